Source: an optimization exercise on an open RTL-to-GDS flow (aim: small area, a short achievable clock period and few clock cycles). Production flows keep margins and buffers that such runs may drop.
RTL that was checked went through simulation tests only; none was proved equivalent to the original.
The runs stand in the order in which they began. Some may have run side by side, so a run need not build on the results above it, and the first need not be the original design.
The series may have gaps, and a smaller design here may also do less where the tests do not look.
Function not checked in runs 2 to 6: the RTL went through the layout flow alone.
No activity file was given, so power comes from the tool's default toggle rates.

File: flow/run.sh
#!/bin/bash
# synth_recipe.tcl (not shown) runs the flow's synth.tcl, then flattens the netlist and writes it again
# the make line also repeats each setting of config.mk as NAME=value (left out here)
make -C /OpenROAD-flow-scripts/flow DESIGN_CONFIG=/design/flow/config.mk WORK_HOME=/design/flow/orfs CLKGATE_MAP_FILE= SYNTH_SCRIPT=/design/flow/synth_recipe.tcl finish
File: flow/config.mk
export PLATFORM = sky130hd
export DESIGN_NAME = bcc_writer
export DESIGN_NICKNAME = bcc_writer
export VERILOG_FILES = /design/flow/design.v
export SDC_FILE = /design/flow/constraint.sdc
export NUM_CORES = 8
export LEC_CHECK = 0
export CAP_MARGIN = 20
export CORE_MARGIN = 2
export CORE_UTILIZATION = 25
export PLACE_DENSITY = 0.45
export SLEW_MARGIN = 20
File: flow/constraint.sdc
create_clock -name core_clock -period 12.0 [get_ports {clk}]
set_input_delay 2.4000 -clock core_clock [delete_from_list [all_inputs] [get_ports {clk}]]
set_output_delay 2.4000 -clock core_clock [all_outputs]
set_load 0.01 [all_outputs]
File: flow/design.v
module bcc_writer (
    input  wire        clk,
    input  wire        rst,         
    input  wire        cmd_valid,
    output wire        cmd_ready,
    input  wire [31:0] cmd,
    input  wire [63:0] din,
    output wire        sout_valid,
    input  wire        sout_ready,
    output reg  [63:0] sout_data,
    output reg         rsp_valid,
    output reg  [3:0]  rsp_status,
    input  wire [3:0]  stat_sel,
    output reg  [31:0] stat_data
);
    localparam OUT_CAP = 32;
    localparam [7:0] OP_BITS  = 8'h20;
    localparam [7:0] OP_U8    = 8'h21;
    localparam [7:0] OP_U16   = 8'h22;
    localparam [7:0] OP_U32   = 8'h23;
    localparam [7:0] OP_U64   = 8'h24;
    localparam [7:0] OP_F32   = 8'h25;
    localparam [7:0] OP_SKIP  = 8'h2A;
    localparam [7:0] OP_FLUSH = 8'h2B;
    localparam [7:0] OP_TAKE  = 8'h2C;
    localparam [7:0] OP_START = 8'h2F;
    localparam [3:0] ST_OK        = 4'd0;
    localparam [3:0] ST_INVALID   = 4'd2;
    localparam [3:0] ST_MISALIGN  = 4'd5;
    localparam [3:0] ST_ILLEGAL   = 4'd6;
    localparam [3:0] ST_CAPACITY  = 4'd7;
    localparam [3:0] ST_HALTED    = 4'd8;
    localparam [1:0] S_IDLE = 2'd0;
    localparam [1:0] S_EXEC = 2'd1;
    localparam [1:0] S_TAKE = 2'd2;
    reg [1:0]  state;
    reg [31:0] c_cmd;
    reg [63:0] c_din;
    reg [7:0]  obuf [0:OUT_CAP-1];
    reg [5:0]  out_len;
    reg [2:0]  wr_bit;
    reg [3:0]  wr_err;
    reg [31:0] wr_err_cmd;
    reg [8:0]  wr_err_pos;
    reg [31:0] wr_fields;
    reg [1:0]  tk_beat;
    assign cmd_ready  = (state == S_IDLE);
    assign sout_valid = (state == S_TAKE);
    wire [7:0]  op  = c_cmd[7:0];
    wire [7:0]  w   = c_cmd[15:8];
    wire [15:0] rsv = c_cmd[31:16];
    reg legal;
    always @(*) begin
        case (op)
            OP_BITS:  legal = (rsv == 16'd0) && (w >= 8'd1) && (w <= 8'd64);
            OP_U8, OP_U16, OP_U32, OP_U64, OP_F32,
            OP_SKIP, OP_FLUSH, OP_TAKE, OP_START:
                      legal = (rsv == 16'd0) && (w == 8'd0);
            default:  legal = 1'b0;
        endcase
    end
    wire [8:0] wp = {out_len, wr_bit};             
    wire [7:0] cur_byte = (out_len < OUT_CAP) ? obuf[out_len[4:0]] : 8'h00;
    wire [7:0] keep     = ~(8'hFF >> wr_bit);
    wire [7:0] acc      = cur_byte & keep;
    wire [6:0]  nbits     = w[6:0];
    wire [63:0] din_mask  = (nbits == 7'd64) ? 64'hFFFF_FFFF_FFFF_FFFF
                                             : ((64'd1 << nbits) - 64'd1);
    wire [63:0] field_top = c_din << (7'd64 - nbits);
    wire [71:0] field_win = {field_top, 8'h00} >> wr_bit;
    reg [71:0] le_win;
    integer j;
    always @(*) begin
        le_win = 72'd0;
        for (j = 0; j < 8; j = j + 1)
            le_win[71 - 8*j -: 8] = c_din[8*j +: 8];
    end
    reg [3:0]  x_status;
    reg [8:0]  x_wp;         
    reg        x_move;       
    reg        x_field;      
    reg        x_commit;     
    reg        x_wwin;       
    reg        x_skip;       
    reg        x_take;       
    reg        x_start;      
    reg [71:0] x_win;
    reg [6:0]  nbyte;        
    reg [63:0] vmax;         
    always @(*) begin
        x_status = ST_OK;
        x_wp     = wp;
        x_move   = 1'b0;
        x_field  = 1'b0;
        x_commit = 1'b0;
        x_wwin   = 1'b0;
        x_skip   = 1'b0;
        x_take   = 1'b0;
        x_start  = 1'b0;
        x_win    = 72'd0;
        nbyte    = 7'd0;
        vmax     = 64'd0;
        if (!legal) begin
            x_status = ST_ILLEGAL;
        end else if (op == OP_START) begin
            x_start = 1'b1;
        end else if (wr_err != 4'd0) begin
            x_status = ST_HALTED;
        end else begin
            case (op)
                OP_BITS: begin
                    if ((c_din & ~din_mask) != 64'd0) begin
                        x_status = ST_INVALID;
                        x_commit = 1'b1;
                    end else if ({1'b0, wp} + {3'b000, nbits} > 10'd256) begin
                        x_status = ST_CAPACITY;
                        x_commit = 1'b1;
                    end else begin
                        x_win   = field_win;
                        x_win[71:64] = field_win[71:64] | acc;
                        x_wp    = wp + {2'b00, nbits};
                        x_move  = 1'b1;
                        x_field = 1'b1;
                        x_wwin  = 1'b1;
                    end
                end
                OP_U8, OP_U16, OP_U32, OP_U64, OP_F32: begin
                    case (op)
                        OP_U8:   begin nbyte = 7'd1; vmax = 64'h0000_0000_0000_00FF; end
                        OP_U16:  begin nbyte = 7'd2; vmax = 64'h0000_0000_0000_FFFF; end
                        OP_U64:  begin nbyte = 7'd8; vmax = 64'hFFFF_FFFF_FFFF_FFFF; end
                        default: begin nbyte = 7'd4; vmax = 64'h0000_0000_FFFF_FFFF; end
                    endcase
                    if (wr_bit != 3'd0) begin
                        x_status = ST_MISALIGN;
                        x_commit = 1'b1;
                    end else if (c_din > vmax) begin
                        x_status = ST_INVALID;
                        x_commit = 1'b1;
                    end else if ({1'b0, out_len} + nbyte > OUT_CAP) begin
                        x_status = ST_CAPACITY;
                        x_commit = 1'b1;
                    end else begin
                        x_win   = le_win;
                        x_wp    = wp + {nbyte[5:0], 3'b000};
                        x_move  = 1'b1;
                        x_field = 1'b1;
                        x_wwin  = 1'b1;
                    end
                end
                OP_SKIP: begin
                    if (c_din > 64'd256 - {55'd0, wp}) begin
                        x_status = ST_CAPACITY;
                        x_commit = 1'b1;
                    end else begin
                        x_wp   = wp + c_din[8:0];
                        x_move = 1'b1;
                        x_skip = 1'b1;
                    end
                end
                OP_FLUSH: begin
                    if (wr_bit != 3'd0) begin
                        x_wp   = {out_len + 6'd1, 3'b000};
                        x_move = 1'b1;
                    end
                end
                default: begin  
                    if (wr_bit != 3'd0) begin
                        x_status = ST_MISALIGN;
                        x_commit = 1'b1;
                    end else if (out_len != 6'd0) begin
                        x_take = 1'b1;
                    end
                end
            endcase
        end
    end
    wire [2:0] last_beat = out_len[5:3] - {2'b00, out_len[2:0] == 3'd0};
    always @(posedge clk) begin
        if (rst) begin
            state      <= S_IDLE;
            c_cmd      <= 32'd0;
            c_din      <= 64'd0;
            out_len    <= 6'd0;
            wr_bit     <= 3'd0;
            wr_err     <= 4'd0;
            wr_err_cmd <= 32'd0;
            wr_err_pos <= 9'd0;
            wr_fields  <= 32'd0;
            tk_beat    <= 2'd0;
            rsp_valid  <= 1'b0;
            rsp_status <= 4'd0;
        end else begin
            rsp_valid <= 1'b0;
            case (state)
                S_IDLE: begin
                    if (cmd_valid) begin
                        c_cmd <= cmd;
                        c_din <= din;
                        state <= S_EXEC;
                    end
                end
                S_EXEC: begin
                    if (x_take) begin
                        tk_beat <= 2'd0;
                        state   <= S_TAKE;
                    end else begin
                        if (x_start) begin
                            out_len    <= 6'd0;
                            wr_bit     <= 3'd0;
                            wr_err     <= 4'd0;
                            wr_err_cmd <= 32'd0;
                            wr_err_pos <= 9'd0;
                            wr_fields  <= 32'd0;
                        end
                        if (x_move) begin
                            out_len <= x_wp[8:3];
                            wr_bit  <= x_wp[2:0];
                        end
                        if (x_field)
                            wr_fields <= wr_fields + 32'd1;
                        if (x_commit) begin
                            wr_err     <= x_status;
                            wr_err_cmd <= c_cmd;
                            wr_err_pos <= wp;
                        end
                        rsp_valid  <= 1'b1;
                        rsp_status <= x_status;
                        state      <= S_IDLE;
                    end
                end
                S_TAKE: begin
                    if (sout_ready) begin
                        tk_beat <= tk_beat + 2'd1;
                        if ({1'b0, tk_beat} == last_beat) begin
                            rsp_valid  <= 1'b1;
                            rsp_status <= ST_OK;
                            state      <= S_IDLE;
                        end
                    end
                end
                default: state <= S_IDLE;
            endcase
        end
    end
    always @(posedge clk) begin
        if (state == S_EXEC && x_wwin) begin
            for (j = 0; j < 9; j = j + 1) begin
                if ({1'b0, out_len} + j[6:0] < OUT_CAP)
                    obuf[out_len[4:0] + j[4:0]] <= x_win[71 - 8*j -: 8];
            end
        end else if (state == S_EXEC && x_skip) begin
            for (j = 0; j < OUT_CAP; j = j + 1) begin
                if (j[5:0] == out_len)
                    obuf[j] <= acc;
                else if (j[5:0] > out_len)
                    obuf[j] <= 8'h00;
            end
        end
    end
    always @(*) begin
        for (j = 0; j < 8; j = j + 1)
            sout_data[8*j +: 8] = obuf[{tk_beat, 3'b000} + j];
    end
    always @(*) begin
        case (stat_sel)
            4'h8:    stat_data = {26'd0, out_len};
            4'h9:    stat_data = {24'd0, (wr_bit != 3'd0) ? acc : 8'h00};
            4'hA:    stat_data = {29'd0, wr_bit};
            4'hB:    stat_data = {28'd0, wr_err};
            4'hC:    stat_data = wr_err_cmd;
            4'hD:    stat_data = {23'd0, wr_err_pos};
            4'hE:    stat_data = wr_fields;
            default: stat_data = 32'd0;
        endcase
    end
endmodule
==> key figures, run 1 <==
Drt
  – DRT antenna net count: 0
  – Vias: ~80000
  – Iter 0 DRT Violations: 17315
  – 1st-pass router iterations: 14
  – Drt drc: 0
  – WL/cell: 48.4 um
  – WL final: about 510 mm
  – Via/cell ratio: about 7.5

Clock network
  – Num CTS Buffers: 67
  – # hold bufs at CTS: 0
  – Setup bufs post-CTS: 0
  – Clk slew on worst S/H paths: approximately 0.06 ns
  – Root Buffer: clkbuf_16
  – H-tree depth: 3
  – Post-cts sizing count: 0
  – CTS tree: done
  – Clock sinks: 454
  – Clock Latency Late Sink: about 0.8 ns
  – Clock Path Buffers: 3

Critical path
  – Critical Path Start Type: flip-flop
  – CP arrival: roughly 10 ns
  – Reg-to-reg endpoint: obuf[12][7]
  – R2R depth: 19
  – Flop2flop setup slack: roughly 2 ns
  – Worst setup startpoint: c_cmd[9]
  – Crit. End Element: flip-flop
  – CP max FO: 23
  – Slowest cell delay on critical path: ~1.1 ns
  – Critical path type: flip-flop to flip-flop
  – Crit-path cells: inv_1 > ha_4 > ha_1 > a21oi_2 > o221ai_1 > a211oi_2 > nand4_1 > or2_1 > a32oi_1 > o21ai_0 > nor4_1 > and3_1 > a41oi_4 > nor2_4 > buf_4 > nand2_1 > o21ai_0 > nand4_1 > a222oi_1
  – Worst Path Required: ~12 ns
  – Slowest CP cell: a222oi_1
  – Worst r2r src: c_cmd[9]

Power
  – Power Total: roughly 5 mW
  – Comb power frac: between 20% and 30%
  – Part of the power in the clock network: roughly 44%
  – Leak Pwr: 23.6 nW
  – Maximum vdd drop: between 0.1 and 0.15 mV
  – Flop pwr share: around a third
  – Internal power: between 3 and 4 mW
  – Sw power: ~1.7 mW
  – Switching fraction of total power: 34.9%
  – Pwr/cell area: roughly 75 mW/mm2

GRT
  – Initial antenna violation count: between 100 and 150
  – Grt ovf: 0
  – GRT Util Overall: 42.5%
  – Global-route wire length before repair: around 670 mm
  – Maximum number of pins on one net before global-route repair: 97
  – Vias in the first global route: between 60000 and 70000

Timing
  – Slew HR: under 10%
  – Fin crit share: between 80 and 90%
  – Final hold vios: 0
  – RSZ-0062 raised after global routing: no
  – Max-slew violations: 0
  – Worst slew pin tran: about 1.4 ns
  – Max Freq: 100 MHz
  – Setup TNS: 0 ns
  – Final setup fails: 0
  – Worst hold slack: ~0.45 ns
  – Final min period: roughly 10 ns
  – Clk_skew: about 0.053 ns
  – Worst setup margin: 2.04 ns

Logic synthesis
  – Synth area leader: edfxtp_1
  – #FFs+latches synth: approximately 450
  – Synthesized instance count: 7463
  – Yosys cell types: approximately 110
  – Mapped Area: about 0.057 mm2
  – Largest cells by area after synthesis: edfxtp_1, mux2i_1, mux4_2
  – Ys Warns: 1
  – Main synth FF type: edfxtp_1
  – Yosys top cell area share: between 10% and 20%
  – Async S/R FF share, synth: 0%
  – Seq/Total Area, Yosys: 20.3%
  – Post-synth EDFFs: approximately 250
  – Syn Area/Cell: roughly 7.6 um2

Cells and area
  – Register area: ~0.012 mm2
  – Multi-input gate area: ~0.043 mm2
  – Nets: 7697
  – Commonest non-fill, non-tap cell in the layout: nand2_1
  – Share of layout cells above drive strength 1: between 10% and 20%
  – Final core occ: 29.3%
  – Most frequent cells in the layout: nand2_1, nor2_1, a21oi_1
  – Synthesis-to-layout area growth: 16.5%
  – Cell area after layout: approximately 0.066 mm2
  – Fin cells: 10629
  – FILL cells: about 24000

Die
  – Die Height: approximately 480 um
  – Area of the core: 0.227 mm2
  – # rows: 175
  – DIE AREA: roughly 0.23 mm2
  – # IOs: 207
  – Starting Density: roughly a quarter
  – Horiz. Die Dim: 482 um

Placement
  – Place WS: around 2.6 ns
  – Hpwl dp: around 360 mm
  – I/O Buffers: a little over 200
  – Placed Area: around 0.064 mm2
  – Placed cells: 10352
  – Gpl congestion: 1.18

Worst hold path
  – HP Class: flip-flop to flip-flop
  – WHS Endpoint: c_cmd[19]
  – Hold path start: c_cmd[19]
  – Hold Crit Depth: 2

Flow run
  – Total of max-cap violations: 0

Status
  – Status: no timing/DRC/antenna violations
[final cells by class]
class | count | share of cell area, %
Antenna cell | 152 | 0.573
Clock buffer | 81 | 2.68
Timing Repair Buffer | 589 | 7.60
Sequential cell | 454 | 17.5
Inverter | 71 | 0.401
Tap cell | 3009 | 5.67
Clock inverter | 38 | 0.753
Multi-Input combinational cell | 6235 | 64.9
[cell families (layout without fill, tap and decap cells)]
| logic type | Yosys count | in the layout | synth area share (%) |
|---|---|---|---|
| AOI/OAI and AO/OA | 2577 | 2577 | 30.2 |
| xor gates and xnor gates | 97 | 97 | 1.49 |
| adders and majority gates | 175 | 175 | 3.89 |
| buffers and inverters | 774 | 779 | 5.50 |
| DFF | 454 | 454 | 20.3 |
| muxes | 742 | 742 | 17.4 |
| other | 0 | 152 | 0 |
| and+or+nand+nor | 2644 | 2644 | 21.2 |
[sequential cells by signal, summed over array words and instances (netlist names), named ones only]
register	flops
wr_err	4
wr_err_pos	9
c_cmd	32
wr_bit	3
obuf	256
wr_err_cmd	32
tk_beat	2
state	2
rsp_status	4
c_din	64
wr_fields	32
rsp_valid	1
out_len	6
[critical path: cells and delay by family (launching register included)]
kind	cells	cell delay [ns]
AOI/OAI and AO/OA	8	3.51
buffers and inverters	2	0.93
DFF	1	0.62
and+or+nand+nor	7	3.73
adders and majority gates	2	0.75
[worst max path at each step]
stage	to	slack, ns
finish	obuf[12][7]	2.04
global route	obuf[12][7]	2.20
CTS	obuf[3][0]	2.64
detailed placement	obuf[3][0]	2.58
global placement	obuf[3][0]	2.29
floorplan	obuf[10][0]	2.72
[layer usage]
metal	GRT usage [%]	vias to the layer above	part of all wire, %
li1	-	29039	-
met1	49.0	38868	36
met2	56.7	8919	38
met3	23.6	2978	15
met4	34.7	38	11
met5	1.16	-	0.11
[power groups by stage]
stage / logic, mW / clock network (mW) / registers [mW]
finish: 1.09 / 2.20 / 1.70
global route: 1.15 / 2.25 / 1.70
CTS: 1.06 / 2.20 / 1.70
detailed placement: 1.05 / 0 / 1.73
global placement: 1.06 / 0 / 1.73
floorplan: 0.672 / 0 / 1.70
[synthesized netlist by cell type, types with 98 or more instances]
master,instances
nand2_1,1006
nor2_1,717
a21oi_1,614
o21ai_0,560
clkbuf_1,497
mux2i_1,440
edfxtp_1,248
nand3_1,228
dfxtp_1,206
mux4_2,188
o22ai_1,177
ha_1,171
nor3_1,165
o221ai_1,153
buf_2,116
mux2_2,111
a221oi_1,98
Testbench counts, summed over its fixed seeds: cycles 27,807.
==> run 2, diff against run 1 <==
==> flow/design.v (replaced) <==
module bcc_writer (
    input  wire        clk,
    input  wire        rst,         
    input  wire        cmd_valid,
    output wire        cmd_ready,
    input  wire [31:0] cmd,
    input  wire [63:0] din,
    output wire        sout_valid,
    input  wire        sout_ready,
    output reg  [63:0] sout_data,
    output reg         rsp_valid,
    output reg  [3:0]  rsp_status,
    input  wire [3:0]  stat_sel,
    output reg  [31:0] stat_data
);
    localparam [3:0] ST_OK        = 4'd0;
    localparam [3:0] ST_INVALID   = 4'd2;
    localparam [3:0] ST_MISALIGN  = 4'd5;
    localparam [3:0] ST_ILLEGAL   = 4'd6;
    localparam [3:0] ST_CAPACITY  = 4'd7;
    localparam [3:0] ST_HALTED    = 4'd8;
    reg [255:0] ob;
    reg [5:0]  out_len;
    reg [2:0]  wr_bit;
    reg [7:0]  acc;          
    reg [1:0]  err;          
    reg        ec_v;         
    reg [6:0]  ec_w;         
    reg [3:0]  ec_op;
    reg [8:0]  wr_err_pos;
    reg [8:0]  wr_fields;    
    reg        taking;
    reg [1:0]  beat;
    assign cmd_ready  = ~taking;
    assign sout_valid = taking;
    wire [3:0] wr_err = {1'b0, err[1], err[0], err[1]};
    wire [8:0] wp     = {out_len, wr_bit};
    wire       halted = err != 2'd0;
    wire [7:0] op   = cmd[7:0];
    wire [7:0] w    = cmd[15:8];
    wire       rsv0 = cmd[31:16] == 16'd0;
    wire       wz   = w == 8'd0;
    wire is_bits  = op == 8'h20;
    wire is_u8    = op == 8'h21;
    wire is_u16   = op == 8'h22;
    wire is_u32   = (op == 8'h23) | (op == 8'h25);
    wire is_u64   = op == 8'h24;
    wire is_skip  = op == 8'h2A;
    wire is_flush = op == 8'h2B;
    wire is_take  = op == 8'h2C;
    wire is_start = op == 8'h2F;
    wire is_u     = is_u8 | is_u16 | is_u32 | is_u64;
    wire is_field = is_bits | is_u;
    wire legal = rsv0 & (is_bits ? ((w != 8'd0) & (w <= 8'd64))
                                 : (wz & (is_u | is_skip | is_flush | is_take | is_start)));
    wire acpt = cmd_valid & ~taking & ~rst;
    wire go   = acpt & legal & ~is_start & ~halted;
    wire clr  = rst | (acpt & legal & is_start);
    reg [6:0] nb;
    always @(*) begin
        if (is_bits)     nb = w[6:0];
        else if (is_u8)  nb = 7'd8;
        else if (is_u16) nb = 7'd16;
        else if (is_u32) nb = 7'd32;
        else             nb = 7'd64;
    end
    reg [8:0] addend;
    always @(*) begin
        if (is_skip)       addend = din[8:0];
        else if (is_flush) addend = {6'd0, 3'd0 - wr_bit};
        else               addend = {2'd0, nb};
    end
    wire [9:0] e  = {1'b0, wp} + {1'b0, addend};    
    wire [5:0] eb = e[8:3];
    reg inv;
    integer i;
    always @(*) begin
        inv = 1'b0;
        for (i = 1; i < 64; i = i + 1)
            if (din[i] && i >= nb) inv = 1'b1;
    end
    wire bad_inv = is_field & inv;
    wire bad_mis = (is_u | is_take) & (wr_bit != 3'd0);
    wire bad_cap = (is_field | is_skip) &
                   ((e > 10'd256) | (is_skip & (din[63:9] != 55'd0)));
    reg [3:0] status;
    always @(*) begin
        if (!legal)         status = ST_ILLEGAL;
        else if (is_start)  status = ST_OK;
        else if (halted)    status = ST_HALTED;
        else if (bad_mis)   status = ST_MISALIGN;
        else if (bad_inv)   status = ST_INVALID;
        else if (bad_cap)   status = ST_CAPACITY;
        else                status = ST_OK;
    end
    wire fail = go & (bad_mis | bad_inv | bad_cap);
    wire ok   = go & ~(bad_mis | bad_inv | bad_cap);
    wire fw   = ok & is_field;                   
    wire zw   = ok & (is_skip | is_flush);       
    wire tk   = ok & is_take & (out_len != 6'd0);
    reg [63:0] dv;
    always @(*) begin
        if (is_u16)      dv = {48'd0, din[7:0], din[15:8]};
        else if (is_u32) dv = {32'd0, din[7:0], din[15:8], din[23:16], din[31:24]};
        else if (is_u64) dv = {din[7:0], din[15:8], din[23:16], din[31:24],
                               din[39:32], din[47:40], din[55:48], din[63:56]};
        else             dv = din;
    end
    wire [63:0] d = (is_field & ~rst) ? dv : 64'd0;
    wire [2:0]  ke = e[2:0];
    wire [63:0] drev;
    genvar g;
    generate
        for (g = 0; g < 64; g = g + 1) begin : g_rev
            if (g < 7) begin : g_lo
                assign drev[63 - g] = d[g] & (g >= ke);
            end else begin : g_hi
                assign drev[63 - g] = d[g];
            end
        end
    endgenerate
    wire [127:0] rot2 = {drev, drev} << e[5:0];
    wire [63:0]  rs   = rot2[127:64];
    wire [7:0] lane_acc = clr ? 8'd0 : acc;
    wire [63:0] wd;
    generate
        for (g = 0; g < 64; g = g + 1) begin : g_wd
            assign wd[(g & ~7) + 7 - (g & 7)] =
                rs[g] | ((out_len[2:0] == (g >> 3)) & lane_acc[7 - (g & 7)]);
        end
    endgenerate
    reg [7:0] acc_tail;
    integer k;
    always @(*) begin
        acc_tail = 8'd0;
        for (k = 0; k < 7; k = k + 1)
            if (k < ke) acc_tail[7 - k] = d[ke - 1 - k];
    end
    wire same = eb == out_len;
    wire [31:0] ben;
    generate
        for (g = 0; g < 32; g = g + 1) begin : g_en
            assign ben[g] = clr |
                            (fw & (g >= out_len) & (g < eb)) |
                            (zw & (g == out_len));
        end
    endgenerate
    always @(posedge clk) begin : p_buf
        integer b;
        for (b = 0; b < 32; b = b + 1)
            if (ben[b]) ob[8*b +: 8] <= wd[8*(b % 8) +: 8];
    end
    wire [2:0] last_beat = out_len[5:3] - {2'b00, out_len[2:0] == 3'd0};
    always @(posedge clk) begin
        if (clr) begin
            out_len    <= 6'd0;
            wr_bit     <= 3'd0;
            acc        <= 8'd0;
            err        <= 2'd0;
            ec_v       <= 1'b0;
            ec_w       <= 7'd0;
            ec_op      <= 4'd0;
            wr_err_pos <= 9'd0;
            wr_fields  <= 9'd0;
        end else begin
            if (fw | zw) begin
                out_len <= e[8:3];
                wr_bit  <= e[2:0];
                acc     <= (same ? acc : 8'd0) | acc_tail;
            end
            if (fw)
                wr_fields <= wr_fields + 9'd1;
            if (fail) begin
                err        <= {status[2], status[1]};
                ec_v       <= 1'b1;
                ec_w       <= w[6:0];
                ec_op      <= op[3:0];
                wr_err_pos <= wp;
            end
        end
    end
    always @(posedge clk) begin
        if (rst) begin
            taking    <= 1'b0;
            beat      <= 2'd0;
            rsp_valid <= 1'b0;
        end else if (taking) begin
            rsp_valid <= 1'b0;
            if (sout_ready) begin
                beat <= beat + 2'd1;
                if ({1'b0, beat} == last_beat) begin
                    taking    <= 1'b0;
                    rsp_valid <= 1'b1;
                end
            end
        end else begin
            beat      <= 2'd0;
            taking    <= tk;
            rsp_valid <= acpt & ~tk;
        end
    end
    always @(posedge clk)
        rsp_status <= taking ? ST_OK : status;
    always @(*) begin
        case (beat)
            2'd0:    sout_data = ob[63:0];
            2'd1:    sout_data = ob[127:64];
            2'd2:    sout_data = ob[191:128];
            default: sout_data = ob[255:192];
        endcase
    end
    always @(*) begin
        case (stat_sel)
            4'h8:    stat_data = {26'd0, out_len};
            4'h9:    stat_data = {24'd0, acc};
            4'hA:    stat_data = {29'd0, wr_bit};
            4'hB:    stat_data = {28'd0, wr_err};
            4'hC:    stat_data = {17'd0, ec_w, 2'b00, ec_v, 1'b0, ec_op};
            4'hD:    stat_data = {23'd0, wr_err_pos};
            4'hE:    stat_data = {23'd0, wr_fields};
            default: stat_data = 32'd0;
        endcase
    end
endmodule
==> run 2 against run 1 <==
Register-to-register slack improved by 3.6 ns. Die area fell by 57%. Combinational power fell by about 70%. Largest power group is now registers. Synthesized area fell by 57%. Sequential power fell by 29%. First-iteration DRC count fell by 81%. Sequential cell count fell by 142. Count of clock-buffer cells in the layout fell by 49. Largest cell class unchanged. Critical path type is now input port to flip-flop. Design area fell by 57%. Via count fell by 69%.
==> key figures, run 2 <==
Status
  – Status: no timing/DRC/antenna violations

Timing
  – Final min period: 9.29 ns (-0.674 ns)
  – Worst hold slack: 0.478 ns (+0.0239 ns)
  – Setup TNS: 0 ns (unchanged)
  – Final setup fails: 0 (unchanged)
  – Worst slew pin tran: 1.19 ns (-0.173 ns)
  – Fin crit share: 77.4% (-5.6 points)
  – Max-slew violations: 0 (unchanged)
  – Clk_skew: 0.0134 ns (-0.0393 ns)
  – RSZ-0062 raised after global routing: no
  – Final hold vios: 0 (unchanged)
  – Max Freq: 108 MHz (+7.3%)
  – Slew HR: 20.8% (+12 points)
  – Worst setup margin: 2.71 ns (+0.674 ns)

Clock network
  – Setup bufs post-CTS: 0 (unchanged)
  – Clk slew on worst S/H paths: 0.06 ns (about the same)
  – Num CTS Buffers: 31 (-54%)
  – Post-cts sizing count: 0 (unchanged)
  – Clock sinks: 312 (-31%)
  – CTS tree: done
  – # hold bufs at CTS: 0 (unchanged)
  – H-tree depth: 1 (-2)
  – Root Buffer: clkbuf_16
  – Clock Path Buffers: 3 (unchanged)
  – Clock Latency Late Sink: 0.59 ns (-0.20 ns)

Cells and area
  – Synthesis-to-layout area growth: 17.5%
  – FILL cells: 10212 (-58%)
  – Most frequent cells in the layout: edfxtp_1, nor2_1, nand2_1
  – Max reg flops: 256 (unchanged)
  – Largest registers: ob (256), wr_err_pos (9), wr_fields (9)
  – Diode count: 0 (-100%)
  – Fin cells: 4057 (-62%)
  – Biggest register: ob
  – Share of layout cells above drive strength 1: 9.60% (-4.1 points)
  – Nets: 2897 (-62%)
  – Commonest non-fill, non-tap cell in the layout: edfxtp_1

Critical path
  – CP max FO: 14 (-39%)
  – Critical Path Start Type: input port
  – Reg-to-reg endpoint: ob[161]
  – Crit. End Element: flip-flop
  – Slowest cell delay on critical path: 0.81 ns (-0.32 ns)
  – Worst r2r src: wr_bit[0]
  – CP arrival: 9.50 ns (-0.85 ns)
  – Crit path to: ob[161]
  – Crit-path cells: clkdlybuf4s50_1 > nor4b_4 > nand2_1 > nor2_1 > o21ai_0 > a32oi_1 > ha_1 > xnor2_2 > buf_4 > nor2_1 > buf_4 > nand2_1 > or4_1 > o21a_1 > o21ai_1 > nand3_2 > or3_1 > o21ai_1
  – Critical path type: input port to flip-flop
  – Worst Path Required: 12.20 ns (-0.18 ns)
  – Slowest CP cell: o21ai_1
  – Flop2flop setup slack: 5.63 ns (+3.59 ns)
  – R2R depth: 18 (-1)
  – Worst setup startpoint: cmd[4]

Die
  – Horiz. Die Dim: 316 um (-34%)
  – # IOs: 207 (unchanged)
  – DIE AREA: 0.100 mm2 (-57%)
  – # rows: 114 (-35%)
  – Starting Density: 25.2% (+0.13 points)
  – Die Height: 316 um (-34%)
  – Area of the core: 0.0967 mm2 (-57%)

GRT
  – Maximum number of pins on one net before global-route repair: 75 (-23%)
  – Vias in the first global route: 23864 (-66%)
  – Initial antenna violation count: 1 (-99%)
  – Grt ovf: 0 (unchanged)
  – Global-route wire length before repair: 173 mm (-74%)
  – GRT Util Overall: 23.4% (-19 points)

Drt
  – Via/cell ratio: 6.09 (-19%)
  – WL met1: 50.1 mm (-73%)
  – WL final: 121 mm (-76%)
  – Highest Signal Layer: met4
  – Drt drc: 0 (unchanged)
  – Vias: 24720 (-69%)
  – Wire length on met3: 9.90 mm (-87%)
  – Iter 0 DRT Violations: 3324 (-81%)
  – WL/cell: 29.8 um (-38%)
  – Met2 Wirelength: 55.1 mm (-72%)
  – 1st-pass router iterations: 7 (-7)
  – DRT antenna net count: 0 (unchanged)

Logic synthesis
  – Yosys cell types: 92 (-16%)
  – #FFs+latches synth: 312 (-31%)
  – Mapped Area: 0.0244 mm2 (-57%)
  – Seq/Total Area, Yosys: 36.1% (+16 points)
  – Synth area leader: edfxtp_1
  – Largest cells by area after synthesis: edfxtp_1, mux2i_1, dfxtp_1
  – Yosys top cell area share: 31.5% (+18 points)
  – Main synth FF type: edfxtp_1
  – Syn Area/Cell: 9.11 um2 (+19%)
  – Async S/R FF share, synth: 0% (unchanged)
  – Top cells by count, synth: edfxtp_1, nor2_1, nand2_1
  – Ys Warns: 1 (unchanged)
  – Top-count cell post-synth: edfxtp_1
  – Post-synth EDFFs: 256 (+3.2%)
  – Synthesized instance count: 2679 (-64%)

Power
  – Pwr/cell area: 86.9 mW/mm2 (+16%)
  – Leak Pwr: 9.73 nW (-59%)
  – Maximum vdd drop: 0.0982 mV (-8.7%)

Flow run
  – Total of max-cap violations: 0 (unchanged)

Placement
  – I/O Buffers: 189 (-8.3%)
  – Hpwl dp: 92.1 mm (-74%)
  – Gpl congestion: 1.01 (-15%)
  – Placed cells: 3996 (-61%)
  – Place WS: 2.10 ns (-0.481 ns)

Worst hold path
  – HP Class: flip-flop to flip-flop
==> run 2: cell types whose count changed after synthesis, sizes merged, moves of 152 or more <==
cell | before | now
a21oi | 615 | 100
clkbuf | 497 | 182
mux2i | 440 | 186
nand2 | 1006 | 211
nand3 | 228 | 76
nor2 | 722 | 227
o21ai | 580 | 159
==> run 2: layout make-up <==
type / instances / area [um2] / area share, %
multi-input cells: 2018 / 14300 / 49.9
flip-flops and latches: 312 / 8810 / 30.7
repair buffers: 277 / 2530 / 8.84
well taps: 1276 / 1600 / 5.57
clock buffers: 32 / 779 / 2.72
inverters: 116 / 435 / 1.52
clock inverters: 26 / 203 / 0.707
==> run 2: per-stage QoR <==
stage	instance area [um2]	util, %	total power, mW
after detailed placement	27700	28.6	1.56
after floorplan	24500	-	1.39
after global routing	28700	29.6	2.57
after global placement	27600	28.6	1.56
after CTS	28600	29.6	2.51
final	28700	29.6	2.49
==> run 2: cell families (layout without fill, tap and decap cells) <==
kind of cell	after synthesis	count (layout)	synth area share, %
mux	258	258	13.1
other cells	1	17	0.0154
flops	312	312	36.1
compound gates	863	863	25.5
xor+xnor	28	28	1.00
simple gates	813	813	16.2
fa+ha+maj	39	39	2.01
buf+inv	365	451	5.99
==> run 2: where the power goes <==
group / internal (mW) / total [mW] / switching (mW)
clock network: 0.517 / 0.947 / 0.429
registers: 1.20 / 1.21 / 0.00964
logic: 0.113 / 0.330 / 0.217
total: 1.83 / 2.49 / 0.656
==> run 2: worst max-delay path: cells and delay by family <==
| kind | cells | cell delay (ns) |
|---|---|---|
| adders and majority gates | 1 | 0.32 |
| and+or+nand+nor | 8 | 3.76 |
| xor gates and xnor gates | 1 | 0.15 |
| AOI/OAI and AO/OA | 5 | 2.05 |
| buffers and inverters | 3 | 0.79 |
==> run 2: layer usage <==
metal	vias up	global-route usage [%]
li1	10713	-
met1	12265	30.9
met2	1452	38.0
met3	290	3.92
met4	0	9.28
met5	-	0
==> run 2: worst min path at each step <==
stage | from | end | slack, ns | cells past startpoint
after detailed placement | ec_v | ec_v | 0.47 | 2
after floorplan | ec_v | ec_v | 0.44 | 2
after global routing | wr_fields[8] | wr_fields[8] | 0.51 | 2
after CTS | ec_v | ec_v | 0.48 | 2
final | ec_v | ec_v | 0.48 | 2
after global placement | ec_v | ec_v | 0.46 | 2
==> run 3, diff against run 2 <==
--- a/flow/design.v
+++ b/flow/design.v
@@ -100,20 +100,15 @@
     wire tk   = ok & is_take & (out_len != 6'd0);
-    reg [63:0] dv;
-    always @(*) begin
-        if (is_u16)      dv = {48'd0, din[7:0], din[15:8]};
-        else if (is_u32) dv = {32'd0, din[7:0], din[15:8], din[23:16], din[31:24]};
-        else if (is_u64) dv = {din[7:0], din[15:8], din[23:16], din[31:24],
-                               din[39:32], din[47:40], din[55:48], din[63:56]};
-        else             dv = din;
-    end
-    wire [63:0] d = (is_field & ~rst) ? dv : 64'd0;
+    wire        sel_b = is_bits & ~rst;
+    wire        sel_u = is_u & ~rst;
     wire [2:0]  ke = e[2:0];
-    wire [63:0] drev;
+    wire [63:0] x;
     genvar g;
     generate
-        for (g = 0; g < 64; g = g + 1) begin : g_rev
+        for (g = 0; g < 64; g = g + 1) begin : g_x
             if (g < 7) begin : g_lo
-                assign drev[63 - g] = d[g] & (g >= ke);
+                assign x[63 - g] = (sel_b & din[g] & (g >= ke)) |
+                                   (sel_u & din[((63 - g) & ~7) + (g & 7)]);
             end else begin : g_hi
-                assign drev[63 - g] = d[g];
+                assign x[63 - g] = (sel_b & din[g]) |
+                                   (sel_u & din[((63 - g) & ~7) + (g & 7)]);
             end
@@ -121,3 +116,4 @@
     endgenerate
-    wire [127:0] rot2 = {drev, drev} << e[5:0];
+    wire [5:0]   ramt = is_bits ? e[5:0] : wp[5:0];
+    wire [127:0] rot2 = {x, x} << ramt;
     wire [63:0]  rs   = rot2[127:64];
@@ -136,3 +132,3 @@
         for (k = 0; k < 7; k = k + 1)
-            if (k < ke) acc_tail[7 - k] = d[ke - 1 - k];
+            if (k < ke) acc_tail[7 - k] = sel_b & din[ke - 1 - k];
     end
--- a/flow/config.mk
+++ b/flow/config.mk
@@ -11,2 +11,3 @@
 export PLACE_DENSITY = 0.45
+export SETUP_SLACK_MARGIN = 5
 export SLEW_MARGIN = 20
==> run 3 against run 2 <==
Power down 0.39%. Critical path depth up 1. Sequential cell count is the same. Non-clock buffer count up 64. Clock skew is 0.010 ns higher. Via count decreased by 6.2%. Cell count decreased by 3.6%. Sequential share of layout area is 1.3 points lower. Hold slack got worse by 0.024 ns. Fmax increased by 34%. Critical path type unchanged. Critical endpoint is now ob[18]. Largest power group unchanged.
==> key figures, run 3 <==
Timing
  – Setup TNS: 0 ns (unchanged)
  – Worst setup margin: 5.06 ns (+2.35 ns)
  – Fin crit share: 57.9% (-20 points)
  – Worst slew pin tran: 1.16 ns (-0.0321 ns)
  – Final setup fails: 0 (unchanged)
  – Slew HR: 22.7% (+1.9 points)
  – Worst hold slack: 0.454 ns (-0.0237 ns)
  – Final min period: 6.94 ns (-2.35 ns)
  – Max-slew violations: 0 (unchanged)
  – Clk_skew: 0.0235 ns (+0.0101 ns)
  – RSZ-0062 raised after global routing: yes
  – Max Freq: 144 MHz (+34%)
  – Final hold vios: 0 (unchanged)

Critical path
  – Critical path type: input port to flip-flop
  – Reg-to-reg endpoint: ob[201]
  – R2R depth: 16 (-2)
  – Flop2flop setup slack: 6.76 ns (+1.13 ns)
  – Worst Path Required: 12.30 ns (+0.10 ns)
  – Critical Path Start Type: input port
  – CP max FO: 6 (-8)
  – Crit. End Element: flip-flop
  – CP arrival: 7.24 ns (-2.26 ns)
  – Worst r2r src: wr_bit[1]

Logic synthesis
  – Main synth FF type: edfxtp_1
  – Post-synth EDFFs: 256 (unchanged)
  – Yosys top cell area share: 32.3% (+0.78 points)
  – Seq/Total Area, Yosys: 37.0% (+0.89 points)
  – Mapped Area: 0.0238 mm2 (-2.4%)
  – Largest cells by area after synthesis: edfxtp_1, mux2i_1, dfxtp_1
  – Top-count cell post-synth: edfxtp_1
  – Synthesized instance count: 2460 (-8.2%)
  – Syn Area/Cell: 9.68 um2 (+6.3%)
  – #FFs+latches synth: 312 (unchanged)
  – Yosys cell types: 89 (-3.3%)
  – Ys Warns: 1 (unchanged)
  – Async S/R FF share, synth: 0% (unchanged)
  – Synth area leader: edfxtp_1
  – Top cells by count, synth: edfxtp_1, mux2i_1, nand2_1

Power
  – Maximum vdd drop: 0.0999 mV (+1.7%)
  – Pwr/cell area: 82.8 mW/mm2 (-4.7%)
  – Power Total: 2.48 mW (-0.39%)
  – Leak Pwr: 10.2 nW (+4.7%)

Placement
  – Gpl congestion: 0.968 (-3.7%)
  – Placed Area: 0.0273 mm2 (-1.3%)
  – Placed cells: 3765 (-5.8%)
  – I/O Buffers: 189 (unchanged)
  – Place WS: 2.43 ns (+0.329 ns)
  – Hpwl dp: 85.5 mm (-7.3%)

Worst hold path
  – Hold path start: ec_w[2]
  – WHS Endpoint: ec_w[2]
  – HP Class: flip-flop to flip-flop
  – Hold Crit Depth: 2 (unchanged)

GRT
  – Global-route wire length before repair: 164 mm (-5.3%)
  – GRT Util Overall: 22.5% (-0.91 points)
  – Maximum number of pins on one net before global-route repair: 67 (-11%)
  – Grt ovf: 0 (unchanged)
  – Initial antenna violation count: 1 (unchanged)
  – Vias in the first global route: 22418 (-6.1%)

Clock network
  – H-tree depth: 1 (unchanged)
  – Clk slew on worst S/H paths: 0.06 ns (about the same)
  – CTS tree: done
  – Clock Latency Late Sink: 0.60 ns (about the same)
  – Clock Path Buffers: 3 (unchanged)
  – Root Buffer: clkbuf_16
  – Num CTS Buffers: 31 (unchanged)
  – Clock sinks: 312 (unchanged)

Cells and area
  – Multi-input gate area: 0.0149 mm2 (+3.8%)
  – Fin cells: 3909 (-3.6%)
  – Most frequent cells in the layout: edfxtp_1, mux2i_1, nand2_1
  – Share of layout cells above drive strength 1: 17.2% (+7.6 points)
  – Final core occ: 31.6% (+2.0 points)
  – Biggest register: ob
  – Register area: 0.00881 mm2 (unchanged)
  – Largest registers: ob (256), wr_err_pos (9), wr_fields (9)
  – Max reg flops: 256 (unchanged)
  – FILL cells: 9698 (-5.0%)
  – Commonest non-fill, non-tap cell in the layout: edfxtp_1
  – Diode count: 0 (unchanged)
  – Synthesis-to-layout area growth: 25.8%
  – Nets: 2762 (-4.7%)
  – Cell area after layout: 0.0300 mm2 (+4.5%)

Die
  – Horiz. Die Dim: 313 um (-1.2%)
  – DIE AREA: 0.0977 mm2 (-2.4%)
  – # IOs: 207 (unchanged)
  – Area of the core: 0.0947 mm2 (-2.0%)
  – Die Height: 313 um (-1.2%)
  – Starting Density: 25.1% (-0.095 points)
  – # rows: 113 (-0.88%)

Status
  – Status: no timing/DRC/antenna violations

Drt
  – Iter 0 DRT Violations: 2980 (-10%)
  – 1st-pass router iterations: 9 (+2)
  – DRT antenna net count: 0 (unchanged)
  – WL final: 115 mm (-4.8%)
  – Vias: 23191 (-6.2%)
  – WL/cell: 29.4 um (-1.2%)
  – Drt drc: 0 (unchanged)
  – Via/cell ratio: 5.93 (-2.6%)

Flow run
  – Total of max-cap violations: 0 (unchanged)
run 3: changes by cell type after synthesis, moves of 18 or more:
cell,delta
nand4_1,-21
nor2_1,-100
a32oi_1,+27
clkbuf_1,-18
o21ai_0,-69
a22oi_1,+19
mux2i_1,+64
a31oi_1,-50
run 3: worst max path at each step:
| stage | end | from | cells past startpoint |
|---|---|---|---|
| global route | ob[225] | cmd[14] | 17 |
| CTS | stat_data[3] | stat_sel[1] | 5 |
| detailed placement | ob[254] | cmd[1] | 18 |
| floorplan | ob[88] | cmd[4] | 17 |
| global placement | ob[126] | cmd[1] | 18 |
| finish | ob[18] | cmd[5] | 19 |
run 3: power breakdown:
group / total [mW] / switching [mW] / internal [mW]
clock network: 0.984 / 0.424 / 0.561
logic: 0.290 / 0.181 / 0.108
registers: 1.21 / 0.00799 / 1.20
run 3: layout make-up:
type	instances	share of cell area, %
inverters	96	1.22
well taps	1265	5.28
clock buffers	33	2.61
flip-flops and latches	312	29.4
repair buffers	341	11.1
clock inverters	24	0.823
multi-input cells	1838	49.6
run 3: kinds of logic after synthesis:
group / share of synthesized area [%]
adders and majority gates: 2.07
other: 0.0157
muxes: 16.5
and+or+nand+nor: 13.8
AOI/OAI and AO/OA: 24.1
buffers and inverters: 5.63
DFF: 37.0
xor gates and xnor gates: 0.846
run 3: layer usage:
metal | part of all wire [%] | GRT usage [%] | vias up
li1 | - | - | 10122
met1 | 43 | 30.8 | 11636
met2 | 46 | 36.8 | 1195
met3 | 6.6 | 2.67 | 238
met4 | 3.7 | 7.49 | 0
met5 | 0 | 0 | -
run 3: timing repair:
item | in CTS | in global routing
setup buffers | 51 | 31
hold buffers | 0 | 0
gates resized for setup | 146 | 57
setup endpoints to repair | 576 | 506
pin swaps | 30 | 18
cloned | 4 | 1
run 3: critical path: stages:
cell and delay [ns]:
clkdlybuf4s15_1 0.30, or4b_4 0.62, nor2_4 0.16, nand2_1 0.06
o21ai_1 0.12, ha_2 0.23, inv_1 0.07, fa_2 0.51
clkbuf_2 0.18, buf_4 0.14, ha_1 0.18, o31a_1 0.33
a32oi_1 0.28, o22ai_1 0.24, a21oi_1 0.31, mux2i_1 0.11
mux2i_1 0.31, a21oi_1 0.17, a221o_1 0.50
==> run 4, diff against run 3 <==
--- a/flow/config.mk
+++ b/flow/config.mk
@@ -7,2 +7,3 @@
 export LEC_CHECK = 0
+export ABC_CLOCK_PERIOD_IN_PS = 5000
 export CAP_MARGIN = 20
==> run 4 against run 3 <==
Count of clock-buffer cells in the layout unchanged. Routed wire length unchanged. Clock power about the same. Global-route usage unchanged. Fmax unchanged. Clock skew unchanged. Highest routed layer unchanged.
==> key figures, run 4 <==
Status
  – Status: no timing/DRC/antenna violations

Drt
  – Vias: 23191 (unchanged)
  – Wire length on met3: 7.56 mm (unchanged)
  – Via/cell ratio: 5.93 (unchanged)
  – DRT antenna net count: 0 (unchanged)
  – Drt drc: 0 (unchanged)
  – WL/cell: 29.4 um (unchanged)
  – 1st-pass router iterations: 9 (unchanged)
  – WL final: 115 mm (unchanged)
  – WL met1: 49.9 mm (unchanged)
  – Highest Signal Layer: met4
  – Met2 Wirelength: 53.2 mm (unchanged)
  – Iter 0 DRT Violations: 2980 (unchanged)

Clock network
  – Clk slew on worst S/H paths: 0.06 ns (about the same)
  – Clock sinks: 312 (unchanged)
  – Root Buffer: clkbuf_16
  – CTS tree: done
  – Clock Path Buffers: 3 (unchanged)
  – Num CTS Buffers: 31 (unchanged)
  – Clock Latency Late Sink: 0.60 ns (about the same)
  – H-tree depth: 1 (unchanged)

Logic synthesis
  – Post-synthesis mux area share: 16.5% (unchanged)
  – Xor/xnor share of the synthesized area: 0.846% (unchanged)
  – Seq/Total Area, Yosys: 37.0% (unchanged)
  – Post-synthesis adder-cell area fraction: 2.07% (unchanged)
  – Synth area leader: edfxtp_1
  – Main combinational cell family by area after synthesis: compound AO/OA/AOI/OAI gates
  – Largest cells by area after synthesis: edfxtp_1, mux2i_1, dfxtp_1
  – Ys Warns: 1 (unchanged)
  – Simple-Gate Fraction of Synth Area: 13.8% (unchanged)
  – #FFs+latches synth: 312 (unchanged)
  – Top-count cell post-synth: edfxtp_1
  – Post-synth EDFFs: 256 (unchanged)
  – Mapped Area: 0.0238 mm2 (unchanged)
  – Syn Area/Cell: 9.68 um2 (unchanged)
  – Yosys top cell area share: 32.3% (unchanged)
  – Post-synthesis compound-gate area fraction: 24.1% (unchanged)
  – Main synth FF type: edfxtp_1
  – Top cells by count, synth: edfxtp_1, mux2i_1, nand2_1
  – Async S/R FF share, synth: 0% (unchanged)
  – Synthesized instance count: 2460 (unchanged)
  – Yosys cell types: 89 (unchanged)

Power
  – Sw power: 0.613 mW (unchanged)
  – Maximum vdd drop: 0.0999 mV (unchanged)
  – Comb power frac: 11.7% (about the same)
  – Flop pwr share: 48.6% (about the same)
  – Internal power: 1.87 mW (unchanged)
  – Pwr/cell area: 82.8 mW/mm2 (unchanged)
  – Part of the power in the clock network: 39.7% (about the same)
  – Power Total: 2.48 mW (unchanged)
  – Switching fraction of total power: 24.7% (unchanged)
  – Leak Pwr: 10.2 nW (unchanged)

Timing
  – Fin crit share: 57.9% (unchanged)
  – Worst hold slack: 0.454 ns (unchanged)
  – Worst slew pin tran: 1.16 ns (unchanged)
  – Setup TNS: 0 ns (unchanged)
  – Final min period: 6.94 ns (unchanged)
  – RSZ-0062 raised after global routing: yes
  – Max Freq: 144 MHz (unchanged)
  – Max-slew violations: 0 (unchanged)
  – Final hold vios: 0 (unchanged)
  – Slew HR: 22.7% (unchanged)
  – Clk_skew: 0.0235 ns (unchanged)
  – Final setup fails: 0 (unchanged)

GRT
  – Initial antenna violation count: 1 (unchanged)
  – GRT Util Overall: 22.5% (unchanged)
  – Maximum number of pins on one net before global-route repair: 67 (unchanged)
  – Vias in the first global route: 22418 (unchanged)
  – Global-route wire length before repair: 164 mm (unchanged)
  – Grt ovf: 0 (unchanged)

Cells and area
  – Synthesis-to-layout area growth: 25.8% (unchanged)
  – Commonest non-fill, non-tap cell in the layout: edfxtp_1
  – Fin cells: 3909 (unchanged)
  – Nets: 2762 (unchanged)
  – Max reg flops: 256 (unchanged)
  – Most frequent cells in the layout: edfxtp_1, mux2i_1, nand2_1
  – Largest registers: ob (256), wr_err_pos (9), wr_fields (9)
  – Biggest register: ob
  – Share of layout cells above drive strength 1: 17.2% (unchanged)
  – Diode count: 0 (unchanged)

Die
  – Area of the core: 0.0947 mm2 (unchanged)
  – DIE AREA: 0.0977 mm2 (unchanged)
  – Horiz. Die Dim: 313 um (unchanged)
  – # IOs: 207 (unchanged)
  – Starting Density: 25.1% (unchanged)
  – # rows: 113 (unchanged)
  – Die Height: 313 um (unchanged)

Critical path
  – CP arrival: 7.24 ns (about the same)
  – CP max FO: 6 (unchanged)
  – Worst Path Required: 12.30 ns (about the same)
  – Critical path type: input port to flip-flop
  – Flop2flop setup slack: 6.76 ns (about the same)
  – Critical Path Start Type: input port
  – Crit. End Element: flip-flop

Placement
  – Hpwl dp: 85.5 mm (unchanged)
  – Gpl congestion: 0.968 (unchanged)
  – I/O Buffers: 189 (unchanged)
  – Placed cells: 3765 (unchanged)

Worst hold path
  – HP Class: flip-flop to flip-flop

Flow run
  – Total of max-cap violations: 0 (unchanged)
## run 4: cell type report
class	instances	area [um2]
clock buffers	33	783
clock inverters	24	246
fillers	9698	64800
inverters	96	367
multi-input cells	1838	14900
flip-flops and latches	312	8810
well taps	1265	1580
repair buffers	341	3310
## run 4: final timing paths
path,start,to,cells after the start
max,cmd[5],ob[18],19
min,ec_w[2],ec_w[2],2
max reg2reg,wr_bit[1],ob[201],16
min reg2reg,ec_w[2],ec_w[2],2
## run 4: logic make-up (layout without fill, tap and decap cells)
| logic type | after synthesis | in the layout |
|---|---|---|
| compound gates | 765 | 765 |
| xor+xnor | 23 | 23 |
| fa+ha+maj | 39 | 39 |
| buf+inv | 328 | 494 |
| flops | 312 | 312 |
| mux | 328 | 328 |
| other cells | 1 | 17 |
| simple gates | 664 | 666 |
## run 4: power groups by stage
stage	clock (mW)	combinational [mW]	sequential, mW
floorplan	0	0.126	1.23
global placement	0	0.267	1.23
detailed placement	0	0.266	1.23
CTS	1.00	0.282	1.21
global route	1.04	0.302	1.21
finish	0.984	0.290	1.21
## run 4: per-layer routing
layer	track usage, %	vias to the layer above
met4	7.49	0
met3	2.67	238
met1	30.8	11636
met2	36.8	1195
met5	0	-
li1	-	10122
## run 4: worst max-delay path, stage by stage
cell and delay (ns):
clkdlybuf4s15_1 0.30, or4b_4 0.62, nor2_4 0.16, nand2_1 0.06, o21ai_1 0.12, ha_2 0.23
inv_1 0.07, fa_2 0.51, clkbuf_2 0.18, buf_4 0.14, ha_1 0.18, o31a_1 0.33
a32oi_1 0.28, o22ai_1 0.24, a21oi_1 0.31, mux2i_1 0.11, mux2i_1 0.31, a21oi_1 0.17
a221o_1 0.50
## run 4: repair_timing
action	in CTS	in global routing
setup buffers	51	31
gates resized for setup	146	57
pin swaps	30	18
gates cloned	4	1
hold buffers	0	0
setup endpoints to repair	576	506
## run 4: per-stage QoR
stage / setup WS [ns] / area [um2] / utilization, %
final: 5.06 / 30000 / 31.6
after global placement: 2.58 / 27300 / 28.8
after global routing: 4.96 / 30000 / 31.6
after floorplan: 4.91 / 24200 / -
after detailed placement: 2.43 / 27300 / 28.8
after CTS: 4.99 / 29500 / 31.2
==> run 5, diff against run 4 <==
--- a/flow/design.v
+++ b/flow/design.v
@@ -26,5 +26,4 @@
     reg [1:0]  err;          
-    reg        ec_v;         
     reg [6:0]  ec_w;         
-    reg [3:0]  ec_op;
+    reg [3:0]  ec_op;        
     reg [8:0]  wr_err_pos;
@@ -35,5 +34,6 @@
     assign sout_valid = taking;
+    wire       halted = err != 2'd0;
     wire [3:0] wr_err = {1'b0, err[1], err[0], err[1]};
     wire [8:0] wp     = {out_len, wr_bit};
-    wire       halted = err != 2'd0;
+    wire [8:0] room   = 9'd256 - wp;        
     wire [7:0] op   = cmd[7:0];
@@ -52,35 +52,29 @@
     wire is_u     = is_u8 | is_u16 | is_u32 | is_u64;
-    wire is_field = is_bits | is_u;
-    wire legal = rsv0 & (is_bits ? ((w != 8'd0) & (w <= 8'd64))
-                                 : (wz & (is_u | is_skip | is_flush | is_take | is_start)));
+    wire l_bits = rsv0 & is_bits & ~wz & (w <= 8'd64);
+    wire l_u    = rsv0 & wz & is_u;
+    wire l_zero = rsv0 & wz & (is_skip | is_flush);
+    wire l_misc = rsv0 & wz & (is_take | is_start);
+    wire legal  = l_bits | l_u | l_zero | l_misc;
     wire acpt = cmd_valid & ~taking & ~rst;
     wire go   = acpt & legal & ~is_start & ~halted;
-    wire clr  = rst | (acpt & legal & is_start);
-    reg [6:0] nb;
-    always @(*) begin
-        if (is_bits)     nb = w[6:0];
-        else if (is_u8)  nb = 7'd8;
-        else if (is_u16) nb = 7'd16;
-        else if (is_u32) nb = 7'd32;
-        else             nb = 7'd64;
-    end
-    reg [8:0] addend;
-    always @(*) begin
-        if (is_skip)       addend = din[8:0];
-        else if (is_flush) addend = {6'd0, 3'd0 - wr_bit};
-        else               addend = {2'd0, nb};
-    end
-    wire [9:0] e  = {1'b0, wp} + {1'b0, addend};    
-    wire [5:0] eb = e[8:3];
-    reg inv;
+    wire clr  = rst | (acpt & rsv0 & wz & is_start);
+    reg inv_b;
     integer i;
     always @(*) begin
-        inv = 1'b0;
+        inv_b = 1'b0;
         for (i = 1; i < 64; i = i + 1)
-            if (din[i] && i >= nb) inv = 1'b1;
-    end
-    wire bad_inv = is_field & inv;
+            if (din[i] && i >= w[6:0]) inv_b = 1'b1;
+    end
+    wire nz8  = din[63:8]  != 56'd0;
+    wire nz16 = din[63:16] != 48'd0;
+    wire nz32 = din[63:32] != 32'd0;
+    wire bad_inv = (is_bits & inv_b) | (is_u8 & nz8) | (is_u16 & nz16) | (is_u32 & nz32);
     wire bad_mis = (is_u | is_take) & (wr_bit != 3'd0);
-    wire bad_cap = (is_field | is_skip) &
-                   ((e > 10'd256) | (is_skip & (din[63:9] != 55'd0)));
+    wire bad_cap = (is_bits & ({2'd0, w[6:0]} > room)) |
+                   (is_u8   & (room < 9'd8)) |
+                   (is_u16  & (room < 9'd16)) |
+                   (is_u32  & (room < 9'd32)) |
+                   (is_u64  & (room < 9'd64)) |
+                   (is_skip & ((din[63:9] != 55'd0) | (din[8:0] > room)));
+    wire bad = bad_mis | bad_inv | bad_cap;
     reg [3:0] status;
@@ -95,10 +89,19 @@
     end
-    wire fail = go & (bad_mis | bad_inv | bad_cap);
-    wire ok   = go & ~(bad_mis | bad_inv | bad_cap);
-    wire fw   = ok & is_field;                   
-    wire zw   = ok & (is_skip | is_flush);       
+    wire fail = go & bad;
+    wire ok   = go & ~bad;
     wire tk   = ok & is_take & (out_len != 6'd0);
+    reg [8:0] addend;
+    always @(*) begin
+        if (is_skip)       addend = din[8:0];
+        else if (is_flush) addend = {6'd0, 3'd0 - wr_bit};
+        else if (is_bits)  addend = {2'd0, w[6:0]};
+        else if (is_u8)    addend = 9'd8;
+        else if (is_u16)   addend = 9'd16;
+        else if (is_u32)   addend = 9'd32;
+        else               addend = 9'd64;
+    end
+    wire [8:0] e  = wp + addend;
+    wire [2:0] ke = e[2:0];
     wire        sel_b = is_bits & ~rst;
     wire        sel_u = is_u & ~rst;
-    wire [2:0]  ke = e[2:0];
     wire [63:0] x;
@@ -116,3 +119,3 @@
     endgenerate
-    wire [5:0]   ramt = is_bits ? e[5:0] : wp[5:0];
+    wire [5:0]   ramt = wp[5:0] + (is_bits ? w[5:0] : 6'd0);
     wire [127:0] rot2 = {x, x} << ramt;
@@ -132,5 +135,16 @@
         for (k = 0; k < 7; k = k + 1)
-            if (k < ke) acc_tail[7 - k] = sel_b & din[ke - 1 - k];
-    end
-    wire same = eb == out_len;
+            if (k < ke) acc_tail[7 - k] = is_bits & din[ke - 1 - k];
+    end
+    wire same = e[8:3] == out_len;
+    wire [6:0] kwn = {4'd0, wr_bit} + w[6:0];
+    reg  [7:0] tc;
+    always @(*) begin
+        for (k = 0; k < 8; k = k + 1)
+            tc[k] = (is_bits & (kwn[6:3] > k)) |
+                    (is_u8 & (k < 1)) | (is_u16 & (k < 2)) |
+                    (is_u32 & (k < 4)) | is_u64;
+    end
+    wire fwr = acpt & (l_bits | l_u);       
+    wire zwr = acpt & l_zero;               
+    wire [31:0] oh;
     wire [31:0] ben;
@@ -138,5 +152,15 @@
         for (g = 0; g < 32; g = g + 1) begin : g_en
-            assign ben[g] = clr |
-                            (fw & (g >= out_len) & (g < eb)) |
-                            (zw & (g == out_len));
+            assign oh[g] = out_len == g;
+        end
+        for (g = 0; g < 32; g = g + 1) begin : g_ben
+            wire [7:0] hit;
+            genvar r;
+            for (r = 0; r < 8; r = r + 1) begin : g_r
+                if (g >= r) begin : g_y
+                    assign hit[r] = oh[g - r] & tc[r];
+                end else begin : g_n
+                    assign hit[r] = 1'b0;
+                end
+            end
+            assign ben[g] = clr | (fwr & (hit != 8'd0)) | (zwr & oh[g]);
         end
@@ -155,3 +179,2 @@
             err        <= 2'd0;
-            ec_v       <= 1'b0;
             ec_w       <= 7'd0;
@@ -161,3 +184,3 @@
         end else begin
-            if (fw | zw) begin
+            if (ok & ~is_take) begin
                 out_len <= e[8:3];
@@ -166,3 +189,3 @@
             end
-            if (fw)
+            if (ok & (is_bits | is_u))
                 wr_fields <= wr_fields + 9'd1;
@@ -170,3 +193,2 @@
                 err        <= {status[2], status[1]};
-                ec_v       <= 1'b1;
                 ec_w       <= w[6:0];
@@ -213,3 +235,3 @@
             4'hB:    stat_data = {28'd0, wr_err};
-            4'hC:    stat_data = {17'd0, ec_w, 2'b00, ec_v, 1'b0, ec_op};
+            4'hC:    stat_data = {17'd0, ec_w, 2'b00, halted, 1'b0, ec_op};
             4'hD:    stat_data = {23'd0, wr_err_pos};
--- a/flow/config.mk
+++ b/flow/config.mk
@@ -7,3 +7,2 @@
 export LEC_CHECK = 0
-export ABC_CLOCK_PERIOD_IN_PS = 5000
 export CAP_MARGIN = 20
==> run 5 against run 4 <==
Highest routed layer is now met5. Critical path depth fell by 9. Non-clock buffer count fell by 59. Design area rose by 5.3%. Global-route usage fell by 0.97 points. Hold slack improved by 0.0033 ns. Clock power rose by 14%. First-iteration DRC count rose by 12%. Routed wire length rose by 5.7%. Sequential power barely moved. Core utilization fell by 1.6 points. Power rose by 12%. Combinational power rose by 49%.
==> key figures, run 5 <==
Status
  – Status: no timing/DRC/antenna violations

Die
  – Die Height: 330 um (+5.4%)
  – Area of the core: 0.105 mm2 (+11%)
  – Horiz. Die Dim: 330 um (+5.4%)
  – # rows: 119 (+5.3%)
  – DIE AREA: 0.109 mm2 (+11%)
  – Starting Density: 25.2% (+0.061 points)
  – # IOs: 207 (unchanged)

Logic synthesis
  – Largest cells by area after synthesis: edfxtp_1, mux4_2, mux2i_1
  – Async S/R FF share, synth: 0% (unchanged)
  – Main synth FF type: edfxtp_1
  – #FFs+latches synth: 311 (-0.32%)
  – Synth area leader: edfxtp_1
  – Post-synth EDFFs: 256 (unchanged)
  – Syn Area/Cell: 9.26 um2 (-4.4%)
  – Yosys top cell area share: 29.0% (-3.3 points)
  – Top-count cell post-synth: nand2_1
  – Yosys cell types: 106 (+19%)
  – Synthesized instance count: 2862 (+16%)
  – Top cells by count, synth: nand2_1, edfxtp_1, clkbuf_1, nor2_1, o21ai_0
  – Ys Warns: 1 (unchanged)
  – Seq/Total Area, Yosys: 33.2% (-3.8 points)
  – Mapped Area: 0.0265 mm2 (+11%)

Critical path
  – Worst r2r src: wr_bit[0]
  – Crit. End Element: flip-flop
  – Flop2flop setup slack: 6.78 ns (+0.02 ns)
  – Reg-to-reg endpoint: ob[89]
  – CP arrival: 7.10 ns (-0.14 ns)
  – Worst Path Required: 12.18 ns (-0.12 ns)
  – CP max FO: 30 (+24)
  – Critical Path Start Type: input port
  – R2R depth: 15 (-1)
  – Critical path type: input port to flip-flop

Worst hold path
  – HP Class: flip-flop to flip-flop
  – Hold path start: ec_w[3]
  – Hold Crit Depth: 2 (unchanged)
  – WHS Endpoint: ec_w[3]

Timing
  – Max Freq: 145 MHz (+0.38%)
  – Clk_skew: 0.0285 ns (+0.00498 ns)
  – Final hold vios: 0 (unchanged)
  – Slew HR: 28.5% (+5.9 points)
  – Final setup fails: 0 (unchanged)
  – Worst hold slack: 0.457 ns (+0.00334 ns)
  – RSZ-0062 raised after global routing: yes
  – Setup TNS: 0 ns (unchanged)
  – Worst slew pin tran: 1.07 ns (-0.0906 ns)
  – Max-slew violations: 0 (unchanged)
  – Fin crit share: 57.7% (-0.22 points)
  – Final min period: 6.92 ns (-0.0259 ns)

GRT
  – Initial antenna violation count: 3 (+2)
  – Maximum number of pins on one net before global-route repair: 84 (+25%)
  – GRT Util Overall: 21.5% (-0.97 points)
  – Global-route wire length before repair: 175 mm (+6.4%)
  – Grt ovf: 0 (unchanged)
  – Vias in the first global route: 23944 (+6.8%)

Drt
  – Iter 0 DRT Violations: 3343 (+12%)
  – WL final: 122 mm (+5.7%)
  – WL/cell: 28.1 um (-4.5%)
  – Via/cell ratio: 6.02 (+1.5%)
  – Drt drc: 0 (unchanged)
  – DRT antenna net count: 0 (unchanged)
  – Vias: 26036 (+12%)
  – 1st-pass router iterations: 9 (unchanged)

Cells and area
  – Most frequent cells in the layout: edfxtp_1, nand2_1, clkdlybuf4s50_1
  – Nets: 3073 (+11%)
  – Commonest non-fill, non-tap cell in the layout: edfxtp_1
  – Biggest register: ob
  – Max reg flops: 256 (unchanged)
  – Largest registers: ob (256), wr_err_pos (9), wr_fields (9)
  – Synthesis-to-layout area growth: 19.1%
  – Diode count: 0 (unchanged)
  – FILL cells: 11130 (+15%)
  – Share of layout cells above drive strength 1: 13.4% (-3.8 points)

Clock network
  – # hold bufs at CTS: 0 (unchanged)
  – Clk slew on worst S/H paths: 0.06 ns (about the same)
  – H-tree depth: 2 (+1)
  – Root Buffer: clkbuf_16
  – Clock sinks: 311 (-0.32%)
  – CTS tree: done
  – Num CTS Buffers: 37 (+19%)
  – Clock Latency Late Sink: 0.58 ns (-0.02 ns)
  – Clock Path Buffers: 3 (unchanged)

Placement
  – I/O Buffers: 189 (unchanged)
  – Gpl congestion: 0.920 (-4.9%)
  – Hpwl dp: 88.8 mm (+3.9%)

Power
  – Pwr/cell area: 88.0 mW/mm2 (+6.3%)
  – Maximum vdd drop: 0.0860 mV (-14%)
  – Leak Pwr: 10.6 nW (+4.2%)

Flow run
  – Total of max-cap violations: 0 (unchanged)
-- run 5: per-layer routing --
metal | vias to the layer above | part of all wire, % | track usage, %
met5 | - | 0.011 | 0
li1 | 11414 | - | -
met4 | 2 | 2.6 | 5.43
met3 | 184 | 8.2 | 2.80
met2 | 1440 | 45 | 33.5
met1 | 12996 | 44 | 31.3
-- run 5: layout make-up --
type,count,area (um2),share of cell area [%]
Tap cell,1391,1740,5.52
Inverter,109,432,1.37
Clock buffer,43,958,3.04
Sequential cell,311,8790,27.9
Timing Repair Buffer,282,2640,8.36
Clock inverter,22,265,0.841
Multi-Input combinational cell,2166,16700,53.0
-- run 5: cell families (layout without fill, tap and decap cells) --
logic type | after synthesis | count (layout) | share of synthesized area (%)
compound gates | 928 | 928 | 25.1
xor+xnor | 38 | 40 | 1.39
fa+ha+maj | 63 | 63 | 3.02
buf+inv | 403 | 456 | 6.49
flops | 311 | 311 | 33.2
mux | 246 | 246 | 13.5
other cells | 1 | 17 | 0.0142
simple gates | 872 | 872 | 17.4
-- run 5: how the worst max path moves through the flow --
stage	slack, ns	endpoint	startpoint	cells after the start
5_1_grt	4.98	stat_data[1]	stat_sel[1]	7
4_1_cts	4.95	ob[252]	cmd[4]	17
2_1_floorplan	5.07	acc[6]	cmd[3]	22
6_report	5.08	ob[254]	cmd[14]	10
3_5_place_dp	3.51	ob[153]	cmd[4]	16
3_3_place_gp	3.47	ob[248]	cmd[4]	16
-- run 5: where the power goes --
| part | total, mW | internal [mW] | leakage, nW | switching [mW] |
|---|---|---|---|---|
| combinational | 0.431 | 0.158 | 7.11 | 0.273 |
| sequential | 1.22 | 1.21 | 2.91 | 0.0117 |
| clock | 1.12 | 0.648 | 0.587 | 0.474 |
| total | 2.77 | 2.02 | 10.6 | 0.759 |
-- run 5: stage by stage --
| stage | cell area [um2] | worst slack [ns] | power [mW] | util [%] | cells |
|---|---|---|---|---|---|
| after floorplan | 26600 | 5.07 | 1.47 | - | 2878 |
| after global placement | 29700 | 3.47 | 1.67 | 28.2 | 4239 |
| after detailed placement | 29700 | 3.51 | 1.67 | 28.2 | 4240 |
| after CTS | 31200 | 4.95 | 2.79 | 29.7 | 4310 |
| after global routing | 31500 | 4.98 | 2.87 | 30.0 | 4324 |
| final | 31500 | 5.08 | 2.77 | 30.0 | 4324 |
-- run 5: what timing repair did --
item | CTS | global route
gates resized for setup | 52 | 54
pin swaps | 5 | 9
setup endpoints to repair | 275 | 285
gates cloned | 2 | 1
setup buffers | 3 | 13
-- run 5: critical path, stage by stage --
cell	delay, ns
clkdlybuf4s50_1	1.12
clkinvlp_4	0.59
nand2_1	0.41
a31oi_1	0.20
nor3_1	0.83
a311oi_4	0.03
buf_4	0.30
o221ai_1	0.21
o21ai_0	0.15
a21oi_2	0.83
==> run 6, diff against run 5 <==
--- a/flow/design.v
+++ b/flow/design.v
@@ -103,3 +103,3 @@
     wire [8:0] e  = wp + addend;
-    wire [2:0] ke = e[2:0];
+    wire [2:0] ke = wr_bit + w[2:0];        
     wire        sel_b = is_bits & ~rst;
==> flow/flow/run.sh (new file) <==
#!/bin/bash
set -euo pipefail
MARGIN=6
sed "s/CLKGATE_MAP_FILE= /CLKGATE_MAP_FILE= SETUP_SLACK_MARGIN=$MARGIN /" standard.sh > standard_margin.sh
grep -q "SETUP_SLACK_MARGIN=$MARGIN" standard_margin.sh
bash standard_margin.sh > make.log 2>&1
==> flow/standard.sh (new file) <==
#!/bin/bash
# synth_recipe.tcl (not shown) runs the flow's synth.tcl, then flattens the netlist and writes it again
# the make line also repeats each setting of config.mk as NAME=value (left out here)
make -C /OpenROAD-flow-scripts/flow DESIGN_CONFIG=/design/flow/config.mk WORK_HOME=/design/flow/orfs CLKGATE_MAP_FILE= SYNTH_SCRIPT=/design/flow/synth_recipe.tcl "${@:-finish}"
--- a/flow/config.mk
+++ b/flow/config.mk
@@ -7,2 +7,3 @@
 export LEC_CHECK = 0
+export ABC_AREA = 1
 export CAP_MARGIN = 20
@@ -11,3 +12,2 @@
 export PLACE_DENSITY = 0.45
-export SETUP_SLACK_MARGIN = 5
 export SLEW_MARGIN = 20
removed: flow/run.sh
==> run 6 against run 5 <==
Still clean. Sequential share of layout area increased by 2.4 points. Power decreased by 5.7%. Non-clock buffer count decreased by 41. Fmax increased by 17%. Register-to-register slack improved by 0.21 ns. Synthesized area decreased by 8.6%. Critical path depth increased by 7. Core utilization increased by 0.13 points. Critical path type unchanged. Largest power group unchanged.
==> key figures, run 6 <==
Cells and area
  – Most frequent cells in the layout: nand2_1, nand3_1, edfxtp_1
  – Max reg flops: 256 (unchanged)
  – Commonest non-fill, non-tap cell in the layout: nand2_1
  – Largest registers: ob (256), wr_err_pos (9), wr_fields (9)
  – Diode count: 0 (unchanged)
  – Synthesis-to-layout area growth: 19.9%
  – Biggest register: ob
  – Cell area after layout: 0.0290 mm2 (-8.0%)
  – FILL cells: 10582 (-4.9%)
  – Nets: 3737 (+22%)
  – Share of layout cells above drive strength 1: 7.75% (-5.6 points)
  – Final core occ: 30.1% (+0.13 points)

Logic synthesis
  – Yosys top cell area share: 31.8% (+2.7 points)
  – Async S/R FF share, synth: 0% (unchanged)
  – Mapped Area: 0.0242 mm2 (-8.6%)
  – Largest cells by area after synthesis: edfxtp_1, nand3_1, nand2_1
  – Top cells by count, synth: nand2_1, nand3_1, edfxtp_1
  – Synth area leader: edfxtp_1
  – Ys Warns: 1 (unchanged)
  – Seq/Total Area, Yosys: 36.3% (+3.1 points)
  – Synthesized instance count: 3495 (+22%)
  – Syn Area/Cell: 6.93 um2 (-25%)
  – Yosys cell types: 56 (-47%)
  – Post-synth EDFFs: 256 (unchanged)
  – #FFs+latches synth: 311 (unchanged)
  – Main synth FF type: edfxtp_1
  – Top-count cell post-synth: nand2_1

Drt
  – WL/cell: 22.9 um (-19%)
  – 1st-pass router iterations: 9 (unchanged)
  – Drt drc: 0 (unchanged)
  – Vias: 26167 (+0.50%)
  – DRT antenna net count: 0 (unchanged)
  – Via/cell ratio: 5.37 (-11%)
  – Iter 0 DRT Violations: 3354 (+0.33%)
  – WL final: 111 mm (-8.3%)

GRT
  – Maximum number of pins on one net before global-route repair: 106 (+26%)
  – GRT Util Overall: 21.7% (+0.23 points)
  – Vias in the first global route: 24388 (+1.9%)
  – Global-route wire length before repair: 163 mm (-6.6%)
  – Initial antenna violation count: 4 (+1)
  – Grt ovf: 0 (unchanged)

Die
  – # rows: 114 (-4.2%)
  – Die Height: 315 um (-4.4%)
  – Area of the core: 0.0963 mm2 (-8.4%)
  – Starting Density: 25.1% (-0.062 points)
  – DIE AREA: 0.0993 mm2 (-8.5%)
  – Horiz. Die Dim: 315 um (-4.4%)
  – # IOs: 207 (unchanged)

Clock network
  – # hold bufs at CTS: 0 (unchanged)
  – Root Buffer: clkbuf_16
  – Num CTS Buffers: 36 (-2.7%)
  – Clk slew on worst S/H paths: 0.06 ns (about the same)
  – Clock sinks: 311 (unchanged)
  – CTS tree: done
  – H-tree depth: 2 (unchanged)
  – Clock Latency Late Sink: 0.57 ns (about the same)
  – Clock Path Buffers: 3 (unchanged)

Power
  – Leak Pwr: 11.8 nW (+11%)
  – Power Total: 2.62 mW (-5.7%)
  – Maximum vdd drop: 0.113 mV (+32%)
  – Pwr/cell area: 90.2 mW/mm2 (+2.6%)

Placement
  – I/O Buffers: 189 (unchanged)
  – Hpwl dp: 83.9 mm (-5.5%)
  – Place WS: 4.35 ns (+0.839 ns)
  – Gpl congestion: 0.953 (+3.5%)
  – Placed Area: 0.0271 mm2 (-8.6%)

Critical path
  – Slowest CP cell: clkdlybuf4s50_1
  – Critical path type: input port to flip-flop
  – Critical Path Start Type: input port
  – Crit. End Element: flip-flop
  – Worst Path Required: 12.19 ns (about the same)
  – Crit-path cells: clkdlybuf4s50_1 > nor2_2 > inv_2 > nor2_2 > nand2_4 > nor2_1 > ha_1 > a21oi_1 > nand3_1 > nand2_2 > buf_12 > clkinvlp_4 > buf_6 > nand3_1 > nand3_1 > nand3_1 > nand2_1
  – CP max FO: 67 (+120%)
  – CP arrival: 6.11 ns (-0.99 ns)
  – CP most frequent cell: nand3_1
  – Buffers & Inverters on Critical Path: 5 (+2)
  – Slowest cell delay on critical path: 0.54 ns (-0.58 ns)
  – Delay-heaviest family, CP: simple AND/OR/NAND/NOR gates

Timing
  – Max Freq: 169 MHz (+17%)
  – Worst setup margin: 6.08 ns (+0.993 ns)
  – Clk_skew: 0.0312 ns (+0.00271 ns)
  – Final min period: 5.92 ns (-0.993 ns)
  – Final setup fails: 0 (unchanged)
  – Worst slew pin tran: 1.18 ns (+0.114 ns)
  – Setup TNS: 0 ns (unchanged)
  – Final hold vios: 0 (unchanged)
  – Max-slew violations: 0 (unchanged)
  – Fin crit share: 49.4% (-8.3 points)
  – RSZ-0062 raised after global routing: no
  – Slew HR: 20.5% (-8.0 points)

Worst hold path
  – HP Class: flip-flop to flip-flop

Status
  – Status: no timing/DRC/antenna violations

Flow run
  – Total of max-cap violations: 0 (unchanged)
-- run 6: cell count changes in the layout (fill, tap and decap cells not counted), sizes merged, moves of 86 or more --
cell / previous run / this run
inv: 106 / 212
nand3: 60 / 830
nand2: 257 / 986
mux2i: 140 / 2
mux4: 86 / 0
a211oi: 102 / 16
-- run 6: tightest hold or removal path: cells and delay by family, from the launching register on --
| kind | cells | cell delay [ns] |
|---|---|---|
| buffers and inverters | 1 | 0.06 |
| DFF | 1 | 0.30 |
| AOI/OAI and AO/OA | 1 | 0.05 |
-- run 6: layout make-up --
type	instances	area, um2	area share [%]
multi-input cells	2766	14200	48.9
repair inverters	2	15.0	0.0518
flip-flops and latches	311	8790	30.3
inverters	216	848	2.92
repair buffers	241	2400	8.26
clock inverters	20	239	0.824
clock buffers	44	931	3.21
well taps	1276	1600	5.50
-- run 6: path summary, 6_finish.rpt --
path	start	end	slack (ns)	depth (start not counted)
worst max-delay path	cmd[1]	ob[192]	6.08	17
worst min-delay path	ec_w[1]	ec_w[1]	0.46	2
worst min register to register	ec_w[1]	ec_w[1]	0.46	2
worst max register to register	out_len[3]	acc[7]	6.99	17
-- run 6: cell families after synthesis --
logic type / after synthesis / synth area share, %
buffers and inverters: 434 / 7.41
other: 1 / 0.0155
and+or+nand+nor: 2142 / 38.6
DFF: 311 / 36.3
xor gates and xnor gates: 29 / 1.05
adders and majority gates: 59 / 3.14
AOI/OAI and AO/OA: 517 / 13.3
muxes: 2 / 0.0827
-- run 6: repair_timing --
action                                  in CTS  in global routing
endpoints found under the hold margin        0                  0
cloned                                       3                  1
resized for setup                          159                 62
pin swaps                                   11                  4
endpoints found under the setup margin     582                534
setup buffers                                8                  4
-- run 6: report_power, final --
part | internal [mW] | switching, mW
Sequential | 1.20 | 0.00886
Combinational | 0.0942 | 0.194
Clock | 0.648 | 0.473
-- run 6: through the flow --
| stage | hold slack [ns] | cells |
|---|---|---|
| floorplan | 0.430 | 3511 |
| global placement | 0.442 | 4796 |
| detailed placement | 0.448 | 4796 |
| CTS | 0.458 | 4871 |
| global route | 0.479 | 4876 |
| finish | 0.456 | 4876 |
-- run 6: per-layer routing --
| layer | wire, um | global-route usage (%) | vias to the layer above |
|---|---|---|---|
| li1 | - | - | 12328 |
| met1 | 51000 | 31.1 | 12591 |
| met2 | 50300 | 34.8 | 1080 |
| met3 | 7290 | 2.47 | 168 |
| met4 | 2850 | 5.26 | 0 |
| met5 | 0 | 0 | - |
==> run 7, diff against run 6 <==
--- a/flow/design.v
+++ b/flow/design.v
@@ -28,3 +28,2 @@
     reg [3:0]  ec_op;        
-    reg [8:0]  wr_err_pos;
     reg [8:0]  wr_fields;    
@@ -38,2 +37,3 @@
     wire [8:0] room   = 9'd256 - wp;        
+    wire [8:0] wr_err_pos = halted ? wp : 9'd0;
     wire [7:0] op   = cmd[7:0];
@@ -142,3 +142,3 @@
         for (k = 0; k < 8; k = k + 1)
-            tc[k] = (is_bits & (kwn[6:3] > k)) |
+            tc[k] = (is_bits & (kwn[6:3] > k)) | ((is_skip | is_flush) & (k < 1)) |
                     (is_u8 & (k < 1)) | (is_u16 & (k < 2)) |
@@ -146,4 +146,3 @@
     end
-    wire fwr = acpt & (l_bits | l_u);       
-    wire zwr = acpt & l_zero;               
+    wire fwr = acpt & (l_bits | l_u | l_zero);
     wire [31:0] oh;
@@ -164,3 +163,3 @@
             end
-            assign ben[g] = clr | (fwr & (hit != 8'd0)) | (zwr & oh[g]);
+            assign ben[g] = clr | (fwr & (hit != 8'd0));
         end
@@ -181,3 +180,2 @@
             ec_op      <= 4'd0;
-            wr_err_pos <= 9'd0;
             wr_fields  <= 9'd0;
@@ -195,3 +193,2 @@
                 ec_op      <= op[3:0];
-                wr_err_pos <= wp;
             end
--- a/flow/config.mk
+++ b/flow/config.mk
@@ -10,4 +10,4 @@
 export CORE_MARGIN = 2
-export CORE_UTILIZATION = 25
-export PLACE_DENSITY = 0.45
+export CORE_UTILIZATION = 40
+export PLACE_DENSITY = 0.6
 export SLEW_MARGIN = 20
==> run 7 against run 6 <==
Combinational power shrank 3%. Sequential cell count fell by 9. Hold slack about the same. Non-clock buffer count up 22. Clock skew decreased by 0.0066 ns. Power down 4.4%. Setup slack got worse by 0.016 ns. Routed wire length shrank 7.0%. Sequential share of layout area is 1.3 points higher. Cell count down 17%. Via count decreased by 4.2%. Critical path type is now input port to primary output. Largest power group unchanged.
==> key figures, run 7 <==
Placement
  – I/O Buffers: 189 (unchanged)
  – Hpwl dp: 78.3 mm (-6.7%)
  – Gpl congestion: 0.999 (+4.9%)

GRT
  – Initial antenna violation count: 1 (-3)
  – GRT Util Overall: 33.9% (+12 points)
  – Grt ovf: 0 (unchanged)
  – Vias in the first global route: 23389 (-4.1%)
  – Global-route wire length before repair: 151 mm (-7.3%)
  – Maximum number of pins on one net before global-route repair: 69 (-35%)

Logic synthesis
  – Yosys cell types: 58 (+3.6%)
  – Top-count cell post-synth: nand3_1
  – Async S/R FF share, synth: 0% (unchanged)
  – Ys Warns: 1 (unchanged)
  – Mapped Area: 0.0228 mm2 (-5.6%)
  – Yosys top cell area share: 33.7% (+1.9 points)
  – Top cells by count, synth: nand3_1, nand2_1, edfxtp_1
  – #FFs+latches synth: 302 (-2.9%)
  – Post-synth EDFFs: 256 (unchanged)
  – Main synth FF type: edfxtp_1
  – Syn Area/Cell: 7.25 um2 (+4.6%)
  – Synth area leader: edfxtp_1
  – Seq/Total Area, Yosys: 37.7% (+1.4 points)
  – Largest cells by area after synthesis: edfxtp_1, nand3_1, nand2_1
  – Synthesized instance count: 3153 (-9.8%)

Timing
  – Final min period: 5.94 ns (+0.0157 ns)
  – Setup TNS: 0 ns (unchanged)
  – Fin crit share: 49.5% (+0.13 points)
  – Final setup fails: 0 (unchanged)
  – Final hold vios: 0 (unchanged)
  – Worst slew pin tran: 1.16 ns (-0.0155 ns)
  – RSZ-0062 raised after global routing: no
  – Max-slew violations: 0 (unchanged)
  – Max Freq: 168 MHz (-0.26%)
  – Clk_skew: 0.0246 ns (-0.00658 ns)
  – Slew HR: 22.1% (+1.6 points)

Critical path
  – CP arrival: 3.54 ns (-2.57 ns)
  – Critical Path Start Type: input port
  – Flop2flop setup slack: 7.47 ns (+0.48 ns)
  – Crit. End Element: primary output
  – Worst Path Required: 9.60 ns (-2.59 ns)
  – Critical path type: input port to primary output
  – CP max FO: 5 (-93%)

Cells and area
  – Diode count: 0 (unchanged)
  – Nets: 3436 (-8.1%)
  – Max reg flops: 256 (unchanged)
  – Biggest register: ob
  – Final core occ: 48.2% (+18 points)
  – Largest registers: ob (256), wr_fields (9)
  – Commonest non-fill, non-tap cell in the layout: nand3_1
  – Synthesis-to-layout area growth: 19.1%
  – Most frequent cells in the layout: nand3_1, nand2_1, edfxtp_1
  – Share of layout cells above drive strength 1: 8.31% (+0.56 points)

Die
  – Starting Density: 40.5% (+15 points)
  – DIE AREA: 0.0590 mm2 (-41%)
  – Area of the core: 0.0564 mm2 (-41%)
  – # rows: 87 (-24%)
  – # IOs: 207 (unchanged)
  – Horiz. Die Dim: 243 um (-23%)
  – Die Height: 243 um (-23%)

Drt
  – WL/cell: 25.6 um (+12%)
  – WL final: 104 mm (-7.0%)
  – DRT antenna net count: 0 (unchanged)
  – 1st-pass router iterations: 6 (-3)
  – Vias: 25073 (-4.2%)
  – Via/cell ratio: 6.18 (+15%)
  – Drt drc: 0 (unchanged)
  – Iter 0 DRT Violations: 3266 (-2.6%)

Clock network
  – Clk slew on worst S/H paths: 0.05 ns (about the same)
  – Num CTS Buffers: 34 (-5.6%)
  – Root Buffer: clkbuf_16
  – Clock Path Buffers: 3 (unchanged)
  – H-tree depth: 2 (unchanged)
  – CTS tree: done
  – Clock Latency Late Sink: 0.57 ns (about the same)
  – Clock sinks: 302 (-2.9%)
  – # hold bufs at CTS: 0 (unchanged)

Flow run
  – Total of max-cap violations: 0 (unchanged)

Status
  – Status: no timing/DRC/antenna violations

Power
  – Leak Pwr: 10.5 nW (-11%)
  – Pwr/cell area: 92.0 mW/mm2 (+1.9%)
  – Power Total: 2.50 mW (-4.4%)
  – Maximum vdd drop: 0.0821 mV (-28%)

Worst hold path
  – HP Class: flip-flop to flip-flop
[run 7: changes by cell type in the layout (fill, tap and decap cells not counted), moves of 9 or more]
cell and change:
nor3_1 +18, inv_1 -15, o21ai_0 +23, nand3_1 +118, a211oi_1 -14, dfxtp_1 -9
o21ai_2 +9, nand2_1 -365, o22ai_1 -16, nor2_1 -39, nand3_2 -29, buf_4 +17
[run 7: kinds of logic after synthesis]
family	synth area share [%]
buf+inv	6.95
compound gates	14.1
simple gates	36.7
xor+xnor	1.27
flops	37.7
fa+ha+maj	3.33
other cells	0.0164
[run 7: area by class of cell]
class	count	area (um2)
clock inverters	25	254
repair inverters	3	20.0
flip-flops and latches	302	8610
fillers	5790	29200
repair buffers	263	2590
well taps	756	946
clock buffers	36	858
multi-input cells	2481	13200
inverters	188	746
[run 7: worst paths after layout]
kind	from	endpoint	cells after the start
setup / recovery	stat_sel[1]	stat_data[1]	7
hold / removal	ec_w[4]	ec_w[4]	2
setup reg to reg	out_len[0]	acc[5]	20
hold reg to reg	ec_w[4]	ec_w[4]	2
[run 7: critical path: stages]
cell and delay, ns:
buf_2 0.13, inv_1 0.15, nor3_4 0.06, buf_6 0.13
a221oi_2 0.30, o2111ai_1 0.17, buf_2 0.18
[run 7: report_power, final]
group	total, mW	leakage (nW)	switching, mW	internal (mW)
clock	1.04	0.530	0.449	0.593
sequential	1.18	3.01	0.00931	1.17
combinational	0.280	6.93	0.185	0.0951
[run 7: routing by layer]
layer	part of all wire, %	wire [um]	up-vias	global-route usage, %
met5	0	0	-	0
met4	4.2	4310	0	11.6
met3	8.3	8580	251	5.16
met2	47	48800	1384	56.7
met1	40	41900	11916	44.6
li1	-	-	11522	-
[run 7: through the flow]
step | instances | area (um2) | setup slack (ns) | hold WS (ns)
after floorplan | 3169 | 22900 | 6.31 | 0.430
final | 4054 | 27200 | 6.06 | 0.456
after detailed placement | 3959 | 25300 | 4.17 | 0.450
after global routing | 4054 | 27200 | 5.99 | 0.477
after CTS | 4037 | 26900 | 6.00 | 0.458
after global placement | 3957 | 25300 | 4.19 | 0.444
[run 7: repair_timing]
action / CTS / global route
pin swaps: 14 / 6
gates cloned: 3 / 3
endpoints found under the setup margin: 536 / 537
setup buffers: 14 / 14
gates resized for setup: 172 / 57
Testbench counts for the RTL of run 7, summed over its fixed seeds: cycles 15,014.
==> run 8, diff against run 7 <==
--- a/flow/design.v
+++ b/flow/design.v
@@ -147,19 +147,20 @@
     wire fwr = acpt & (l_bits | l_u | l_zero);
-    wire [31:0] oh;
+    wire [15:0] tc2 = {tc, tc} << out_len[2:0];
+    wire [7:0]  rtc = tc2[15:8];
+    wire [7:0] pj, qj;
+    wire [3:0] fa, fb;
+    generate
+        for (g = 0; g < 8; g = g + 1) begin : g_pq
+            assign pj[g] = (g >= out_len[2:0]) & rtc[g];
+            assign qj[g] = (g <  out_len[2:0]) & rtc[g];
+        end
+        for (g = 0; g < 4; g = g + 1) begin : g_f
+            assign fa[g] = fwr & (out_len[5:3] == g);
+            assign fb[g] = fwr & (out_len[5:3] == g - 1);
+        end
+    endgenerate
     wire [31:0] ben;
     generate
-        for (g = 0; g < 32; g = g + 1) begin : g_en
-            assign oh[g] = out_len == g;
-        end
         for (g = 0; g < 32; g = g + 1) begin : g_ben
-            wire [7:0] hit;
-            genvar r;
-            for (r = 0; r < 8; r = r + 1) begin : g_r
-                if (g >= r) begin : g_y
-                    assign hit[r] = oh[g - r] & tc[r];
-                end else begin : g_n
-                    assign hit[r] = 1'b0;
-                end
-            end
-            assign ben[g] = clr | (fwr & (hit != 8'd0));
+            assign ben[g] = clr | (fa[g / 8] & pj[g % 8]) | (fb[g / 8] & qj[g % 8]);
         end
==> flow/flow/run.sh (replaced) <==
#!/bin/bash
set -euo pipefail
EXTRA="SETUP_SLACK_MARGIN=6 'BUFFER_PORTS_ARGS=-buffer_cell sky130_fd_sc_hd__buf_1'"
sed "s/CLKGATE_MAP_FILE= /CLKGATE_MAP_FILE= $EXTRA /" standard.sh > standard_tuned.sh
grep -q "SETUP_SLACK_MARGIN=6" standard_tuned.sh
bash standard_tuned.sh > make.log 2>&1
--- a/flow/config.mk
+++ b/flow/config.mk
@@ -11,2 +11,4 @@
 export CORE_UTILIZATION = 40
+export CTS_CLUSTER_DIAMETER = 100
+export CTS_CLUSTER_SIZE = 25
 export PLACE_DENSITY = 0.6
==> run 8 against run 7 <==
Core utilization shrank 5.0 points. Count of clock-buffer cells in the layout shrank 15. Largest cell class unchanged. Critical endpoint unchanged. Clock power shrank 43%. Non-clock buffer count shrank 48. Sequential cell count is the same.
==> key figures, run 8 <==
Status
  – Status: no timing/DRC/antenna violations

Die
  – Area of the core: 0.0562 mm2 (-0.39%)
  – DIE AREA: 0.0584 mm2 (-1.0%)
  – Die Height: 242 um (-0.52%)
  – # IOs: 207 (unchanged)
  – # rows: 87 (unchanged)
  – Horiz. Die Dim: 242 um (-0.52%)
  – Starting Density: 40.2% (-0.27 points)

Cells and area
  – Commonest non-fill, non-tap cell in the layout: nand2_1
  – Share of layout cells above drive strength 1: 3.78% (-4.5 points)
  – Biggest register: ob
  – Nets: 3438 (+0.058%)
  – Most frequent cells in the layout: nand2_1, nand3_1, edfxtp_1
  – FILL cells: 6004 (+3.7%)
  – Largest registers: ob (256), wr_fields (9)
  – Synthesis-to-layout area growth: 7.52%
  – Diode count: 0 (unchanged)
  – Max reg flops: 256 (unchanged)

Critical path
  – Crit. End Element: primary output
  – Slowest cell delay on critical path: 0.19 ns (-0.11 ns)
  – Worst Path Required: 9.60 ns (about the same)
  – Crit-path cells: clkbuf_2 > inv_1 > nor2_1 > nand3_2 > inv_1 > o21ai_0 > o2111ai_1 > buf_1
  – Critical path type: input port to primary output
  – CP max FO: 6 (+1)
  – CP most frequent cell: inv_1
  – Slowest CP cell: buf_1
  – CP arrival: 3.46 ns (-0.08 ns)
  – Critical Path Start Type: input port

Timing
  – Clk_skew: 0.0282 ns (+0.00360 ns)
  – Final hold vios: 0 (unchanged)
  – Setup TNS: 0 ns (unchanged)
  – Max Freq: 171 MHz (+1.4%)
  – Max-slew violations: 0 (unchanged)
  – Final min period: 5.86 ns (-0.0800 ns)
  – RSZ-0062 raised after global routing: yes
  – Final setup fails: 0 (unchanged)
  – Worst slew pin tran: 1.08 ns (-0.0871 ns)
  – Fin crit share: 48.8% (-0.67 points)
  – Slew HR: 27.9% (+5.8 points)

Clock network
  – Root Buffer: clkbuf_16
  – H-tree depth: 1 (-1)
  – Clock sinks: 302 (unchanged)
  – Clk slew on worst S/H paths: 0.07 ns (+0.02 ns)
  – Clock Latency Late Sink: 0.53 ns (-0.04 ns)
  – Num CTS Buffers: 16 (-53%)
  – Clock Path Buffers: 3 (unchanged)
  – CTS tree: done

Power
  – Comb power frac: 11.4% (+0.2 points)
  – Pwr/cell area: 82.2 mW/mm2 (-11%)
  – Flop pwr share: 59.0% (+12 points)
  – Internal power: 1.49 mW (-20%)
  – Sw power: 0.509 mW (-21%)
  – Part of the power in the clock network: 29.6% (-12 points)
  – Power Total: 2.00 mW (-20%)
  – Maximum vdd drop: 0.0757 mV (-7.8%)
  – Leak Pwr: 10.1 nW (-3.4%)
  – Switching fraction of total power: 25.5% (-0.22 points)

Logic synthesis
  – Top cells by count, synth: nand2_1, nand3_1, edfxtp_1
  – Synthesized instance count: 3218 (+2.1%)
  – Synth area leader: edfxtp_1
  – Largest cells by area after synthesis: edfxtp_1, nand3_1, nand2_1
  – Yosys cell types: 59 (+1.7%)
  – Top-count cell post-synth: nand2_1
  – Ys Warns: 1 (unchanged)
  – Post-synth EDFFs: 256 (unchanged)
  – Seq/Total Area, Yosys: 38.1% (+0.40 points)
  – Yosys top cell area share: 34.0% (+0.36 points)
  – #FFs+latches synth: 302 (unchanged)
  – Async S/R FF share, synth: 0% (unchanged)
  – Syn Area/Cell: 7.02 um2 (-3.1%)
  – Mapped Area: 0.0226 mm2 (-1.1%)
  – Main synth FF type: edfxtp_1

Drt
  – WL final: 87.6 mm (-15%)
  – Drt drc: 0 (unchanged)
  – Vias: 23676 (-5.6%)
  – DRT antenna net count: 0 (unchanged)
  – Wire length on met3: 8.21 mm (-4.4%)
  – Via/cell ratio: 5.87 (-5.1%)
  – Met2 Wirelength: 37.9 mm (-22%)
  – WL met1: 38.0 mm (-9.2%)
  – 1st-pass router iterations: 7 (+1)
  – Iter 0 DRT Violations: 3381 (+3.5%)
  – WL/cell: 21.7 um (-15%)
  – Highest Signal Layer: met4

GRT
  – Grt ovf: 0 (unchanged)
  – GRT Util Overall: 28.9% (-4.9 points)
  – Global-route wire length before repair: 131 mm (-13%)
  – Initial antenna violation count: 4 (+3)
  – Vias in the first global route: 20843 (-11%)
  – Maximum number of pins on one net before global-route repair: 100 (+45%)

Placement
  – Hpwl dp: 65.8 mm (-16%)
  – Gpl congestion: 1.09 (+8.6%)
  – I/O Buffers: 189 (unchanged)

Flow run
  – Total of max-cap violations: 0 (unchanged)

Worst hold path
  – HP Class: flip-flop to flip-flop
run 8: cell count changes in the layout (fill, tap and decap cells not counted), sizes merged, moves of 11 or more:
cell	before	now
clkinvlp	13	0
clkdlybuf4s50	165	0
o21ai	176	159
nand4	20	44
nor3	62	20
o22ai	63	7
clkinv	19	7
nand3	919	792
nand2	612	992
buf	85	210
nor4	13	2
inv	181	158
clkbuf	43	26
run 8: final cells by class:
cell class / instances / area (um2) / share of cell area, %
sequential: 302 / 8610 / 35.4
inverter: 164 / 632 / 2.60
tap: 756 / 946 / 3.89
clock buffer: 21 / 440 / 1.81
multi-input combinational: 2576 / 12700 / 52.3
clock inverter: 1 / 30.0 / 0.124
timing repair buffer: 215 / 946 / 3.89
run 8: what timing repair did:
action,CTS,global route
gates cloned,1,0
setup endpoints to repair,260,428
pin swaps,2,0
setup buffers,1,0
gates resized for setup,9,22
hold buffers,0,0
run 8: cells by family (layout without fill, tap and decap cells):
group / Yosys count / after routing / share of synthesized area [%]
adders and majority gates: 59 / 59 / 3.37
buffers and inverters: 357 / 401 / 6.60
xor gates and xnor gates: 31 / 32 / 1.26
AOI/OAI and AO/OA: 402 / 402 / 10.6
muxes: 1 / 1 / 0.0443
other: 1 / 17 / 0.0166
DFF: 302 / 302 / 38.1
and+or+nand+nor: 2065 / 2065 / 40.0
run 8: final timing paths:
path	from	endpoint	slack (ns)	depth (start not counted)
setup / recovery	stat_sel[0]	stat_data[1]	6.14	8
hold / removal	ec_w[6]	ec_w[6]	0.46	2
setup reg to reg	wr_bit[1]	ob[177]	7.72	16
hold reg to reg	ec_w[6]	ec_w[6]	0.46	2
run 8: per-stage QoR:
stage	instance area, um2	setup WS [ns]	hold WS (ns)	util (%)	std cells
floorplan	22700	6.38	0.430	-	3234
global placement	23700	5.01	0.440	42.2	4011
detailed placement	23700	4.96	0.442	42.2	4011
CTS	24200	6.02	0.458	43.2	4035
global route	24300	5.98	0.492	43.3	4035
finish	24300	6.14	0.458	43.3	4035
run 8: layer usage:
layer	GRT usage [%]	vias to the layer above
li1	-	11187
met1	42.0	10992
met2	44.0	1317
met3	3.92	180
met4	10.3	0
met5	0	-
run 8: power groups by stage:
| stage | Sequential, mW | Combinational, mW | Clock [mW] |
|---|---|---|---|
| after global routing | 1.18 | 0.246 | 0.631 |
| after global placement | 1.20 | 0.222 | 0 |
| final | 1.18 | 0.227 | 0.591 |
| after detailed placement | 1.20 | 0.221 | 0 |
| after floorplan | 1.20 | 0.129 | 0 |
| after CTS | 1.18 | 0.222 | 0.598 |
run 8: critical path, delay by kind of cell:
kind | cells | cell delay, ns
AO/OA/AOI/OAI | 2 | 0.26
buffers and inverters | 4 | 0.51
AND/OR/NAND/NOR | 2 | 0.29
Testbench counts for the RTL of run 8, summed over its fixed seeds: cycles 15,014.

==> static timing again, ports no longer ideal <==
The flow's constraints put no driver on any port. The routed layouts listed below were extracted and timed again, unchanged, in two steps.
Step 1, drivers: a clkbuf_16 drives clk and a buf_2 each remaining input, both assumed.
Step 2 times the ports against the registers' clock, not the clock port: input delays grow and output delays shrink by t, the midpoint of the rising clock arrivals with the driver on.
a / b / c = no drivers / after step 1 / after step 2; a / b = the first two.
run	shift t [ns]	setup slack, ns	clock arrival spread, ns
run 1	0.858	2.035 / 2.035 / 2.035	0.053 / 0.052
run 2	0.642	2.709 / 2.747 / 2.105	0.016 / 0.016
run 3	0.644	5.056 / 5.089 / 4.445	0.024 / 0.024
run 4	0.644	5.056 / 5.089 / 4.445	0.024 / 0.024
run 5	0.641	5.082 / 5.122 / 4.481	0.037 / 0.037
run 6	0.619	6.075 / 6.059 / 5.496	0.033 / 0.033
run 7	0.615	6.060 / 6.020 / 5.522	0.025 / 0.025
run 8	0.576	6.139 / 6.117 / 5.652	0.028 / 0.029
After both steps every run listed still meets setup and hold.
